What follows belongs to an exercise in optimizing a design on an open flow for small area and a short achievable clock period; a production flow would make more cautious choices.
Where RTL was checked, it was by simulation tests only, not by an equivalence proof against the original.
Runs are listed by start time; runs that overlapped did not see each other's results, and the first one shown may already differ from the original design.
Not every run is shown, and edits may drop behaviour that the tests do not exercise.
For run 2, only the layout was checked, not whether the RTL still works.

`flow/run.sh`:
```
#!/bin/bash
# synth_recipe.tcl (not shown) runs the flow's synth.tcl, then flattens the netlist and writes it again
# the make line also repeats each setting of config.mk as NAME=value (left out here)
make -C /OpenROAD-flow-scripts/flow DESIGN_CONFIG=/design/flow/config.mk WORK_HOME=/design/flow/orfs CLKGATE_MAP_FILE= SYNTH_SCRIPT=/design/flow/synth_recipe.tcl finish
```
`flow/config.mk`:
```
export PLATFORM = sky130hd
export DESIGN_NAME = neoclock_core
export DESIGN_NICKNAME = neoclock_core
export VERILOG_FILES = /design/flow/design.v
export SDC_FILE = /design/flow/constraint.sdc
export NUM_CORES = 4
export LEC_CHECK = 0
export CAP_MARGIN = 20
export CELL_PAD_IN_SITES_DETAIL_PLACEMENT = 1
export CELL_PAD_IN_SITES_GLOBAL_PLACEMENT = 2
export CORE_MARGIN = 2
export CORE_UTILIZATION = 20
export PLACE_DENSITY = 0.3
export SLEW_MARGIN = 20
```
`flow/constraint.sdc`:
```
create_clock -name core_clock -period 200.0 [get_ports {clk}]
set_input_delay 40.0000 -clock core_clock [delete_from_list [all_inputs] [get_ports {clk}]]
set_output_delay 40.0000 -clock core_clock [all_outputs]
set_load 0.01 [all_outputs]
```
`flow/design.v`:
```
module neoclock_core #(
    parameter N_PIX     = 60,
    parameter T0H_CYC   = 7,
    parameter T1H_CYC   = 15,
    parameter TBIT_CYC  = 24,
    parameter LATCH_CYC = 1000
) (
    input  wire        clk,
    input  wire        rst,
    input  wire [1:0]  h_req,
    input  wire [3:0]  h_addr,
    input  wire [31:0] h_wdata,
    output reg  [31:0] h_rdata,
    input  wire        tick_i,
    output wire        led_o
);
    localparam NBITS  = 24 * N_PIX;
    localparam PW     = (N_PIX > 1) ? $clog2(N_PIX) : 1;
    localparam BW     = $clog2(NBITS);
    localparam CW     = $clog2((TBIT_CYC > LATCH_CYC) ? TBIT_CYC : LATCH_CYC);
    localparam LW     = $clog2(LATCH_CYC + 1);
    localparam [1:0] PH_IDLE = 2'd0, PH_WAIT = 2'd1, PH_BIT = 2'd2, PH_LATCH = 2'd3;
    localparam [1:0] REJ_BUSY = 2'd1, REJ_ILLEGAL = 2'd2, REJ_ARG = 2'd3;
    reg [31:0]       arg_q;
    reg [23:0]       result_q;
    reg [31:0]       rawticks_q;
    reg [31:0]       calib_q;
    reg [PW-1:0]     offset_q;
    reg              done_q;
    reg              rej_q;
    reg [1:0]        rejcode_q;
    reg              tickpend_q;
    reg              txact_q;           
    reg [1:0]        tx_phase_q;
    reg [BW-1:0]     tx_bit_q;
    reg [CW-1:0]     tx_cyc_q;
    reg [LW-1:0]     low_run_q;
    reg [NBITS-1:0]  fb_q;
    wire busy = txact_q;
    wire        cmd_wr = (h_req == 2'd2) && (h_addr == 4'd0);
    wire        arg_wr = (h_req == 2'd2) && (h_addr == 4'd1);
    wire [3:0]  op     = h_wdata[31:28];
    wire [15:0] idx    = h_wdata[15:0];
    reg illegal;
    reg arg_bad;
    always @(*) begin
        illegal = 1'b0;
        arg_bad = 1'b0;
        case (op)
            4'h0, 4'h1, 4'h2: illegal = (h_wdata[27:0] != 28'd0);
            4'h3, 4'h4:       illegal = (h_wdata[27:16] != 12'd0);
            4'h5, 4'h6: begin
                illegal = (h_wdata[27:16] != 12'd0);
                arg_bad = (idx >= N_PIX);
            end
            4'h9:             illegal = (h_wdata[27:1] != 27'd0);
            default:          illegal = 1'b1;    
        endcase
    end
    wire accept  = cmd_wr && !busy && !illegal && !arg_bad;
    wire reject  = cmd_wr && !accept;
    wire [1:0] rej_code = busy ? REJ_BUSY : (illegal ? REJ_ILLEGAL : REJ_ARG);
    wire do_tx     = accept && (op == 4'h1);
    wire do_clear  = accept && (op == 4'h2);
    wire do_pset   = accept && (op == 4'h3);
    wire do_padd   = accept && (op == 4'h4);
    wire do_pget   = accept && (op == 4'h5);
    wire do_setoff = accept && (op == 4'h6);
    wire do_recal1 = accept && (op == 4'h9) && h_wdata[0];
    wire [16:0]   phys_sum = {1'b0, idx} + {{(17-PW){1'b0}}, offset_q};
    wire [PW-1:0] phys     = phys_sum % N_PIX;
    wire [23:0] wr_pix   = fb_q[24*phys +: 24];              
    wire [23:0] pget_pix = fb_q[24*idx[PW-1:0] +: 24];
    function [7:0] sat_add8(input [7:0] a, input [7:0] b);
        reg [8:0] s;
        begin
            s = {1'b0, a} + {1'b0, b};
            sat_add8 = s[8] ? 8'hFF : s[7:0];
        end
    endfunction
    wire [23:0] pset_pix = {arg_q[7:0], arg_q[23:16], arg_q[15:8]};
    wire [23:0] padd_pix = {sat_add8(wr_pix[23:16], arg_q[7:0]),
                            sat_add8(wr_pix[15:8],  arg_q[23:16]),
                            sat_add8(wr_pix[7:0],   arg_q[15:8])};
    wire [23:0] new_pix  = do_pset ? pset_pix : padd_pix;
    genvar p;
    generate
        for (p = 0; p < N_PIX; p = p + 1) begin : g_pix
            always @(posedge clk) begin
                if (rst || do_clear)
                    fb_q[24*p +: 24] <= 24'd0;
                else if ((do_pset || do_padd) && (phys == p))
                    fb_q[24*p +: 24] <= new_pix;
            end
        end
    endgenerate
    wire frame_bit = fb_q[{tx_bit_q[BW-1:3], ~tx_bit_q[2:0]}];
    wire [CW-1:0] th = frame_bit ? T1H_CYC[CW-1:0] : T0H_CYC[CW-1:0];
    assign led_o = (tx_phase_q == PH_BIT) && (tx_cyc_q < th);
    wire [LW-1:0] low_run_next = led_o ? {LW{1'b0}} :
                                 (low_run_q >= LATCH_CYC) ? LATCH_CYC[LW-1:0] : low_run_q + 1'b1;
    wire latch_ok = (low_run_next >= LATCH_CYC);
    wire tx_end   = (tx_phase_q == PH_LATCH) && (tx_cyc_q == LATCH_CYC - 1);
    always @(posedge clk) begin
        if (rst) begin
            tx_phase_q <= PH_IDLE;
            tx_bit_q   <= {BW{1'b0}};
            tx_cyc_q   <= {CW{1'b0}};
            low_run_q  <= {LW{1'b0}};
        end else begin
            low_run_q <= low_run_next;
            case (tx_phase_q)
                PH_IDLE: if (do_tx) begin
                    tx_bit_q   <= {BW{1'b0}};
                    tx_cyc_q   <= {CW{1'b0}};
                    tx_phase_q <= latch_ok ? PH_BIT : PH_WAIT;
                end
                PH_WAIT: if (latch_ok) begin
                    tx_phase_q <= PH_BIT;
                    tx_bit_q   <= {BW{1'b0}};
                    tx_cyc_q   <= {CW{1'b0}};
                end
                PH_BIT: begin
                    if (tx_cyc_q < TBIT_CYC - 1) begin
                        tx_cyc_q <= tx_cyc_q + 1'b1;
                    end else if (tx_bit_q < NBITS - 1) begin
                        tx_bit_q <= tx_bit_q + 1'b1;
                        tx_cyc_q <= {CW{1'b0}};
                    end else begin
                        tx_phase_q <= PH_LATCH;
                        tx_cyc_q   <= {CW{1'b0}};
                    end
                end
                PH_LATCH: begin
                    if (tx_cyc_q < LATCH_CYC - 1) begin
                        tx_cyc_q <= tx_cyc_q + 1'b1;
                    end else begin
                        tx_phase_q <= PH_IDLE;
                        tx_cyc_q   <= {CW{1'b0}};
                    end
                end
            endcase
        end
    end
    wire [1:0]  counted = busy ? 2'd0 : ({1'b0, tickpend_q} + {1'b0, tick_i});
    wire        raw_wr    = (h_req == 2'd2) && (h_addr == 4'd7);
    wire        cal_wr    = (h_req == 2'd2) && (h_addr == 4'd8);
    wire [31:0] tick_base = do_recal1 ? 32'd0 : (raw_wr ? h_wdata : rawticks_q);
    wire [33:0] tick_sum  = {2'b00, tick_base} + {32'd0, counted};
    wire [31:0] raw_next  = (tick_sum > 34'hFFFFFFFF) ? 32'hFFFFFFFF : tick_sum[31:0];
    wire [32:0] cal_sum   = {1'b0, rawticks_q} + {1'b0, calib_q};
    wire [31:0] cal_half  = cal_sum[32:1];
    wire [31:0] cal_next  = (cal_half == 32'd0) ? 32'd1 : cal_half;
    wire [41:0] ms_prod  = rawticks_q * 42'd1000;
    wire [41:0] ms_quot  = ms_prod / {10'd0, calib_q};
    wire [9:0]  elapsed  = (ms_quot > 42'd1000) ? 10'd1000 : ms_quot[9:0];
    always @(posedge clk) begin
        if (rst) begin
            rawticks_q <= 32'd0;
            calib_q    <= 32'd1000;
            tickpend_q <= 1'b0;
        end else begin
            rawticks_q <= raw_next;
            if (do_recal1)
                calib_q <= cal_next;
            else if (cal_wr)
                calib_q <= (h_wdata == 32'd0) ? 32'd1 : h_wdata;
            if (busy)
                tickpend_q <= tickpend_q | tick_i;
            else
                tickpend_q <= 1'b0;
        end
    end
    always @(posedge clk) begin
        if (rst) begin
            arg_q     <= 32'd0;
            result_q  <= 24'd0;
            offset_q  <= {PW{1'b0}};
            done_q    <= 1'b0;
            rej_q     <= 1'b0;
            rejcode_q <= 2'd0;
            txact_q   <= 1'b0;
        end else begin
            if (arg_wr)
                arg_q <= h_wdata;
            if (reject) begin
                rej_q     <= 1'b1;
                rejcode_q <= rej_code;
            end
            if (accept) begin
                rej_q     <= 1'b0;
                rejcode_q <= 2'd0;
                done_q    <= !do_tx;
            end
            if (do_tx)
                txact_q <= 1'b1;
            if (tx_end) begin
                txact_q <= 1'b0;
                done_q  <= 1'b1;
            end
            if (do_pget)
                result_q <= {pget_pix[15:8], pget_pix[7:0], pget_pix[23:16]};
            if (do_setoff)
                offset_q <= idx[PW-1:0];
        end
    end
    wire [31:0] status = {24'd0, rej_q, tickpend_q, 1'b0, 1'b0, 1'b0, done_q, txact_q, busy}
                       | {22'd0, rejcode_q, 8'd0};
    always @(*) begin
        h_rdata = 32'd0;
        if (h_req == 2'd1) begin
            case (h_addr)
                4'd1:  h_rdata = arg_q;
                4'd2:  h_rdata = status;
                4'd3:  h_rdata = {8'd0, result_q};
                4'd6:  h_rdata = {22'd0, elapsed};
                4'd7:  h_rdata = rawticks_q;
                4'd8:  h_rdata = calib_q;
                4'd9:  h_rdata = {{(32-PW){1'b0}}, offset_q};
                4'd10: h_rdata = N_PIX;
                default: h_rdata = 32'd0;
            endcase
        end
    end
endmodule
```
==> flow_metrics.tcl, run 1 <==
set metrics [dict create \
    status "complete, no violations" \
    crit_path_start_kind "flop" \
    cts_tree "built" \
    synth_cell_types 123 \
    synth_seq_cells 1605 \
    dp.final_hpwl_mm 738 \
    fin_area_um2 169000 \
    io_pins 74 \
    arrival_ns 139.20 \
    wl_per_cell_um 35.8 \
    grt_overflow 0 \
    antenna_found_initial 115 \
    root_buffer "clkbuf_16" \
    place_congestion 0.846 \
    cp-end-kind "primary output" \
    crit_slowest_cell "o31ai_1" \
    finClkSkew_ns 0.0861 \
    drive_gt1_frac 0.166 \
    cts.htree.levels 4 \
    fin_crit_ns 179.20 \
    portBuffers 73 \
    die-area_um2 750000 \
    dr.pass1.iters 6 \
    cp_num_cells 484 \
    postSynthCellCount 17400 \
    tightest_slew_ns 1.21 \
    min_path_type "reg2reg" \
    core_area_um2 741000 \
    setup.worst_path.start "rawticks_q[22]" \
    path_common_cell "a21oi_1" \
    syn-cell-area_um2 149000 \
    chipHeight_um 866 \
    hold_buffers 0 \
    ys_seq_area_frac 0.216 \
    clock_sinks 1605 \
    cp_num_buf_inv 29 \
    grt_pass1_vias 145000 \
    synth_ff_type "dfxtp_1" \
    ys_warn_count 1 \
    num-nets-final 18100 \
    synthArstFlopShare 0 \
    drc 0 \
    clkTransAtPathRegs_ns 0.07 \
    min_from "result_q[15]" \
    via_per_inst 5.20 \
    cts_buffers 213 \
    start_util 0.201 \
    period_share 0.896 \
    min_path_cells 2 \
    cp_top_family "compound AO/OA/AOI/OAI gates" \
    worstSkewPairLatency_ns 0.98 \
    synth_enable_flop_cells 0 \
    grt.total_usage 0.250 \
    synth_nets 18600 \
    rows 316 \
    post_cts_buffers 0 \
    grt_max_degree 179 \
    avgSynthCellArea_um2 8.54 \
    drt_iter0_markers 9636 \
    die_w_um 866 \
    slew_headroom 0.171 \
    criticalPathCategory "reg2out" \
    wl_mm 969 \
    num_vias 141000 \
    hold_viol 0 \
    grt_pass1_wl_mm 1320 \
    stdcell_count 27100 \
    critPathRequiredTime_ns 160.00 \
    fmax_ghz 0.00558 \
    r2r_start "offset_q[0]" \
    dpl.cell_count 26600 \
    area_growth_pct 13.9 \
    cts_buffer_depth 4 \
    setup_tns_ns 0 \
    fill_cells 85900 \
    worstRegToRegCells 44 \
    postRouteAntennaNets 0 \
    slowest_delay_ns 0.93 \
    place_area_um2 162000 \
    rsz0062_at_grt "false" \
    maxCapViolations 0 \
    ctsResizeCount 0 \
    drv_slew 0 \
    setup_viol 0 \
    crit_fanout 47 \
]
## worst min-delay path: stages, from the launching register on
cell and delay, ns:
dfxtp_1 0.31, nand2_1 0.05, a21oi_1 0.05
## routing by layer
layer  vias to the layer above  track usage  part of all wire
met2                      2383        0.434              0.49
met5                         -            0          0.000083
met4                        12       0.0648             0.030
li1                      63800            -                 -
met1                     73800        0.337              0.46
met3                       599       0.0186             0.027
## cells in the mapped netlist, types with 86 or more instances
| cell type | n | area [um2] |
|---|---|---|
| a31oi_1 | 98 | 613 |
| mux4_2 | 1288 | 29000 |
| fa_1 | 125 | 2500 |
| nor2_1 | 1090 | 4090 |
| buf_2 | 135 | 676 |
| nand4_1 | 120 | 751 |
| o211ai_1 | 87 | 653 |
| o31ai_1 | 96 | 721 |
| nand3_1 | 925 | 4630 |
| or3_1 | 94 | 588 |
| nor3_1 | 330 | 1650 |
| a211oi_1 | 130 | 976 |
| xor2_1 | 238 | 2080 |
| nor2b_1 | 134 | 838 |
| xnor2_1 | 444 | 3890 |
| inv_1 | 474 | 1780 |
| o21a_1 | 278 | 2090 |
| o21ai_0 | 1109 | 5550 |
| nand2_1 | 2692 | 10100 |
| clkbuf_1 | 900 | 3380 |
| dfxtp_1 | 1605 | 32100 |
| a21o_1 | 250 | 1880 |
| a21oi_1 | 1654 | 8280 |
| ha_1 | 1006 | 12600 |
| mux2_2 | 248 | 2790 |
| buf_1 | 224 | 841 |
| mux2i_1 | 177 | 1770 |
| nand2b_1 | 102 | 638 |
| or2_2 | 86 | 538 |
## path summary, 6_finish.rpt
kind | endpoint | slack [ns]
worst max-delay path | h_rdata[0] | 20.80
worst min-delay path | result_q[15] | 0.46
worst max register to register | fb_q[46] | 184.44
worst min register to register | result_q[15] | 0.46
## metrics by stage
stage | utilization | hold WS (ns) | setup slack [ns]
after floorplan | - | 0.428 | 44.63
after global placement | 0.219 | 0.444 | 20.80
after detailed placement | 0.219 | 0.447 | 21.25
after CTS | 0.228 | 0.456 | 19.54
after global routing | 0.229 | 0.478 | 9.70
final | 0.229 | 0.458 | 20.80
## state kept, by name, indices dropped and copies added, names as in the netlist, 2 cells and up
name and count:
fb_q 1440, tx_phase_q 2, arg_q 32, rawticks_q 32, rejcode_q 2, calib_q 32
tx_cyc_q 10, offset_q 6, tx_bit_q 11, low_run_q 10, result_q 24
## kinds of logic after synthesis
logic type | count (synthesis) | synth area share
xor gates and xnor gates | 682 | 0.0402
DFF | 1605 | 0.216
and+or+nand+nor | 5966 | 0.180
buffers and inverters | 1745 | 0.0455
muxes | 1729 | 0.227
AOI/OAI and AO/OA | 4554 | 0.190
adders and majority gates | 1132 | 0.102
## cell usage in the layout (no fill, tap or decap), types with 130 or more instances in the layout
cell / synthesis / layout
nand3_1: 925 / 915
dfxtp_1: 1605 / 1598
xnor2_1: 444 / 438
a21oi_1: 1654 / 1645
ha_1: 1006 / 1005
nor3_1: 330 / 315
buf_4: 7 / 478
inv_1: 474 / 448
nor2b_1: 134 / 130
nand2_1: 2692 / 2658
o21a_1: 278 / 278
mux4_2: 1288 / 1288
clkbuf_16: 0 / 215
xor2_1: 238 / 234
a21o_1: 250 / 249
nor2_1: 1090 / 1084
mux2i_1: 177 / 175
mux2_2: 248 / 248
o21ai_0: 1109 / 1105
## cell type report
class	instances	area (um2)	share of cell area
Clock buffer	324	6420	0.0379
Timing Repair Buffer	571	4730	0.0279
Multi-Input combinational cell	14100	111000	0.655
Antenna cell	119	298	0.00176
Sequential cell	1605	32200	0.190
Clock inverter	52	628	0.00371
Inverter	476	1820	0.0107
Tap cell	9858	12300	0.0728
Power of run 1 is left out: the tool's default activity adds up to more than one toggle a clock period on the data nets, which glitch-free logic cannot reach.
==> inputs of run 2 (changes only) <==
==> flow/design.v (replaced) <==
module neoclock_core (
    input  wire        clk,
    input  wire        rst,
    input  wire [1:0]  h_req,
    input  wire [3:0]  h_addr,
    input  wire [31:0] h_wdata,
    output reg  [31:0] h_rdata,
    input  wire        tick_i,
    output wire        led_o
);
    localparam [1:0] PH_IDLE = 2'd0, PH_WAIT = 2'd1, PH_BIT = 2'd2, PH_LATCH = 2'd3;
    localparam integer KS = 5;    
    reg [31:0] arg_q;
    reg [23:0] result_q;        
    reg [31:0] rawticks_q;
    reg [31:0] calib_q;
    reg [5:0]  offset_q;
    reg        done_q;
    reg        rej_q;
    reg [1:0]  rejcode_q;
    reg        tickpend_q;
    reg [1:0]  tx_phase_q;
    reg [5:0]  tx_pix_q;        
    reg [4:0]  tx_bit_q;        
    reg [9:0]  cnt_q;           
    reg [31:0] ms_rem_q;        
    reg [KS-1:0] ms_qhi_q;      
    reg        ms_sat_q;        
    wire busy = (tx_phase_q != PH_IDLE);
    wire        wr     = (h_req == 2'd2);
    wire        cmd_wr = wr && (h_addr == 4'd0);
    wire        arg_wr = wr && (h_addr == 4'd1);
    wire        raw_wr = wr && (h_addr == 4'd7);
    wire        cal_wr = wr && (h_addr == 4'd8);
    wire [3:0]  op     = h_wdata[31:28];
    wire [15:0] idx    = h_wdata[15:0];
    wire z27_16 = (h_wdata[27:16] == 12'd0);
    wire z15_1  = (h_wdata[15:1] == 15'd0);
    wire idx_big = (idx[15:6] != 10'd0) || (idx[5:2] == 4'hF);
    reg illegal;
    reg arg_bad;
    always @(*) begin
        illegal = 1'b0;
        arg_bad = 1'b0;
        case (op)
            4'h0, 4'h1, 4'h2: illegal = !(z27_16 && z15_1 && !h_wdata[0]);
            4'h3, 4'h4:       illegal = !z27_16;
            4'h5, 4'h6: begin
                illegal = !z27_16;
                arg_bad = idx_big;
            end
            4'h9:             illegal = !(z27_16 && z15_1);
            default:          illegal = 1'b1;
        endcase
    end
    wire accept  = cmd_wr && !busy && !illegal && !arg_bad;
    wire reject  = cmd_wr && !accept;
    wire [1:0] rej_code = busy ? 2'd1 : (illegal ? 2'd2 : 2'd3);
    wire do_tx     = accept && (op == 4'h1);
    wire do_clear  = accept && (op == 4'h2);
    wire do_pset   = accept && (op == 4'h3);
    wire do_padd   = accept && (op == 4'h4);
    wire do_pget   = accept && (op == 4'h5);
    wire do_setoff = accept && (op == 4'h6);
    wire do_recal1 = accept && (op == 4'h9) && h_wdata[0];
    function [3:0] red15(input [4:0] v);    
        red15 = (v >= 5'd15) ? v - 5'd15 : v[3:0];
    endfunction
    wire [5:0] nsum  = idx[3:0] + idx[7:4] + idx[11:8] + idx[15:12];    
    wire [4:0] nsum2 = nsum[5:4] + nsum[3:0];                           
    wire [3:0] i15   = red15(nsum2);
    wire [4:0] osum  = offset_q[5:4] + offset_q[3:0];                   
    wire [3:0] o15   = red15(osum);
    wire [3:0] b15   = red15(i15 + o15);                                
    wire [1:0] a4    = idx[1:0] + offset_q[1:0];                        
    wire [3:0] d15   = red15(b15 + 5'd15 - a4);                         
    wire [3:0] k15   = {d15[1:0], d15[3:2]};                            
    wire [5:0] phys  = {k15, a4};
    reg  [1439:0] fb_q;    
    wire [5:0]  rd_sel = busy ? tx_pix_q : ((op == 4'h5) ? idx[5:0] : phys);
    wire [23:0] rd_pix = fb_q[24*rd_sel +: 24];
    function [7:0] sat_add8(input [7:0] a, input [7:0] b);
        reg [8:0] s;
        begin
            s = {1'b0, a} + {1'b0, b};
            sat_add8 = s[8] ? 8'hFF : s[7:0];
        end
    endfunction
    wire [23:0] padd_pix = {sat_add8(rd_pix[23:16], arg_q[23:16]),
                            sat_add8(rd_pix[15:8],  arg_q[15:8]),
                            sat_add8(rd_pix[7:0],   arg_q[7:0])};
    wire [23:0] new_pix  = do_pset ? arg_q[23:0] : padd_pix;
    wire        pix_we   = do_pset || do_padd;
    genvar p;
    generate
        for (p = 0; p < 60; p = p + 1) begin : g_pix
            always @(posedge clk) begin
                if (rst || do_clear)
                    fb_q[24*p +: 24] <= 24'd0;
                else if (pix_we && (phys == p))
                    fb_q[24*p +: 24] <= new_pix;
            end
        end
    endgenerate
    reg frame_bit;
    always @(*) begin
        case (tx_bit_q[4:3])
            2'd0:    frame_bit = rd_pix[15 - tx_bit_q[2:0]];
            2'd1:    frame_bit = rd_pix[23 - tx_bit_q[2:0]];
            default: frame_bit = rd_pix[7 - tx_bit_q[2:0]];
        endcase
    end
    wire in_bit = (tx_phase_q == PH_BIT);
    assign led_o = in_bit && (frame_bit ? (cnt_q < 10'd15) : (cnt_q < 10'd7));
    wire       cnt_sat  = (cnt_q == 10'd1000);
    wire [9:0] cnt_inc  = cnt_q + 1'b1;
    wire [9:0] low_next = cnt_sat ? 10'd1000 : cnt_inc;
    wire       latch_ok = (cnt_q >= 10'd999);
    wire       bit_last = (cnt_q == 10'd23);
    wire       lat_last = (cnt_q == 10'd999);
    always @(posedge clk) begin
        if (rst) begin
            tx_phase_q <= PH_IDLE;
            tx_pix_q   <= 6'd0;
            tx_bit_q   <= 5'd0;
            cnt_q      <= 10'd0;
        end else begin
            case (tx_phase_q)
                PH_IDLE, PH_WAIT: begin
                    if (do_tx || tx_phase_q == PH_WAIT) begin
                        tx_pix_q <= 6'd0;
                        tx_bit_q <= 5'd0;
                        if (latch_ok) begin
                            tx_phase_q <= PH_BIT;
                            cnt_q      <= 10'd0;
                        end else begin
                            tx_phase_q <= PH_WAIT;
                            cnt_q      <= low_next;
                        end
                    end else begin
                        cnt_q <= low_next;
                    end
                end
                PH_BIT: begin
                    if (!bit_last) begin
                        cnt_q <= cnt_inc;
                    end else begin
                        cnt_q <= 10'd0;
                        if (tx_bit_q != 5'd23) begin
                            tx_bit_q <= tx_bit_q + 1'b1;
                        end else begin
                            tx_bit_q <= 5'd0;
                            if (tx_pix_q != 6'd59)
                                tx_pix_q <= tx_pix_q + 1'b1;
                            else
                                tx_phase_q <= PH_LATCH;
                        end
                    end
                end
                PH_LATCH: begin
                    if (!lat_last) begin
                        cnt_q <= cnt_inc;
                    end else begin
                        tx_phase_q <= PH_IDLE;
                        cnt_q      <= 10'd1000;
                    end
                end
            endcase
        end
    end
    wire [1:0]  counted   = busy ? 2'd0 : ({1'b0, tickpend_q} + {1'b0, tick_i});
    wire [31:0] tick_base = do_recal1 ? 32'd0 : (raw_wr ? h_wdata : rawticks_q);
    wire [32:0] tick_sum  = {1'b0, tick_base} + {31'd0, counted};
    wire [31:0] raw_next  = tick_sum[32] ? 32'hFFFFFFFF : tick_sum[31:0];
    wire [32:0] cal_sum   = {1'b0, rawticks_q} + {1'b0, calib_q};
    wire [31:0] cal_half  = cal_sum[32:1];
    wire [31:0] cal_rc    = (cal_half == 32'd0) ? 32'd1 : cal_half;
    wire [31:0] cal_next  = do_recal1 ? cal_rc :
                            cal_wr ? ((h_wdata == 32'd0) ? 32'd1 : h_wdata) : calib_q;
    always @(posedge clk) begin
        if (rst) begin
            rawticks_q <= 32'd0;
            calib_q    <= 32'd1000;
            tickpend_q <= 1'b0;
        end else begin
            rawticks_q <= raw_next;
            calib_q    <= cal_next;
            tickpend_q <= busy && (tickpend_q || tick_i);
        end
    end
    function [32:0] div_step(input [31:0] r, input nb, input [31:0] d);
        reg [32:0] t, s;
        begin
            t = {r, nb};
            s = t - {1'b0, d};
            div_step = s[32] ? {1'b0, t[31:0]} : {1'b1, s[31:0]};
        end
    endfunction
    wire [41:0] n_nx   = {raw_next, 10'd0} - {5'd0, raw_next, 5'd0} + {6'd0, raw_next, 3'd0};
    wire        sat_nx = (raw_next >= cal_next);
    reg  [31:0] r_a;
    reg  [KS-1:0] q_a;
    reg  [32:0] st_a;
    integer ia;
    always @(*) begin
        r_a = n_nx[41:10];
        for (ia = 0; ia < KS; ia = ia + 1) begin
            st_a = div_step(r_a, n_nx[9 - ia], cal_next);
            q_a[KS - 1 - ia] = st_a[32];
            r_a = st_a[31:0];
        end
    end
    always @(posedge clk) begin
        if (rst) begin
            ms_rem_q <= 32'd0;
            ms_qhi_q <= {KS{1'b0}};
            ms_sat_q <= 1'b0;
        end else begin
            ms_rem_q <= r_a;
            ms_qhi_q <= q_a;
            ms_sat_q <= sat_nx;
        end
    end
    wire [9:0]  n_lo = rawticks_q[9:0] * 10'd1000;    
    reg  [31:0] r_b;
    reg  [9-KS:0] q_b;
    reg  [32:0] st_b;
    integer ib;
    always @(*) begin
        r_b = ms_rem_q;
        for (ib = KS; ib < 10; ib = ib + 1) begin
            st_b = div_step(r_b, n_lo[9 - ib], calib_q);
            q_b[9 - ib] = st_b[32];
            r_b = st_b[31:0];
        end
    end
    wire [9:0] elapsed = ms_sat_q ? 10'd1000 : {ms_qhi_q, q_b};
    always @(posedge clk) begin
        if (rst) begin
            arg_q     <= 32'd0;
            result_q  <= 24'd0;
            offset_q  <= 6'd0;
            done_q    <= 1'b0;
            rej_q     <= 1'b0;
            rejcode_q <= 2'd0;
        end else begin
            if (arg_wr)
                arg_q <= h_wdata;
            if (reject) begin
                rej_q     <= 1'b1;
                rejcode_q <= rej_code;
            end
            if (accept) begin
                rej_q     <= 1'b0;
                rejcode_q <= 2'd0;
                done_q    <= !do_tx;
            end
            if (busy && tx_phase_q == PH_LATCH && lat_last)
                done_q <= 1'b1;
            if (do_pget)
                result_q <= rd_pix;
            if (do_setoff)
                offset_q <= idx[5:0];
        end
    end
    wire [31:0] status = {22'd0, rejcode_q, rej_q, tickpend_q, 3'b000, done_q, busy, busy};
    always @(*) begin
        h_rdata = 32'd0;
        if (h_req == 2'd1) begin
            case (h_addr)
                4'd1:  h_rdata = arg_q;
                4'd2:  h_rdata = status;
                4'd3:  h_rdata = {8'd0, result_q};
                4'd6:  h_rdata = {22'd0, elapsed};
                4'd7:  h_rdata = rawticks_q;
                4'd8:  h_rdata = calib_q;
                4'd9:  h_rdata = {26'd0, offset_q};
                4'd10: h_rdata = 32'd60;
                default: h_rdata = 32'd0;
            endcase
        end
    end
endmodule
==> flow_metrics.tcl, run 2 <==
set metrics [dict create \
    min_path_type "reg2reg" \
    setup_viol 0 \
    setup_tns_ns 0 \
    cts_tree "built" \
    root_buffer "clkbuf_16" \
    final_cell_mix "3491 x nand2_1, 1944 x a21oi_1, 1632 x dfxtp_1, 544 x nor2_1, 477 x ha_1" \
    hold_viol 0 \
    synth_nets 12800 \
    wl_per_cell_um 30.5 \
    drive_gt1_frac 0.115 \
    fmax_ghz 0.0106 \
    dr.pass1.iters 8 \
    synth_area_leaders "dfxtp_1 34%, nand2_1 14%, a21oi_1 10%" \
    cp-end-kind "primary output" \
    portBuffers 73 \
    grt_overflow 0 \
    rows 254 \
    cts.htree.levels 4 \
    num-nets-final 12600 \
    avgSynthCellArea_um2 7.85 \
    crit_path_start_kind "input pin" \
    hold_buffers 0 \
    cts_buffer_depth 4 \
    clkTransAtPathRegs_ns 0.06 \
    antenna_found_initial 35 \
    slowest_delay_ns 0.75 \
    synth_enable_flop_cells 0 \
    top_register "fb_q" \
    synth_top_cell_by_area "dfxtp_1" \
    cts_buffers 226 \
    start_util 0.201 \
    ys_warn_count 1 \
    period_share 0.472 \
    arrival_ns 54.36 \
    ys_seq_area_frac 0.341 \
    ctsResizeCount 0 \
    worstSkewPairLatency_ns 0.97 \
    drc 0 \
    path_common_cell "ha_1" \
    fin_crit_ns 94.36 \
    chipHeight_um 697 \
    mostFrequentLayoutCell "nand2_1" \
    synth_cell_types 103 \
    dpl.cell_count 18200 \
    grt_pass1_vias 93800 \
    grt_max_degree 181 \
    place_congestion 0.860 \
    num_vias 90400 \
    drv_slew 0 \
    stdcell_count 18600 \
    via_per_inst 4.86 \
    clock_sinks 1632 \
    drt_iter0_markers 5549 \
    grt_pass1_wl_mm 785 \
    rsz0062_at_grt "false" \
    synth_top_area_frac 0.341 \
    core_area_um2 478000 \
    yosysMostFrequentCell "nand2_1" \
    synth_common_cells "3542 x nand2_1, 1966 x a21oi_1, 1632 x dfxtp_1" \
    finClkSkew_ns 0.0738 \
    io_pins 74 \
    crit_slowest_cell "a31oi_1" \
    die-area_um2 485000 \
    slew_headroom 0.174 \
    tightest_slew_ns 1.23 \
    criticalPathCategory "in2out" \
    postSynthCellCount 12200 \
    wl_mm 566 \
    syn-cell-area_um2 95900 \
    dp.final_hpwl_mm 383 \
    status "complete, no violations" \
    postRouteAntennaNets 0 \
    crit_fanout 31 \
    area_growth_pct 17.2 \
    synth_seq_cells 1632 \
    maxCapViolations 0 \
    post_cts_buffers 0 \
    synthArstFlopShare 0 \
    critPathRequiredTime_ns 160.00 \
    die_w_um 697 \
    synth_ff_type "dfxtp_1" \
    largest_reg_flops 1440 \
    grt.total_usage 0.228 \
]
## run 2: cell families (layout without fill, tap and decap cells)
group | after synthesis | after routing | share of synthesized area
AO/OA/AOI/OAI | 3078 | 3078 | 0.186
XOR/XNOR | 381 | 381 | 0.0351
adder cells (fa/ha/maj) | 527 | 527 | 0.0726
buffers and inverters | 1107 | 1062 | 0.0440
flip-flops | 1632 | 1632 | 0.341
multiplexers | 606 | 606 | 0.112
other | 0 | 21 | 0
AND/OR/NAND/NOR | 4885 | 4885 | 0.210
## run 2: worst paths after layout
kind	slack (ns)	from	to	depth (start not counted)
worst max-delay path	105.64	h_wdata[2]	led_o	47
worst min-delay path	0.45	fb_q[151]	fb_q[151]	2
worst max register to register	167.75	tx_phase_q[1]	ms_rem_q[10]	104
worst min register to register	0.45	fb_q[151]	fb_q[151]	2
## run 2: area by class of cell
cell class	instances	area, um2
fillers	56100	366000
multi-input cells	9477	59900
flip-flops and latches	1632	32700
well taps	6400	8010
clock buffers	350	6880
repair buffers	403	3400
inverters	249	935
clock inverters	60	633
diodes	21	52.6
## run 2: metal layers
| layer | up-vias | part of all wire | GRT usage |
|---|---|---|---|
| met2 | 1411 | 0.47 | 0.381 |
| met1 | 46700 | 0.48 | 0.315 |
| li1 | 41900 | - | - |
| met4 | 2 | 0.021 | 0.0452 |
| met5 | - | 0.000035 | 0 |
| met3 | 448 | 0.037 | 0.0260 |
## run 2: critical path: cells and delay by family
kind                       cells  cell delay [ns]
buffers and inverters          8             2.87
and+or+nand+nor               10             2.14
muxes                          4             1.89
AOI/OAI and AO/OA             13             3.41
adders and majority gates     10             3.55
xor gates and xnor gates       2             0.34
## run 2: stage by stage
stage | hold WS [ns] | setup slack [ns] | utilization | cell area [um2]
2_1_floorplan | 0.426 | 110.36 | - | 95900
3_5_place_dp | 0.442 | 105.52 | 0.219 | 105000
6_report | 0.447 | 105.64 | 0.235 | 112000
4_1_cts | 0.449 | 105.43 | 0.235 | 112000
3_3_place_gp | 0.434 | 104.92 | 0.219 | 105000
5_1_grt | 0.465 | 104.86 | 0.235 | 112000
Power of run 2 is left out for the same reason.
==> inputs of run 3 (changes only) <==
--- a/flow/design.v
+++ b/flow/design.v
@@ -9,7 +9,7 @@
     output wire        led_o
 );
     localparam [1:0] PH_IDLE = 2'd0, PH_WAIT = 2'd1, PH_BIT = 2'd2, PH_LATCH = 2'd3;
-    localparam integer KS = 5;    
+    localparam integer KS = 4;    
     reg [31:0] arg_q;
     reg [23:0] result_q;        
     reg [31:0] rawticks_q;
@@ -78,7 +78,17 @@
     wire [5:0] phys  = {k15, a4};
     reg  [1439:0] fb_q;    
     wire [5:0]  rd_sel = busy ? tx_pix_q : ((op == 4'h5) ? idx[5:0] : phys);
-    wire [23:0] rd_pix = fb_q[24*rd_sel +: 24];
+    reg         ph_q;
+    wire        ph_n = !rst && !ph_q;
+    always @(posedge clk) ph_q <= ph_n;
+    reg  [23:0] rd_raw;
+    integer ip;
+    always @(*) begin
+        rd_raw = 24'd0;
+        for (ip = 0; ip < 60; ip = ip + 1)
+            rd_raw = rd_raw | (fb_q[24*ip +: 24] & {24{rd_sel == ip}});
+    end
+    wire [23:0] rd_pix = rd_raw ^ {24{ph_q}};
     function [7:0] sat_add8(input [7:0] a, input [7:0] b);
         reg [8:0] s;
         begin
@@ -91,15 +101,14 @@
                             sat_add8(rd_pix[7:0],   arg_q[7:0])};
     wire [23:0] new_pix  = do_pset ? arg_q[23:0] : padd_pix;
     wire        pix_we   = do_pset || do_padd;
+    wire        clr_all  = rst || do_clear;
+    wire [23:0] lane_x   = ~((clr_all ? 24'd0 : new_pix) ^ {24{ph_n}});
     genvar p;
     generate
         for (p = 0; p < 60; p = p + 1) begin : g_pix
-            always @(posedge clk) begin
-                if (rst || do_clear)
-                    fb_q[24*p +: 24] <= 24'd0;
-                else if (pix_we && (phys == p))
-                    fb_q[24*p +: 24] <= new_pix;
-            end
+            wire en = clr_all || (pix_we && (phys == p));
+            always @(posedge clk)
+                fb_q[24*p +: 24] <= ~((fb_q[24*p +: 24] | {24{en}}) & ({24{~en}} | lane_x));
         end
     endgenerate
     reg frame_bit;
@@ -110,8 +119,10 @@
             default: frame_bit = rd_pix[7 - tx_bit_q[2:0]];
         endcase
     end
+    reg bitval_q;
+    always @(posedge clk) bitval_q <= frame_bit;
     wire in_bit = (tx_phase_q == PH_BIT);
-    assign led_o = in_bit && (frame_bit ? (cnt_q < 10'd15) : (cnt_q < 10'd7));
+    assign led_o = in_bit && ((cnt_q < 10'd7) || (bitval_q && (cnt_q < 10'd15)));
     wire       cnt_sat  = (cnt_q == 10'd1000);
     wire [9:0] cnt_inc  = cnt_q + 1'b1;
     wire [9:0] low_next = cnt_sat ? 10'd1000 : cnt_inc;
--- a/flow/config.mk
+++ b/flow/config.mk
@@ -9,6 +9,8 @@
 export CELL_PAD_IN_SITES_DETAIL_PLACEMENT = 1
 export CELL_PAD_IN_SITES_GLOBAL_PLACEMENT = 2
 export CORE_MARGIN = 2
-export CORE_UTILIZATION = 20
-export PLACE_DENSITY = 0.3
+export CORE_UTILIZATION = 45
+export CTS_BUF_LIST = sky130_fd_sc_hd__clkbuf_4 sky130_fd_sc_hd__clkbuf_8
+export CTS_CLUSTER_SIZE = 20
+export PLACE_DENSITY = 0.6
 export SLEW_MARGIN = 20
==> flow_metrics.tcl, run 3 <==
set metrics [dict create \
    status "complete, no violations" \
    final_util 0.506 \
    crit_slowest_cell "clkdlybuf4s50_1" \
    synth_common_cells "1967 x a21oi_1, 1881 x nor2_1, 1633 x dfxtp_1" \
    synth_seq_cells 1633 \
    cts_buffer_depth 4 \
    synth_enable_flop_cells 0 \
    start_util 0.453 \
    drv_slew 0 \
    fin_ws_ns 116.66 \
    via_per_inst 6.55 \
    place_congestion 1.00 \
    grt.total_usage 0.425 \
    antenna_found_initial 25 \
    cts_tree "built" \
    synth_area_leaders "dfxtp_1 38%, a21oi_1 11%, nor2_1 8.1%" \
    min_path_cells 1 \
    rsz0062_at_grt "false" \
    finClkSkew_ns 0.128 \
    synth_nets 11500 \
    drive_gt1_frac 0.0977 \
    hold_buffers 0 \
    period_share 0.417 \
    slowest_delay_ns 0.98 \
    min_path_type "reg2reg" \
    worstRegToRegCells 90 \
    grt_pass1_wl_mm 616 \
    dp.final_hpwl_mm 303 \
    path_common_cell "clkdlybuf4s50_1" \
    drt_iter0_markers 8402 \
    worstSkewPairLatency_ns 1.08 \
    largest_reg_flops 1440 \
    grt_overflow 0 \
    slew_headroom 0.115 \
    wl_mm 432 \
    ys_seq_area_frac 0.375 \
    avgSynthCellArea_um2 8.00 \
    num-nets-final 11300 \
    crit_chain "clkdlybuf4s50_1 > nand2b_1 > nor3_2 > buf_4 > a221oi_1 > a31oi_1 > clkdlybuf4s50_1" \
    wl_per_cell_um 32.0 \
    postRouteAntennaNets 0 \
    criticalPathCategory "in2out" \
    drc 0 \
    fin_crit_ns 83.34 \
    post_cts_buffers 0 \
    setup_viol 0 \
    fill_cells 23000 \
    critPathRequiredTime_ns 160.00 \
    setup_tns_ns 0 \
    die-area_um2 197000 \
    portBuffers 73 \
    mostFrequentLayoutCell "a21oi_1" \
    clkTransAtPathRegs_ns 0.06 \
    ys_warn_count 1 \
    cts_buffers 300 \
    tightest_slew_ns 1.33 \
    crit_path_start_kind "input pin" \
    yosysMostFrequentCell "a21oi_1" \
    final_cell_mix "1906 x a21oi_1, 1873 x nor2_1, 1633 x dfxtp_1, 600 x nand2_1, 477 x ha_1" \
    root_buffer "clkbuf_8" \
    ctsResizeCount 0 \
    maxCapViolations 0 \
    grt_pass1_vias 88700 \
    core_area_um2 192000 \
    synth_top_cell_by_area "dfxtp_1" \
    grt_max_degree 138 \
    synthArstFlopShare 0 \
    num_vias 88500 \
    io_pins 74 \
    synth_ff_type "dfxtp_1" \
    dp_slack_ns 116.67 \
    synth_top_area_frac 0.375 \
    rows 161 \
    dr.pass1.iters 7 \
    chipHeight_um 444 \
    fmax_ghz 0.0120 \
    syn-cell-area_um2 87100 \
    postSynthCellCount 10900 \
    synth_cell_types 112 \
    hold_viol 0 \
    crit_fanout 22 \
    area_growth_pct 11.9 \
    top_register "fb_q" \
    arrival_ns 43.34 \
    die_w_um 444 \
    cp-end-kind "primary output" \
    clock_sinks 1633 \
    cts.htree.levels 5 \
]
run 3: layer usage:
| layer | GRT usage | vias to the layer above | part of all wire |
|---|---|---|---|
| met4 | 0.379 | 14 | 0.11 |
| met1 | 0.487 | 44000 | 0.37 |
| li1 | - | 38700 | - |
| met3 | 0.0836 | 1466 | 0.083 |
| met2 | 0.673 | 4252 | 0.44 |
| met5 | 0 | - | 0.00020 |
run 3: worst paths after layout:
path	startpoint	endpoint	slack (ns)
worst max-delay path	h_addr[0]	h_rdata[1]	116.66
worst min-delay path	fb_q[1213]	fb_q[1213]	0.42
worst max register to register	tx_phase_q[1]	ms_rem_q[11]	172.41
worst min register to register	fb_q[1213]	fb_q[1213]	0.42
run 3: area by class of cell:
class / instances / area, um2 / area share
inverter: 250 / 938 / 0.00963
tap: 2526 / 3160 / 0.0324
clock inverter: 36 / 323 / 0.00331
clock buffer: 463 / 5780 / 0.0594
antenna: 25 / 62.6 / 0.000642
timing repair buffer: 354 / 2890 / 0.0297
sequential: 1633 / 32700 / 0.336
multi-input combinational: 8223 / 51600 / 0.529
run 3: kinds of logic after synthesis:
group | Yosys count | synth area share
DFF | 1633 | 0.375
adders and majority gates | 528 | 0.0801
AOI/OAI and AO/OA | 3624 | 0.257
xor gates and xnor gates | 421 | 0.0430
buffers and inverters | 1033 | 0.0448
muxes | 178 | 0.0223
and+or+nand+nor | 3472 | 0.178
run 3: critical path: cells and delay by family:
| kind | cells | cell delay (ns) |
|---|---|---|
| AOI/OAI and AO/OA | 2 | 0.54 |
| and+or+nand+nor | 2 | 0.76 |
| buffers and inverters | 3 | 2.04 |
run 3: per-stage QoR:
stage / area, um2 / cells / hold WS (ns)
2_1_floorplan: 87100 / 10900 / 0.398
3_3_place_gp: 91200 / 13000 / 0.407
3_5_place_dp: 91200 / 13000 / 0.414
4_1_cts: 97300 / 13500 / 0.423
5_1_grt: 97400 / 13500 / 0.434
6_report: 97400 / 13500 / 0.424
Power of run 3 is left out for the same reason.
==> inputs of run 4 (changes only) <==
--- a/flow/design.v
+++ b/flow/design.v
@@ -76,17 +76,30 @@
     wire [3:0] d15   = red15(b15 + 5'd15 - a4);                         
     wire [3:0] k15   = {d15[1:0], d15[3:2]};                            
     wire [5:0] phys  = {k15, a4};
-    reg  [1439:0] fb_q;    
+    wire [1439:0] fb_q;    
     wire [5:0]  rd_sel = busy ? tx_pix_q : ((op == 4'h5) ? idx[5:0] : phys);
     reg         ph_q;
-    wire        ph_n = !rst && !ph_q;
+    wire        ph_n = !(rst || do_clear) && !ph_q;    
     always @(posedge clk) ph_q <= ph_n;
+    wire [59:0]  rd_oh;
+    wire [479:0] rd_w;      
+    genvar g;
+    generate
+        for (g = 0; g < 60; g = g + 1) begin : g_oh
+            assign rd_oh[g] = (rd_sel == g);
+        end
+        for (g = 0; g < 20; g = g + 1) begin : g_rd
+            fb_sel3 u_sel (.d0(fb_q[72*g +: 24]), .d1(fb_q[72*g + 24 +: 24]), .d2(fb_q[72*g + 48 +: 24]),
+                           .s(rd_oh[3*g +: 3]), .y(rd_w[24*g +: 24]));
+        end
+    endgenerate
     reg  [23:0] rd_raw;
     integer ip;
     always @(*) begin
-        rd_raw = 24'd0;
-        for (ip = 0; ip < 60; ip = ip + 1)
-            rd_raw = rd_raw | (fb_q[24*ip +: 24] & {24{rd_sel == ip}});
+        rd_raw = 24'hFFFFFF;
+        for (ip = 0; ip < 20; ip = ip + 1)
+            rd_raw = rd_raw & rd_w[24*ip +: 24];
+        rd_raw = ~rd_raw;
     end
     wire [23:0] rd_pix = rd_raw ^ {24{ph_q}};
     function [7:0] sat_add8(input [7:0] a, input [7:0] b);
@@ -102,13 +115,13 @@
     wire [23:0] new_pix  = do_pset ? arg_q[23:0] : padd_pix;
     wire        pix_we   = do_pset || do_padd;
     wire        clr_all  = rst || do_clear;
-    wire [23:0] lane_x   = ~((clr_all ? 24'd0 : new_pix) ^ {24{ph_n}});
+    wire [23:0] lane_x   = ~(new_pix ^ {24{ph_n}});
     genvar p;
     generate
         for (p = 0; p < 60; p = p + 1) begin : g_pix
-            wire en = clr_all || (pix_we && (phys == p));
-            always @(posedge clk)
-                fb_q[24*p +: 24] <= ~((fb_q[24*p +: 24] | {24{en}}) & ({24{~en}} | lane_x));
+            wire sel = pix_we && (phys == p);
+            fb_row u_row (.clk(clk), .e(clr_all || sel), .k(!sel), .x(lane_x),
+                          .q(fb_q[24*p +: 24]));
         end
     endgenerate
     reg frame_bit;
@@ -199,28 +212,42 @@
             tickpend_q <= busy && (tickpend_q || tick_i);
         end
     end
-    function [32:0] div_step(input [31:0] r, input nb, input [31:0] d);
-        reg [32:0] t, s;
-        begin
-            t = {r, nb};
-            s = t - {1'b0, d};
-            div_step = s[32] ? {1'b0, t[31:0]} : {1'b1, s[31:0]};
-        end
-    endfunction
     wire [41:0] n_nx   = {raw_next, 10'd0} - {5'd0, raw_next, 5'd0} + {6'd0, raw_next, 3'd0};
     wire        sat_nx = (raw_next >= cal_next);
-    reg  [31:0] r_a;
-    reg  [KS-1:0] q_a;
-    reg  [32:0] st_a;
-    integer ia;
-    always @(*) begin
-        r_a = n_nx[41:10];
-        for (ia = 0; ia < KS; ia = ia + 1) begin
-            st_a = div_step(r_a, n_nx[9 - ia], cal_next);
-            q_a[KS - 1 - ia] = st_a[32];
-            r_a = st_a[31:0];
+    wire [9:0]  n_lo   = rawticks_q[9:0] * 10'd1000;    
+    wire [31:0] dv_r [0:10];      
+    wire [9:0]  dv_q;             
+    assign dv_r[0]  = n_nx[41:10];
+    assign dv_r[KS] = ms_rem_q;
+    genvar gi, gj;
+    generate
+        for (gi = 0; gi < 10; gi = gi + 1) begin : g_div
+            wire [31:0] d  = (gi < KS) ? cal_next : calib_q;
+            wire        nb = (gi < KS) ? n_nx[9 - gi] : n_lo[9 - gi];
+            wire [32:0] t  = {dv_r[gi], nb};
+            wire [31:0] s;
+            wire        bo;               
+            if (gi == KS - 1 || gi == KS) begin : g_rc
+                wire [32:0] b;
+                assign b[0] = 1'b0;
+                for (gj = 0; gj < 32; gj = gj + 1) begin : g_bit
+                    assign s[gj]     = t[gj] ^ d[gj] ^ b[gj];
+                    assign b[gj + 1] = (~t[gj] & d[gj]) | (b[gj] & (~t[gj] | d[gj]));
+                end
+                assign bo = b[32] & ~t[32];
+            end else begin : g_ks
+                wire [32:0] df = t - {1'b0, d};
+                assign s  = df[31:0];
+                assign bo = df[32];
+            end
+            assign dv_q[9 - gi] = ~bo;
+            if (gi != KS - 1 && gi != 9) begin : g_nx
+                assign dv_r[gi + 1] = bo ? t[31:0] : s;
+            end
         end
-    end
+    endgenerate
+    wire [31:0] r_a = g_div[KS - 1].bo ? g_div[KS - 1].t[31:0] : g_div[KS - 1].s;
+    wire [KS-1:0] q_a = dv_q[9 -: KS];
     always @(posedge clk) begin
         if (rst) begin
             ms_rem_q <= 32'd0;
@@ -232,19 +259,7 @@
             ms_sat_q <= sat_nx;
         end
     end
-    wire [9:0]  n_lo = rawticks_q[9:0] * 10'd1000;    
-    reg  [31:0] r_b;
-    reg  [9-KS:0] q_b;
-    reg  [32:0] st_b;
-    integer ib;
-    always @(*) begin
-        r_b = ms_rem_q;
-        for (ib = KS; ib < 10; ib = ib + 1) begin
-            st_b = div_step(r_b, n_lo[9 - ib], calib_q);
-            q_b[9 - ib] = st_b[32];
-            r_b = st_b[31:0];
-        end
-    end
+    wire [9-KS:0] q_b = dv_q[9-KS:0];
     wire [9:0] elapsed = ms_sat_q ? 10'd1000 : {ms_qhi_q, q_b};
     always @(posedge clk) begin
         if (rst) begin
@@ -292,3 +307,22 @@
         end
     end
 endmodule
+module fb_row (
+    input  wire        clk,
+    input  wire        e,
+    input  wire        k,
+    input  wire [23:0] x,
+    output reg  [23:0] q
+);
+    always @(posedge clk)
+        q <= ~((q | {24{e}}) & ({24{k}} | x));
+endmodule
+module fb_sel3 (
+    input  wire [23:0] d0,
+    input  wire [23:0] d1,
+    input  wire [23:0] d2,
+    input  wire [2:0]  s,
+    output wire [23:0] y
+);
+    assign y = ~((d0 & {24{s[0]}}) | (d1 & {24{s[1]}}) | (d2 & {24{s[2]}}));
+endmodule
--- a/flow/config.mk
+++ b/flow/config.mk
@@ -9,8 +9,11 @@
 export CELL_PAD_IN_SITES_DETAIL_PLACEMENT = 1
 export CELL_PAD_IN_SITES_GLOBAL_PLACEMENT = 2
 export CORE_MARGIN = 2
-export CORE_UTILIZATION = 45
+export CORE_UTILIZATION = 50
 export CTS_BUF_LIST = sky130_fd_sc_hd__clkbuf_4 sky130_fd_sc_hd__clkbuf_8
-export CTS_CLUSTER_SIZE = 20
+export CTS_CLUSTER_DIAMETER = 60
+export CTS_CLUSTER_SIZE = 12
 export PLACE_DENSITY = 0.6
 export SLEW_MARGIN = 20
+export SYNTH_HIERARCHICAL = 1
+export SYNTH_MINIMUM_KEEP_SIZE = 0
==> flow_metrics.tcl, run 4 <==
set metrics [dict create \
    status "complete, no violations" \
    ys_seq_area_frac 0.399 \
    rows 148 \
    area_growth_pct 5.84 \
    slew_headroom 0.126 \
    dr.pass1.iters 7 \
    r2r-end "ms_rem_q[1]" \
    synth_cell_types 95 \
    ctsResizeCount 0 \
    postSynthCellCount 8669 \
    cts_buffers 167 \
    clock_sinks 1633 \
    wl_per_cell_um 31.8 \
    tightest_slew_ns 1.31 \
    grt_max_degree 72 \
    path_common_cell "clkdlybuf4s50_1" \
    min_path_type "reg2reg" \
    synth_common_cells "1633 x dfxtp_1, 1470 x o22ai_1, 597 x nand2_1" \
    cts_tree "built" \
    synth_top_cell_by_area "dfxtp_1" \
    ys_warn_count 8 \
    grt_pass1_vias 76600 \
    chipHeight_um 409 \
    synth_seq_cells 1633 \
    syn-cell-area_um2 82000 \
    final_cell_mix "1633 x dfxtp_1, 1470 x o22ai_1, 590 x nand2_1, 508 x a222oi_1, 473 x nor2_1" \
    die-area_um2 167000 \
    root_buffer "clkbuf_8" \
    io_pins 74 \
    hold_buffers 0 \
    postRouteAntennaNets 0 \
    yosysMostFrequentCell "dfxtp_1" \
    drt_iter0_markers 9522 \
    synth_nets 9235 \
    arrival_ns 43.64 \
    rsz0062_at_grt "false" \
    mostFrequentLayoutCell "dfxtp_1" \
    r2r_start "tx_phase_q[1]" \
    crit_path_start_kind "input pin" \
    num_vias 76800 \
    drive_gt1_frac 0.0820 \
    num-nets-final 9169 \
    grt.total_usage 0.397 \
    worstRegToRegCells 107 \
    setup_tns_ns 0 \
    dp.final_hpwl_mm 243 \
    synth_enable_flop_cells 0 \
    period_share 0.418 \
    worstSkewPairLatency_ns 0.99 \
    die_w_um 409 \
    via_per_inst 7.08 \
    setup.worst_path.start "h_addr[0]" \
    grt_overflow 0 \
    place_congestion 1.01 \
    setup_viol 0 \
    maxCapViolations 0 \
    drv_slew 0 \
    synth_top_area_frac 0.399 \
    endpoint "h_rdata[3]" \
    cp-end-kind "primary output" \
    clkTransAtPathRegs_ns 0.07 \
    start_util 0.504 \
    fin_crit_ns 83.64 \
    hold_viol 0 \
    wl_mm 344 \
    portBuffers 73 \
    avgSynthCellArea_um2 9.46 \
    post_cts_buffers 0 \
    finClkSkew_ns 0.0595 \
    top_register "g_pix.u_row.q" \
    fmax_ghz 0.0120 \
    antenna_found_initial 27 \
    core_area_um2 163000 \
    synth_area_leaders "dfxtp_1 40%, o22ai_1 11%, ha_1 6.3%" \
    grt_pass1_wl_mm 504 \
    criticalPathCategory "in2out" \
    critPathRequiredTime_ns 160.00 \
    crit_slowest_cell "clkdlybuf4s50_1" \
    largest_reg_flops 1440 \
    crit_chain "clkdlybuf4s50_1 > nand2b_1 > nor3_4 > buf_4 > a222oi_1 > a31oi_1 > clkdlybuf4s50_1" \
    slowest_delay_ns 0.85 \
    synth_ff_type "dfxtp_1" \
    crit_fanout 20 \
    synthArstFlopShare 0 \
    drc 0 \
    rrSetupSlack_ns 166.55 \
    cts.htree.levels 4 \
    cts_buffer_depth 3 \
]
[run 4: cell types whose count changed in the layout (fill, tap and decap cells not counted), moves of 88 or more]
cell      before   now
nor2_1      1873   473
a22o_1       119     2
a222oi_1      83   508
a22oi_1      340     8
clkbuf_8     369   169
a221oi_1     116    19
clkbuf_4      94     6
o22ai_1        5  1470
a21oi_1     1906   462
[run 4: through the flow]
step	hold WS [ns]	worst slack [ns]	std cells	utilization	area, um2
4_1_cts	0.447	116.50	10800	0.533	86700
3_5_place_dp	0.437	116.51	10600	0.515	83900
3_3_place_gp	0.429	116.25	10600	0.515	83800
5_1_grt	0.458	116.30	10800	0.533	86800
6_report	0.444	116.37	10800	0.533	86800
2_1_floorplan	0.421	118.40	8669	-	82000
[run 4: worst max-delay path, delay by kind of cell]
family                 cells  cell delay, ns
buffers and inverters      3            1.90
AND/OR/NAND/NOR            2            1.13
AO/OA/AOI/OAI              2            0.57
[run 4: kinds of logic after synthesis]
group                    count (synthesis)  share of synthesized area
buffers and inverters                  791                     0.0613
AO/OA/AOI/OAI                         3279                      0.273
AND/OR/NAND/NOR                       1867                      0.107
adder cells (fa/ha/maj)                526                     0.0903
multiplexers                           194                     0.0289
XOR/XNOR                               379                     0.0411
flip-flops                            1633                      0.399
[run 4: worst min-delay path by stage]
stage | start | to | slack (ns) | depth (start not counted)
2_1_floorplan | g_pix[10].u_row.q[0] | g_pix[10].u_row.q[0] | 0.42 | 1
3_3_place_gp | g_pix[48].u_row.q[12] | g_pix[48].u_row.q[12] | 0.43 | 1
3_5_place_dp | g_pix[15].u_row.q[16] | g_pix[15].u_row.q[16] | 0.44 | 1
4_1_cts | g_pix[40].u_row.q[23] | g_pix[40].u_row.q[23] | 0.45 | 1
5_1_grt | g_pix[26].u_row.q[2] | g_pix[26].u_row.q[2] | 0.46 | 1
6_report | g_pix[46].u_row.q[0] | g_pix[46].u_row.q[0] | 0.44 | 1
[run 4: final cells by class]
class,count,area [um2]
Inverter,238,893
Tap cell,2175,2720
Multi-Input combinational cell,6245,45000
Clock buffer,175,2370
Clock inverter,35,485
Sequential cell,1633,32700
Antenna cell,15,37.5
Timing Repair Buffer,318,2620
Fill cell,18400,76000
[run 4: Yosys stat by module, one instance, submodules excluded]
module | flip-flops and latches | copies in the design | cell area (um2)
fb_sel3 | 0 | 20 | 295
neoclock_core | 193 | 1 | 36000
fb_row | 24 | 60 | 668
[run 4: routing by layer]
metal | vias up | global-route usage | share of wire
li1 | 33500 | - | -
met4 | 16 | 0.237 | 0.067
met1 | 38800 | 0.506 | 0.39
met2 | 3578 | 0.624 | 0.45
met3 | 856 | 0.0765 | 0.088
met5 | - | 0 | 0.00028
Power of run 4 is left out for the same reason.
==> inputs of run 5 (changes only) <==
==> flow/flow/run.sh (new file) <==
#!/bin/bash
set -o pipefail
cp standard.sh standard_sh_copy.log
export BUFFER_PORTS_ARGS="-buffer_cell sky130_fd_sc_hd__buf_4"
bash standard.sh > standard.log 2>&1
==> flow/standard.sh (new file) <==
#!/bin/bash
# synth_recipe.tcl (not shown) runs the flow's synth.tcl, then flattens the netlist and writes it again
# the make line also repeats each setting of config.mk as NAME=value (left out here)
make -C /OpenROAD-flow-scripts/flow DESIGN_CONFIG=/design/flow/config.mk WORK_HOME=/design/flow/orfs CLKGATE_MAP_FILE= SYNTH_SCRIPT=/design/flow/synth_recipe.tcl "${@:-finish}"
removed: flow/run.sh
==> flow_metrics.tcl, run 5 <==
set metrics [dict create \
    status "complete, no violations" \
    num-nets-final 9168 \
    wl_per_cell_um 31.9 \
    synth_top_area_frac 0.399 \
    wl_mm 345 \
    fin_ws_ns 117.63 \
    crit_path_start_kind "input pin" \
    syn-cell-area_um2 82000 \
    maxCapViolations 0 \
    synthArstFlopShare 0 \
    dp_slack_ns 117.67 \
    cp-end-kind "primary output" \
    cts_buffers 166 \
    synth_ff_type "dfxtp_1" \
    tightest_slew_ns 1.23 \
    dp.final_hpwl_mm 242 \
    chipHeight_um 409 \
    dr.pass1.iters 8 \
    io_pins 74 \
    setup_tns_ns 0 \
    cts.htree.levels 4 \
    finClkSkew_ns 0.0997 \
    num_vias 77000 \
    drv_slew 0 \
    layout.area.seq_um2 32700 \
    criticalPathCategory "in2out" \
    root_buffer "clkbuf_8" \
    top_register "g_pix.u_row.q" \
    grt_max_degree 72 \
    cts_buffer_depth 3 \
    hold_viol 0 \
    fmax_ghz 0.0121 \
    avgSynthCellArea_um2 9.46 \
    critPathRequiredTime_ns 160.00 \
    grt_pass1_wl_mm 506 \
    die-area_um2 167000 \
    slew_headroom 0.176 \
    setup_viol 0 \
    clock_sinks 1633 \
    hold_buffers 0 \
    multiInputGateArea_um2 45000 \
    portBuffers 73 \
    ys_seq_area_frac 0.399 \
    synth_nets 9235 \
    clkTransAtPathRegs_ns 0.07 \
    synth_common_cells "1633 x dfxtp_1, 1470 x o22ai_1, 597 x nand2_1" \
    postRouteAntennaNets 0 \
    synth_area_leaders "dfxtp_1 40%, o22ai_1 11%, ha_1 6.3%" \
    antenna_found_initial 22 \
    grt_pass1_vias 77200 \
    grt_overflow 0 \
    place_congestion 0.974 \
    rsz0062_at_grt "false" \
    via_per_inst 7.11 \
    ctsResizeCount 0 \
    synth_seq_cells 1633 \
    crit_fanout 15 \
    yosysMostFrequentCell "dfxtp_1" \
    synth_top_cell_by_area "dfxtp_1" \
    mostFrequentLayoutCell "dfxtp_1" \
    synth_cell_types 95 \
    cts_tree "built" \
    fin_crit_ns 82.37 \
    largest_reg_flops 1440 \
    final_util 0.532 \
    grt.total_usage 0.397 \
    rows 148 \
    drc 0 \
    core_area_um2 163000 \
    final_cell_mix "1633 x dfxtp_1, 1470 x o22ai_1, 588 x nand2_1, 508 x a222oi_1, 485 x nor2_1" \
    ys_warn_count 8 \
    drive_gt1_frac 0.0899 \
    worstSkewPairLatency_ns 1.01 \
    area_growth_pct 5.61 \
    period_share 0.412 \
    fill_cells 18400 \
    arrival_ns 42.37 \
    die_w_um 409 \
    synth_enable_flop_cells 0 \
    start_util 0.504 \
    post_cts_buffers 0 \
    min_path_type "reg2reg" \
    postSynthCellCount 8669 \
    drt_iter0_markers 8644 \
]
[run 5: logic make-up after synthesis]
kind of cell / after synthesis / synth area share
fa+ha+maj: 526 / 0.0903
mux: 194 / 0.0289
simple gates: 1867 / 0.107
compound gates: 3279 / 0.273
buf+inv: 791 / 0.0613
xor+xnor: 379 / 0.0411
flops: 1633 / 0.399
[run 5: critical path, cell delays in order]
cell,delay [ns]
buf_4,0.17
nand2b_1,0.20
nor3b_1,0.72
nor2b_1,0.37
o211ai_1,0.17
a31oi_1,0.51
buf_4,0.23
[run 5: per-module statistics from Yosys, one instance, submodules excluded]
module,cells inside,times used,flip-flops and latches
neoclock_core,4949,1,193
fb_row,52,60,24
fb_sel3,30,20,0
[run 5: per-layer routing]
| layer | share of wire | GRT usage |
|---|---|---|
| met1 | 0.39 | 0.490 |
| met2 | 0.46 | 0.647 |
| met3 | 0.086 | 0.0762 |
| met4 | 0.063 | 0.228 |
| met5 | 0.00030 | 0 |
[run 5: worst paths after layout]
kind	start	endpoint	slack, ns	cells past startpoint
max	h_addr[0]	h_rdata[0]	117.63	7
min	g_pix[56].u_row.q[1]	g_pix[56].u_row.q[1]	0.44	1
max reg2reg	tx_phase_q[0]	ms_rem_q[12]	165.59	105
min reg2reg	g_pix[56].u_row.q[1]	g_pix[56].u_row.q[1]	0.44	1
[run 5: per-stage QoR]
stage	hold slack, ns	std cells	cell area [um2]
final	0.445	10800	86600
after global routing	0.455	10800	86600
after CTS	0.447	10800	86500
after detailed placement	0.437	10600	83700
after global placement	0.429	10600	83600
after floorplan	0.421	8669	82000
[run 5: cell type report]
class | instances | share of cell area
inverters | 238 | 0.0103
clock inverters | 28 | 0.00378
well taps | 2175 | 0.0314
clock buffers | 185 | 0.0290
flip-flops and latches | 1633 | 0.377
diodes | 19 | 0.000549
repair buffers | 318 | 0.0284
multi-input cells | 6245 | 0.519
Power of run 5 is left out for the same reason.
==> inputs of run 6 (changes only) <==
--- a/flow/design.v
+++ b/flow/design.v
@@ -196,7 +196,17 @@
     wire [31:0] tick_base = do_recal1 ? 32'd0 : (raw_wr ? h_wdata : rawticks_q);
     wire [32:0] tick_sum  = {1'b0, tick_base} + {31'd0, counted};
     wire [31:0] raw_next  = tick_sum[32] ? 32'hFFFFFFFF : tick_sum[31:0];
-    wire [32:0] cal_sum   = {1'b0, rawticks_q} + {1'b0, calib_q};
+    wire [32:0] cal_c;
+    wire [32:0] cal_sum;
+    assign cal_c[0] = 1'b0;
+    genvar gc;
+    generate
+        for (gc = 0; gc < 32; gc = gc + 1) begin : g_cal
+            assign cal_sum[gc]   = rawticks_q[gc] ^ calib_q[gc] ^ cal_c[gc];
+            assign cal_c[gc + 1] = (rawticks_q[gc] & calib_q[gc]) | (cal_c[gc] & (rawticks_q[gc] | calib_q[gc]));
+        end
+    endgenerate
+    assign cal_sum[32] = cal_c[32];
     wire [31:0] cal_half  = cal_sum[32:1];
     wire [31:0] cal_rc    = (cal_half == 32'd0) ? 32'd1 : cal_half;
     wire [31:0] cal_next  = do_recal1 ? cal_rc :
@@ -213,7 +223,14 @@
         end
     end
     wire [41:0] n_nx   = {raw_next, 10'd0} - {5'd0, raw_next, 5'd0} + {6'd0, raw_next, 3'd0};
-    wire        sat_nx = (raw_next >= cal_next);
+    wire [32:0] sat_b;
+    assign sat_b[0] = 1'b0;
+    generate
+        for (gc = 0; gc < 32; gc = gc + 1) begin : g_sat
+            assign sat_b[gc + 1] = (~raw_next[gc] & cal_next[gc]) | (sat_b[gc] & (~raw_next[gc] | cal_next[gc]));
+        end
+    endgenerate
+    wire        sat_nx = ~sat_b[32];
     wire [9:0]  n_lo   = rawticks_q[9:0] * 10'd1000;    
     wire [31:0] dv_r [0:10];      
     wire [9:0]  dv_q;             
==> flow/run.sh (new file) <==
#!/bin/bash
# synth_recipe.tcl (not shown) runs the flow's synth.tcl, then flattens the netlist and writes it again
# the make line also repeats each setting of config.mk as NAME=value (left out here)
make -C /OpenROAD-flow-scripts/flow DESIGN_CONFIG=/design/flow/config.mk WORK_HOME=/design/flow/orfs CLKGATE_MAP_FILE= SYNTH_SCRIPT=/design/flow/synth_recipe.tcl finish
removed: flow/flow/run.sh
removed: flow/standard.sh
==> flow_metrics.tcl, run 6 <==
set metrics [dict create \
    mostFrequentLayoutCell "dfxtp_1" \
    num_vias 74500 \
    setup.worst_path.start "h_addr[1]" \
    r2r-end "ms_rem_q[18]" \
    ys_seq_area_frac 0.407 \
    critPathRequiredTime_ns 160.00 \
    grt_max_degree 61 \
    arrival_ns 43.40 \
    io_pins 74 \
    finClkSkew_ns 0.0697 \
    die_w_um 405 \
    top_register "g_pix.u_row.q" \
    largest_reg_flops 1440 \
    cts_buffer_depth 3 \
    core_area_um2 160000 \
    maxCapViolations 0 \
    place_congestion 0.963 \
    r2r_start "calib_q[1]" \
    clkTransAtPathRegs_ns 0.07 \
    setup_viol 0 \
    wl_per_cell_um 31.8 \
    grt_pass1_wl_mm 491 \
    period_share 0.417 \
    fin_area_um2 84900 \
    status "complete, no violations" \
    post_cts_buffers 0 \
    crit_slowest_cell "or3b_2" \
    dp.final_hpwl_mm 235 \
    cp-end-kind "primary output" \
    cts_tree "built" \
    synth_common_cells "1633 x dfxtp_1, 1472 x o22ai_1, 618 x nand2_1" \
    min_path_type "reg2reg" \
    ys_warn_count 8 \
    chipHeight_um 405 \
    cp_num_buf_inv 2 \
    die-area_um2 164000 \
    area_growth_pct 5.72 \
    crit_path_start_kind "input pin" \
    hold_buffers 0 \
    synth_enable_flop_cells 0 \
    place_area_um2 82100 \
    synth_top_area_frac 0.407 \
    rrSetupSlack_ns 153.77 \
    drt-met1-wl_mm 129 \
    drc 0 \
    synthArstFlopShare 0 \
    grt_overflow 0 \
    antenna_found_initial 9 \
    slowest_delay_ns 0.85 \
    grt_pass1_vias 74200 \
    portBuffers 73 \
    cp_top_family "simple AND/OR/NAND/NOR gates" \
    drv_slew 0 \
    fmax_ghz 0.0120 \
    synth_cell_types 101 \
    final_cell_mix "1633 x dfxtp_1, 1472 x o22ai_1, 615 x nand2_1, 482 x a222oi_1, 464 x nor2_1" \
    cts.htree.levels 4 \
    grt.total_usage 0.397 \
    crit_chain "clkdlybuf4s50_1 > nand2b_1 > a21oi_1 > a21oi_1 > or3b_2 > nand2b_1 > and3b_1 > mux2i_1 > o21ai_0 > clkdlybuf4s50_1" \
    criticalPathCategory "in2out" \
    syn-cell-area_um2 80300 \
    wl_met2_mm 153 \
    dr.pass1.iters 11 \
    dr_wl_met3_mm 25.3 \
    clock_sinks 1633 \
    cts_buffers 168 \
    stdcell_count 10500 \
    drive_gt1_frac 0.0864 \
    worstSkewPairLatency_ns 0.97 \
    synth_top_cell_by_area "dfxtp_1" \
    yosysMostFrequentCell "dfxtp_1" \
    synth_seq_cells 1633 \
    endpoint "h_rdata[0]" \
    setup_tns_ns 0 \
    start_util 0.502 \
    slew_headroom 0.119 \
    avgSynthCellArea_um2 9.52 \
    drt_iter0_markers 8127 \
    tightest_slew_ns 1.31 \
    dpl.cell_count 10300 \
    synth_ff_type "dfxtp_1" \
    synth_nets 8974 \
    num-nets-final 8924 \
    rows 147 \
    synth_area_leaders "dfxtp_1 41%, o22ai_1 11%, a222oi_1 6.0%" \
    worstRegToRegCells 137 \
    top_layer_used "met5" \
    root_buffer "clkbuf_8" \
    ctsResizeCount 0 \
    hold_viol 0 \
    rsz0062_at_grt "false" \
    crit_fanout 33 \
    wl_mm 335 \
    fin_crit_ns 83.40 \
    via_per_inst 7.08 \
    cp_num_cells 10 \
    postRouteAntennaNets 0 \
    postSynthCellCount 8441 \
]
run 6: worst min path at each step:
stage / slack, ns / endpoint / startpoint / cells after the start
2_1_floorplan: 0.42 / g_pix[10].u_row.q[0] / g_pix[10].u_row.q[0] / 1
3_3_place_gp: 0.43 / g_pix[46].u_row.q[9] / g_pix[46].u_row.q[9] / 1
3_5_place_dp: 0.44 / g_pix[45].u_row.q[15] / g_pix[45].u_row.q[15] / 1
4_1_cts: 0.45 / g_pix[10].u_row.q[23] / g_pix[10].u_row.q[23] / 1
5_1_grt: 0.46 / g_pix[16].u_row.q[0] / g_pix[16].u_row.q[0] / 1
6_report: 0.44 / g_pix[46].u_row.q[22] / g_pix[46].u_row.q[22] / 1
run 6: final cells by class:
cell class,count,area (um2)
clock inverters,36,409
clock buffers,179,2440
diodes,4,10.0
well taps,2086,2610
inverters,249,935
flip-flops and latches,1633,32700
multi-input cells,6014,43200
fillers,18000,75100
repair buffers,325,2620
run 6: worst register-to-register path, delay by kind of cell, from the launching register on:
| kind | cells | cell delay [ns] |
|---|---|---|
| XOR/XNOR | 1 | 0.63 |
| AND/OR/NAND/NOR | 16 | 3.82 |
| flip-flops | 1 | 0.46 |
| AO/OA/AOI/OAI | 43 | 12.35 |
| buffers and inverters | 10 | 2.33 |
| multiplexers | 1 | 0.43 |
| adder cells (fa/ha/maj) | 66 | 26.12 |
run 6: cell families after synthesis:
kind of cell,share of synthesized area
adder cells (fa/ha/maj),0.0910
buffers and inverters,0.0627
flip-flops,0.407
multiplexers,0.0303
AO/OA/AOI/OAI,0.264
AND/OR/NAND/NOR,0.108
XOR/XNOR,0.0371
run 6: metrics by stage:
step | worst slack (ns) | util | hold slack [ns]
after floorplan | 117.74 | - | 0.421
after global placement | 116.60 | 0.513 | 0.429
after detailed placement | 116.65 | 0.513 | 0.437
after CTS | 116.64 | 0.531 | 0.448
after global routing | 116.45 | 0.531 | 0.455
final | 116.60 | 0.531 | 0.445
run 6: per-layer routing:
metal | vias to the layer above | global-route usage
met5 | - | 0
met4 | 6 | 0.286
met2 | 3355 | 0.637
met3 | 902 | 0.0688
met1 | 37600 | 0.481
li1 | 32600 | -
run 6: modules after synthesis (local to each module, per instance):
module,cells inside,flops+latches
fb_row,52,24
neoclock_core,4721,193
fb_sel3,30,0
Power of run 6 is left out for the same reason.
==> inputs of run 7 (changes only) <==
==> flow/flow/run.sh (new file) <==
#!/bin/bash
set -o pipefail
cp standard.sh standard_sh_copy.log
export BUFFER_PORTS_ARGS="-buffer_cell sky130_fd_sc_hd__buf_4"
bash standard.sh > standard.log 2>&1
==> flow/standard.sh (new file) <==
#!/bin/bash
# synth_recipe.tcl (not shown) runs the flow's synth.tcl, then flattens the netlist and writes it again
# the make line also repeats each setting of config.mk as NAME=value (left out here)
make -C /OpenROAD-flow-scripts/flow DESIGN_CONFIG=/design/flow/config.mk WORK_HOME=/design/flow/orfs CLKGATE_MAP_FILE= SYNTH_SCRIPT=/design/flow/synth_recipe.tcl "${@:-finish}"
removed: flow/run.sh
==> flow_metrics.tcl, run 7 <==
set metrics [dict create \
    root_buffer "clkbuf_8" \
    cts_buffers 169 \
    critPathRequiredTime_ns 160.00 \
    status "complete, no violations" \
    crit_fanout 33 \
    setup_tns_ns 0 \
    grt_overflow 0 \
    mostFrequentLayoutCell "dfxtp_1" \
    grt_pass1_vias 74100 \
    synth_enable_flop_cells 0 \
    cts.htree.levels 4 \
    synth_xor_area_frac 0.0371 \
    num_vias 74700 \
    ctsResizeCount 0 \
    clock_sinks 1633 \
    maxCapViolations 0 \
    wl_mm 339 \
    drt_iter0_markers 8994 \
    hold_buffers 0 \
    post_cts_buffers 0 \
    num-nets-final 8904 \
    rsz0062_at_grt "false" \
    multiInputGateArea_um2 43300 \
    postSynthCellCount 8441 \
    finClkSkew_ns 0.0930 \
    yosysMostFrequentCell "dfxtp_1" \
    postRouteAntennaNets 0 \
    worstSkewPairLatency_ns 0.99 \
    drc 0 \
    tightest_slew_ns 1.27 \
    synth_top_cell_by_area "dfxtp_1" \
    drive_gt1_frac 0.0940 \
    syn-cell-area_um2 80300 \
    layout.area.seq_um2 32700 \
    synth_top_area_frac 0.407 \
    ys_seq_area_frac 0.407 \
    synthArstFlopShare 0 \
    fmax_ghz 0.0121 \
    min_path_type "reg2reg" \
    yosys.area_share.simple 0.108 \
    rrSetupSlack_ns 154.77 \
    synth_nets 8974 \
    chipHeight_um 405 \
    synth_area_leaders "dfxtp_1 41%, o22ai_1 11%, a222oi_1 6.0%" \
    drv_slew 0 \
    cts_tree "built" \
    wl_per_cell_um 32.2 \
    grt.total_usage 0.402 \
    final_cell_mix "1633 x dfxtp_1, 1472 x o22ai_1, 613 x nand2_1, 482 x a222oi_1, 462 x nor2_1" \
    grt_pass1_wl_mm 495 \
    largest_reg_flops 1440 \
    synth_comb_area_leader "compound AO/OA/AOI/OAI gates" \
    crit_path_start_kind "input pin" \
    die_w_um 405 \
    cp-end-kind "primary output" \
    dr.pass1.iters 12 \
    fill_cells 18100 \
    synth_cell_types 101 \
    antenna_found_initial 15 \
    top_register "g_pix.u_row.q" \
    via_per_inst 7.11 \
    period_share 0.412 \
    synth_seq_cells 1633 \
    area_growth_pct 5.51 \
    core_area_um2 160000 \
    synth_common_cells "1633 x dfxtp_1, 1472 x o22ai_1, 618 x nand2_1" \
    synth_mux_area_frac 0.0303 \
    grt_max_degree 74 \
    arrival_ns 42.33 \
    slew_headroom 0.147 \
    hold_viol 0 \
    synth-compound-area-share 0.264 \
    synth_ff_type "dfxtp_1" \
    die-area_um2 164000 \
    ys_warn_count 8 \
    criticalPathCategory "in2out" \
    rows 147 \
    start_util 0.502 \
    setup_viol 0 \
    synthAdderAreaFrac 0.0910 \
    clkTransAtPathRegs_ns 0.08 \
    fin_crit_ns 82.33 \
    place_congestion 0.956 \
    cts_buffer_depth 3 \
    avgSynthCellArea_um2 9.52 \
    dp.final_hpwl_mm 236 \
    portBuffers 73 \
    io_pins 74 \
]
==> run 7: per-stage QoR <==
stage | cell area (um2) | utilization | instances | setup slack (ns) | hold WS [ns]
floorplan | 80300 | - | 8441 | 117.74 | 0.421
global placement | 81800 | 0.511 | 10300 | 117.67 | 0.428
detailed placement | 81800 | 0.511 | 10300 | 117.68 | 0.437
CTS | 84700 | 0.529 | 10500 | 117.68 | 0.448
global route | 84700 | 0.530 | 10500 | 117.51 | 0.455
finish | 84800 | 0.530 | 10500 | 117.67 | 0.445
==> run 7: layout make-up <==
type	instances	share of cell area
diodes	11	0.000325
clock buffers	182	0.0292
clock inverters	34	0.00527
inverters	249	0.0110
multi-input cells	6014	0.510
flip-flops and latches	1633	0.386
well taps	2086	0.0308
repair buffers	304	0.0273
==> run 7: critical path, cell delays in order <==
cell and delay [ns]:
buf_4 0.16, nand2b_1 0.20, a21oi_1 0.16, a21oi_1 0.07, or3b_2 0.83, nand2b_1 0.30, and3b_1 0.23, mux2i_1 0.07
o21ai_0 0.13, buf_4 0.18
==> run 7: cells by family (layout without fill, tap and decap cells) <==
logic type	Yosys count	in the layout
xor+xnor	338	338
fa+ha+maj	502	502
flops	1633	1633
buf+inv	794	769
compound gates	3100	3100
other cells	0	11
mux	216	216
simple gates	1858	1858
==> run 7: final timing paths <==
kind,startpoint,end,cells after the start
worst max register to register,calib_q[0],ms_rem_q[18],138
worst max-delay path,h_addr[1],h_rdata[0],10
worst min register to register,g_pix[52].u_row.q[0],g_pix[52].u_row.q[0],1
worst min-delay path,g_pix[52].u_row.q[0],g_pix[52].u_row.q[0],1
==> run 7: layer usage <==
layer  share of wire  wire, um  track usage
met5        0.000094        32            0
met4           0.085     28900        0.293
met3           0.078     26500       0.0694
met2            0.45    151000        0.628
met1            0.39    132000        0.499
==> run 7: per-module statistics from Yosys, one instance, submodules excluded <==
| module | copies in the design | area, um2 |
|---|---|---|
| fb_row | 60 | 668 |
| neoclock_core | 1 | 34300 |
| fb_sel3 | 20 | 295 |
Power of run 7 is left out for the same reason.

==> re-timing with driven ports <==
The flow's constraints put no driver on any port. The routed layouts listed below were extracted and timed again, unchanged, in two steps. Step 1 sets driving cells, clkbuf_16 on the clock port and buf_2 on the other inputs (assumed; they add their load-dependent delay and slew). Step 2 moves the port delays by t, midway between the first and last clock arrival at a register: inputs arrive t later, outputs are due t later. That takes back most of the time a late clock gives input paths. a / b / c = ideal ports / drivers / drivers and shift; a / b = the first two.
run	t (ns)	setup WS [ns]	worst register clock-pin slew, ns	worst slew at a driven data input, ns	pins driven straight from the clock port
run 1	1.072	20.802 / 20.666 / 21.738	0.07 / 0.07	0.23	1
run 2	1.049	105.643 / 105.613 / 105.613	0.08 / 0.08	0.10	1
run 3	1.113	116.657 / 116.625 / 116.625	0.07 / 0.07	0.11	1
run 4	1.050	116.365 / 116.250 / 116.250	0.09 / 0.09	0.18	1
run 5	1.046	117.627 / 117.555 / 117.555	0.09 / 0.09	0.20	1
run 6	1.020	116.598 / 116.574 / 116.574	0.09 / 0.09	0.09	1
run 7	1.024	117.669 / 117.645 / 117.645	0.09 / 0.09	0.09	1
After both steps every run listed still meets setup and hold. For run 4, which loses most, drivers alone change the setup slack by -0.115 ns; drivers and shift together by -0.115 ns.
